From an optimization exercise on the open Yosys and OpenROAD flow, aimed at small area, a short achievable clock period and few clock cycles; shortcuts taken in it are not production practice.
Where RTL was checked, it was by simulation tests only, not by an equivalence proof against the original.
The runs stand in the order in which they began. Some may have run side by side, so a run need not build on the results above it, and the first need not be the original design.
The series may have gaps, and a smaller design here may also do less where the tests do not look.
For run 2, only the layout was checked, not whether the RTL still works.
Power figures rest on the tool's default switching activity, not on a simulated workload.

### flow/run.sh
#!/bin/bash
# synth_recipe.tcl (not shown) runs the flow's synth.tcl, then flattens the netlist and writes it again
# the make line also repeats each setting of config.mk as NAME=value (left out here)
make -C /OpenROAD-flow-scripts/flow DESIGN_CONFIG=/design/flow/config.mk WORK_HOME=/design/flow/orfs CLKGATE_MAP_FILE= SYNTH_SCRIPT=/design/flow/synth_recipe.tcl finish
### flow/config.mk
export PLATFORM = sky130hd
export DESIGN_NAME = ptfc_cke
export DESIGN_NICKNAME = ptfc_cke
export VERILOG_FILES = /design/flow/design.v
export SDC_FILE = /design/flow/constraint.sdc
export NUM_CORES = 4
export LEC_CHECK = 0
export CAP_MARGIN = 20
export CORE_MARGIN = 2
export CORE_UTILIZATION = 35
export SLEW_MARGIN = 20
export SYNTH_MEMORY_MAX_BITS = 8192
### flow/constraint.sdc
create_clock -name core_clock -period 10.0 [get_ports {clk}]
set_input_delay 2.0000 -clock core_clock [delete_from_list [all_inputs] [get_ports {clk}]]
set_output_delay 2.0000 -clock core_clock [all_outputs]
set_load 0.01 [all_outputs]
### flow/design.v
module ptfc_cke (
    input  wire        clk,
    input  wire        rst,
    input  wire        ibuf_we,
    input  wire [9:0]  ibuf_addr,
    input  wire [7:0]  ibuf_wdata,
    input  wire        ilen_we,
    input  wire [15:0] ilen_wdata,
    input  wire        errlog_we,
    input  wire [15:0] errlog_wdata,
    input  wire        cmd_we,
    input  wire [7:0]  cmd,
    output wire        busy,
    output reg         done,
    output reg  [7:0]  status,
    output reg  [15:0] errlog,
    output reg  [7:0]  rsum,
    output reg  [15:0] rlen,
    output reg  [15:0] rpos,
    output reg  [15:0] rcrc,
    output reg  [7:0]  blen,
    output reg  [15:0] dcrc
);
    localparam BUF_CAP = 540;
    localparam OP_NOP  = 8'h00;
    localparam OP_OSUM = 8'h10;
    localparam OP_OVFY = 8'h11;
    localparam OP_ICRC = 8'h12;
    localparam E_ILL     = 4'd1;
    localparam E_NOSTART = 4'd2;
    localparam E_SHORT   = 4'd3;
    localparam E_OCHK    = 4'd4;
    localparam S_IDLE   = 4'd0;
    localparam S_SUM    = 4'd1;   
    localparam S_FIND   = 4'd2;   
    localparam S_LENHI  = 4'd3;   
    localparam S_LENLO  = 4'd4;   
    localparam S_BODY   = 4'd5;   
    localparam S_CRCCHK = 4'd6;   
    localparam S_CRC    = 4'd7;   
    reg [7:0] ibuf [0:BUF_CAP-1];
    reg [9:0] ilen;
    reg [3:0]  state;
    reg [9:0]  idx;
    reg [7:0]  acc;
    reg [15:0] crc;
    reg        nib;
    reg [7:0]  last;
    reg [9:0]  spos;
    reg [7:0]  lhi;
    reg [15:0] flen;
    wire [7:0] cur = ibuf[idx];
    assign busy = (state != S_IDLE);
    function [15:0] crc_tab;
        input [3:0] t;
        begin
            case (t)
                4'h0: crc_tab = 16'h0000;
                4'h1: crc_tab = 16'hA001;
                4'h2: crc_tab = 16'hE003;
                4'h3: crc_tab = 16'h4002;
                4'h4: crc_tab = 16'h6007;
                4'h5: crc_tab = 16'hC006;
                4'h6: crc_tab = 16'h8004;
                4'h7: crc_tab = 16'h2005;
                4'h8: crc_tab = 16'hC00E;
                4'h9: crc_tab = 16'h600F;
                4'hA: crc_tab = 16'h200D;
                4'hB: crc_tab = 16'h800C;
                4'hC: crc_tab = 16'hA009;
                4'hD: crc_tab = 16'h0008;
                4'hE: crc_tab = 16'h400A;
                default: crc_tab = 16'hE00B;
            endcase
        end
    endfunction
    wire [3:0]  nibble  = nib ? cur[3:0] : cur[7:4];
    wire [15:0] crc_nxt = {crc[11:0], 4'h0} ^ crc_tab(crc[15:12] ^ nibble);
    wire [7:0]  chk     = 8'hFF - acc;
    wire [16:0] fend    = {7'd0, spos} + {1'b0, flen} + 17'd4;
    always @(posedge clk) begin
        if (ibuf_we)
            ibuf[ibuf_addr] <= ibuf_wdata;
    end
    always @(posedge clk) begin
        if (rst) begin
            state  <= S_IDLE;
            done   <= 1'b0;
            status <= 8'h00;
            errlog <= 16'h0000;
            ilen   <= 10'd0;
            rsum   <= 8'h00;
            rlen   <= 16'h0000;
            rpos   <= 16'h0000;
            rcrc   <= 16'h0000;
            blen   <= 8'h00;
            dcrc   <= 16'h0000;
            idx    <= 10'd0;
            acc    <= 8'd0;
            crc    <= 16'h0000;
            nib    <= 1'b0;
            last   <= 8'd0;
            spos   <= 10'd0;
            lhi    <= 8'd0;
            flen   <= 16'h0000;
        end else begin
            done <= 1'b0;
            if (errlog_we && state == S_IDLE)
                errlog <= errlog & ~(errlog_wdata & 16'h07FE);
            if (ilen_we && state == S_IDLE) begin
                if (ilen_wdata > BUF_CAP)
                    errlog[10] <= 1'b1;
                else
                    ilen <= ilen_wdata[9:0];
            end
            case (state)
                S_IDLE: begin
                    if (cmd_we) begin
                        idx <= 10'd0;
                        acc <= 8'd0;
                        crc <= 16'h0000;
                        nib <= 1'b0;
                        case (cmd)
                            OP_NOP: begin
                                status <= 8'h00;
                                done   <= 1'b1;
                            end
                            OP_OSUM: state <= S_SUM;
                            OP_OVFY: state <= S_FIND;
                            OP_ICRC: begin
                                if (ilen < 10'd3) begin
                                    status     <= {4'h0, E_SHORT};
                                    errlog[3]  <= 1'b1;
                                    done       <= 1'b1;
                                end else begin
                                    state <= S_CRCCHK;
                                end
                            end
                            default: begin
                                status    <= {4'h0, E_ILL};
                                errlog[1] <= 1'b1;
                                done      <= 1'b1;
                            end
                        endcase
                    end
                end
                S_SUM: begin
                    if (idx == ilen) begin
                        rsum   <= chk;
                        status <= 8'h00;
                        done   <= 1'b1;
                        state  <= S_IDLE;
                    end else begin
                        acc <= acc + cur;
                        idx <= idx + 10'd1;
                    end
                end
                S_FIND: begin
                    if (idx == ilen) begin
                        status    <= {4'h0, E_NOSTART};
                        errlog[2] <= 1'b1;
                        done      <= 1'b1;
                        state     <= S_IDLE;
                    end else if (cur == 8'h7E) begin
                        spos  <= idx;
                        idx   <= idx + 10'd1;
                        state <= S_LENHI;
                    end else begin
                        idx <= idx + 10'd1;
                    end
                end
                S_LENHI: begin
                    if ({1'b0, spos} + 11'd3 > {1'b0, ilen}) begin
                        status    <= {4'h0, E_SHORT};
                        errlog[3] <= 1'b1;
                        done      <= 1'b1;
                        state     <= S_IDLE;
                    end else begin
                        lhi   <= cur;
                        idx   <= idx + 10'd1;
                        state <= S_LENLO;
                    end
                end
                S_LENLO: begin
                    flen <= {lhi, cur};
                    idx  <= idx + 10'd1;
                    state <= S_BODY;
                    if ({lhi, cur} < 16'd2 ||
                        {7'd0, spos} + {1'b0, lhi, cur} + 17'd4 > {7'd0, ilen}) begin
                        status    <= {4'h0, E_SHORT};
                        errlog[3] <= 1'b1;
                        done      <= 1'b1;
                        state     <= S_IDLE;
                    end
                end
                S_BODY: begin
                    if ({7'd0, idx} == fend - 17'd1) begin
                        if (cur == chk) begin
                            rsum   <= chk;
                            rlen   <= flen;
                            rpos   <= {6'd0, spos};
                            status <= 8'h10;
                        end else begin
                            status    <= {4'h0, E_OCHK};
                            errlog[4] <= 1'b1;
                        end
                        done  <= 1'b1;
                        state <= S_IDLE;
                    end else begin
                        acc <= acc + cur;
                        idx <= idx + 10'd1;
                    end
                end
                S_CRCCHK: begin
                    if ({2'b00, ibuf[2]} > ilen) begin
                        status    <= {4'h0, E_SHORT};
                        errlog[3] <= 1'b1;
                        done      <= 1'b1;
                        state     <= S_IDLE;
                    end else begin
                        last  <= ibuf[2];
                        state <= S_CRC;
                    end
                end
                S_CRC: begin
                    if (idx == {2'b00, last}) begin
                        rcrc <= crc;
                        blen <= last;
                        if (last >= 8'd5) begin
                            dcrc   <= {ibuf[4], ibuf[3]};
                            status <= ({ibuf[4], ibuf[3]} == crc) ? 8'h20 : 8'h00;
                        end else begin
                            dcrc   <= 16'h0000;
                            status <= 8'h00;
                        end
                        done  <= 1'b1;
                        state <= S_IDLE;
                    end else if (idx == 10'd3 || idx == 10'd4) begin
                        idx <= idx + 10'd1;
                    end else begin
                        crc <= crc_nxt;
                        nib <= ~nib;
                        if (nib)
                            idx <= idx + 10'd1;
                    end
                end
                default: state <= S_IDLE;
            endcase
        end
    end
endmodule
==> results of run 1 <==
## synthesized netlist by cell type (all sizes together) (8+ instances only)
library cell     n
edfxtp        4320
mux4          1069
nor2           762
nand2          449
buf            381
mux2i          254
dfxtp          190
clkbuf         185
a21oi          181
nand3          144
o22ai           94
mux2            83
ha              78
o21ai           77
a22oi           76
nor3            76
inv             58
xnor2           58
a211oi          48
and2            36
nand4           32
nand2b          29
nor2b           29
a31oi           28
nor4            27
xor2            27
a21o            25
and3            23
o211ai          21
o221ai          20
a2111oi         17
o21a            15
or3             15
a311oi          14
a32oi           12
a221oi          10
nand3b          10
nor3b           10
o31ai           10
or2              9
and3b            8
o311ai           8
o41ai            8
## critical path, delay by kind of cell (launching register included)
| family | cells | cell delay, ps |
|---|---|---|
| DFF | 1 | 1020 |
| muxes | 3 | 1240 |
| buffers and inverters | 5 | 1060 |
| adders and majority gates | 4 | 1230 |
| AOI/OAI and AO/OA | 12 | 2860 |
| and+or+nand+nor | 4 | 1100 |
| xor gates and xnor gates | 1 | 190 |
## layout make-up
cell class | instances | area share [%]
antenna | 35 | 0.0429
clock buffer | 558 | 5.82
clock inverter | 270 | 1.31
inverter | 61 | 0.121
multi-input combinational | 4003 | 20.8
sequential | 4510 | 65.5
tap | 6757 | 4.15
timing repair buffer | 476 | 2.26
## power by group through the flow
stage               Sequential (mW)  Combinational (mW)  Clock (mW)
finish                         20.7                1.15        16.8
global route                   20.7                1.21        17.7
CTS                            20.7                1.15        17.0
detailed placement             21.1                1.15           0
global placement               21.1                1.12           0
floorplan                      21.1               0.597           0
## layout by cell type (no fill, tap or decap), types with 130 or more instances in the layout
cell type / instances
buf_4: 278
clkdlybuf4s50_1: 139
nand2_1: 430
a21oi_1: 181
nand3_1: 130
nor2_1: 754
edfxtp_1: 4320
mux2i_1: 254
clkbuf_16: 456
dfxtp_1: 183
mux4_2: 966
## cell families (layout without fill, tap and decap cells)
group | after synthesis | count (layout) | share of synthesized area (%)
other | 1 | 50 | 0.00209
AND/OR/NAND/NOR | 1690 | 1690 | 4.13
XOR/XNOR | 86 | 86 | 0.431
flip-flops | 4510 | 4510 | 74.3
adder cells (fa/ha/maj) | 81 | 81 | 0.577
AO/OA/AOI/OAI | 725 | 725 | 2.72
multiplexers | 1406 | 1406 | 15.6
buffers and inverters | 629 | 1365 | 2.25
## layer usage
metal	wire, um	up-vias
li1	-	38100
met1	207000	50500
met2	245000	5440
met3	53800	1032
met4	23700	18
met5	119	-
## final timing paths
path,from,slack [ps],cells after the start,to
max,register,1000,29,status[0]
min,rlen[3],450,2,rlen[3]
max reg2reg,register,1000,29,status[0]
min reg2reg,rlen[3],450,2,rlen[3]
## through the flow
step	area, um2	cells	power [mW]	utilization (%)
finish	204000	16700	38.7	39.8
global route	204000	16600	39.6	39.8
CTS	204000	16600	38.8	39.8
detailed placement	189000	15800	22.3	37.0
global placement	189000	15800	22.2	37.0
floorplan	180000	9142	21.7	-
## sequential cells by signal, summed over array words and instances (netlist names), 10 cells and up, named ones only
| name | cells |
|---|---|
| flen | 16 |
| ibuf | 4320 |
| spos | 10 |
| rpos | 10 |
| dcrc | 16 |
| crc | 16 |
| rlen | 16 |
| rcrc | 16 |
| idx | 10 |
| ilen | 10 |
| errlog | 10 |
==> flow_metrics.py, run 1 <==
metrics = {
    "sta": {
        "setup_total_negative_slack_ps": 0,
        "finClkSkew_ps": 72.3,
        "finalWorstSetupSlack_ps": 1000,
        "final_hold_viol_count": 0,
        "min_period_ps": 9000,
        "min_period_over_period_pct": 90.0,
        "fin_hold_ws_ps": 452,
        "timing.final.max_slew_violations": 0,
        "fmaxAchievable_mhz": 111,
        "timing_worst_slew_pin_value_ps": 1220,
        "slew-limit-headroom_pct": 18.1,
        "setup_viol": 0,
        "rsz_0062_raised_after_global_routing": "no",
    },
    "synthesis": {
        "synth-seq-cells": 4510,
        "synthDistinctLibCells": 106,
        "postSynthCellCount": 9128,
        "yosysTopAreaCellShare_pct": 72.2,
        "ys_async_sr_fraction_pct": 0,
        "synth.yosys.seq_area_share_pct": 74.3,
        "synth_area_per_cell_um2": 19.7,
        "syn_area_um2": 180000,
        "synth.yosys.warnings": 1,
        "synth-main-ff-cell": "edfxtp_1",
        "synth_area_leaders": "edfxtp_1, mux4_2, dfxtp_1",
        "synth_enable_flop_cells": 4320,
        "cell_type_with_the_highest_aggregate_area_in_the_netlist": "edfxtp_1",
    },
    "clock_network": {
        "cts_buffers": 450,
        "clkTransAtPathRegs_ps": 60,
        "worstSkewPairLatency_ps": 1020,
        "tritoncts": "done",
        "count_of_hold_fix_buffers_inserted_at_cts": 0,
        "cts_root_buffer": "clkbuf_16",
        "cts_post_setup_buffers_inserted": 0,
        "ctsResizeCount": 0,
        "cts-root-to-sink-buffers": 4,
        "clock_sinks": 4510,
        "clock_tree.htree_level_count": 5,
    },
    "run_status": {
        "run_status": "finished clean",
    },
    "detailed_routing": {
        "drc": 0,
        "first_drt_pass_iteration_count": 14,
        "drt-wirelength-per-cell_um": 31.8,
        "vias_per_std_cell": 5.70,
        "detail_route.iter0.violations": 13100,
        "drtAntennaViolNets": 0,
        "num_vias": 95100,
        "routed_wirelength_um": 530000,
    },
    "floorplan": {
        "std_cell_rows": 263,
        "floorplan.core_area_um2": 512000,
        "die_w_um": 720,
        "num_io_pins": 170,
        "die_height_um": 720,
        "die_area_um2": 519000,
        "initial_core_util_pct": 35.1,
    },
    "pwr": {
        "power.switching_mw": 8.03,
        "ir_drop_mv": 0.169,
        "power_density_nw_per_um2": 190,
        "pwr-share-comb_pct": 3.0,
        "power.switching_fraction_pct": 20.8,
        "pwr-share-seq_pct": 53.6,
        "p_clk_share_pct": 43.5,
        "static-leakage-power_nw": 62.2,
        "intPower_mw": 30.6,
    },
    "cells_and_area": {
        "areaGrowthSynthToFinish_pct": 13.5,
        "regArea_um2": 134000,
        "finish.net_count": 9647,
        "multi_input_gate_area_in_the_final_layout_um2": 42400,
        "final.fill_count": 45100,
        "drive_above_1_share_pct": 21.5,
    },
    "placed_design": {
        "count_of_buffers_inserted_at_the_top_level_ports": 148,
        "placement.setup.worst_slack_ps": 998,
        "place_hpwl_um": 333000,
        "gpl.final_weighted_congestion": 0.883,
    },
    "global_route": {
        "first_global_vias": 93200,
        "grt_antenna_before_repair": 49,
        "met1_grt_util_pct": 27.2,
        "grt_start_max_net_pins": 202,
        "globalRouteMet3Util_pct": 4.19,
        "grt_use_total_pct": 19.9,
        "first_pass_grt_wire_length_um": 737000,
        "grt-busiest-layer": "met2",
        "met2_usage_pct": 31.0,
        "global_route.overflow_total": 0,
    },
    "worst_setup_path": {
        "timing_worst_setup_path_type": "reg -> reg",
        "cp_data_required_time_ps": 10820,
        "critical-path-slowest-cell": "dfxtp_4",
        "worstPathMaxFanout": 24,
        "timing.critical_path.to_type": "register",
        "critPathArrivalTime_ps": 9810,
        "cp_slowest_stage_delay_ps": 1020,
        "setup.worst_path.start_class": "register",
    },
    "job": {
        "max-cap-violations": 0,
    },
    "worst_hold_path": {
        "worstHoldPathType": "reg -> reg",
    },
}
Testbench counts, summed over its fixed seeds: cycles 1,366,619.
==> run 2: changes to the inputs <==
==> flow/design.v (replaced) <==
module ptfc_cke (
    input  wire        clk,
    input  wire        rst,
    input  wire        ibuf_we,
    input  wire [9:0]  ibuf_addr,
    input  wire [7:0]  ibuf_wdata,
    input  wire        ilen_we,
    input  wire [15:0] ilen_wdata,
    input  wire        errlog_we,
    input  wire [15:0] errlog_wdata,
    input  wire        cmd_we,
    input  wire [7:0]  cmd,
    output reg         busy,
    output reg         done,
    output reg  [7:0]  status,
    output reg  [15:0] errlog,
    output reg  [7:0]  rsum,
    output reg  [15:0] rlen,
    output reg  [15:0] rpos,
    output reg  [15:0] rcrc,
    output reg  [7:0]  blen,
    output reg  [15:0] dcrc
);
    localparam BUF_CAP = 540;
    localparam NGRP    = 9;       
    localparam OP_NOP  = 8'h00;
    localparam OP_OSUM = 8'h10;
    localparam OP_OVFY = 8'h11;
    localparam OP_ICRC = 8'h12;
    localparam E_ILL     = 4'd1;
    localparam E_NOSTART = 4'd2;
    localparam E_SHORT   = 4'd3;
    localparam E_OCHK    = 4'd4;
    localparam S_IDLE = 3'd0;
    localparam S_EVAL = 3'd1;   
    localparam S_RPA  = 3'd2;   
    localparam S_RPW  = 3'd3;   
    localparam S_RPX  = 3'd4;
    localparam S_RPB  = 3'd5;   
    localparam K_OSUM = 2'd0;
    localparam K_OVFY = 2'd1;
    localparam K_ICRC = 2'd2;
    function [15:0] crc_g;
        input [7:0] t;
        begin
            crc_g[ 0] = ^(t & 8'h97);
            crc_g[ 1] = ^(t & 8'h2E);
            crc_g[ 2] = ^(t & 8'h5C);
            crc_g[ 3] = ^(t & 8'hB8);
            crc_g[ 4] = ^(t & 8'h70);
            crc_g[ 5] = ^(t & 8'hE0);
            crc_g[ 6] = ^(t & 8'hC0);
            crc_g[ 7] = ^(t & 8'h80);
            crc_g[ 8] = ^(t & 8'h00);
            crc_g[ 9] = ^(t & 8'h00);
            crc_g[10] = ^(t & 8'h00);
            crc_g[11] = ^(t & 8'h00);
            crc_g[12] = ^(t & 8'h00);
            crc_g[13] = ^(t & 8'h97);
            crc_g[14] = ^(t & 8'h2E);
            crc_g[15] = ^(t & 8'hCB);
        end
    endfunction
    function [15:0] crc_byte;
        input [15:0] c;
        input [7:0]  b;
        begin
            crc_byte = {c[7:0], 8'h00} ^ crc_g(c[15:8] ^ b);
        end
    endfunction
    function [15:0] crc_zero16;
        input [15:0] c;
        begin
            crc_zero16[ 0] = ^(c & 16'h933D);
            crc_zero16[ 1] = ^(c & 16'h267A);
            crc_zero16[ 2] = ^(c & 16'h4CF4);
            crc_zero16[ 3] = ^(c & 16'h99E9);
            crc_zero16[ 4] = ^(c & 16'h33D2);
            crc_zero16[ 5] = ^(c & 16'h67A5);
            crc_zero16[ 6] = ^(c & 16'hCF4B);
            crc_zero16[ 7] = ^(c & 16'h9E96);
            crc_zero16[ 8] = ^(c & 16'h3D2C);
            crc_zero16[ 9] = ^(c & 16'h7A59);
            crc_zero16[10] = ^(c & 16'hF4B2);
            crc_zero16[11] = ^(c & 16'hE965);
            crc_zero16[12] = ^(c & 16'hD2CA);
            crc_zero16[13] = ^(c & 16'h36A8);
            crc_zero16[14] = ^(c & 16'h6D51);
            crc_zero16[15] = ^(c & 16'h499E);
        end
    endfunction
    function [7:0] mux4;
        input [7:0] a, b, c, d;
        input [1:0] s;
        begin
            case (s)
                2'd0:    mux4 = a;
                2'd1:    mux4 = b;
                2'd2:    mux4 = c;
                default: mux4 = d;
            endcase
        end
    endfunction
    reg  [2:0]  state;
    reg  [1:0]  kind;
    reg  [9:0]  ilen;
    reg        q_we;
    reg  [9:0] q_addr;
    reg  [7:0] q_data;      
    reg        q_clr, q_app, q_pat, q_gap;
    reg  [8*BUF_CAP-1:0] mem;
    integer i;
    always @(posedge clk) begin
        for (i = 0; i < BUF_CAP; i = i + 1)
            if (q_we && q_addr == i)
                mem[8*i +: 8] <= q_data;
    end
    wire [7:0] b0 = mem[7:0];
    wire [7:0] n  = mem[23:16];
    wire [7:0] b3 = mem[31:24];
    wire [7:0] b4 = mem[39:32];
    reg  [9:0]        raddr;    
    reg  [6*NGRP-1:0] rlo;      
    reg  [3:0]        rgrp;     
    reg  [8*NGRP-1:0] rpart;
    reg  [7:0]        rdata;    
    wire [8*64*NGRP-1:0] memx = {{(8*64*NGRP-8*BUF_CAP){1'b0}}, mem};
    reg  [8*16*NGRP-1:0] l1;
    reg  [8*4*NGRP-1:0]  l2;
    reg  [8*NGRP-1:0]    l3;
    integer k;
    always @* begin
        for (k = 0; k < 16*NGRP; k = k + 1)
            l1[8*k +: 8] = mux4(memx[32*k +: 8], memx[32*k+8 +: 8],
                                memx[32*k+16 +: 8], memx[32*k+24 +: 8], rlo[6*(k/16) +: 2]);
        for (k = 0; k < 4*NGRP; k = k + 1)
            l2[8*k +: 8] = mux4(l1[32*k +: 8], l1[32*k+8 +: 8],
                                l1[32*k+16 +: 8], l1[32*k+24 +: 8], rlo[6*(k/4)+2 +: 2]);
        for (k = 0; k < NGRP; k = k + 1)
            l3[8*k +: 8] = mux4(l2[32*k +: 8], l2[32*k+8 +: 8],
                                l2[32*k+16 +: 8], l2[32*k+24 +: 8], rlo[6*k+4 +: 2]);
    end
    reg [7:0] rsel;
    always @* begin
        case (rgrp)
            4'd0:    rsel = rpart[7:0];
            4'd1:    rsel = rpart[15:8];
            4'd2:    rsel = rpart[23:16];
            4'd3:    rsel = rpart[31:24];
            4'd4:    rsel = rpart[39:32];
            4'd5:    rsel = rpart[47:40];
            4'd6:    rsel = rpart[55:48];
            4'd7:    rsel = rpart[63:56];
            default: rsel = rpart[71:64];
        endcase
    end
    reg  [9:0] raddr_n;
    always @* begin
        raddr_n = raddr;
        if (state == S_IDLE) begin
            if (ibuf_we)
                raddr_n = ibuf_addr;
        end else if (state == S_RPA) begin
            raddr_n = 10'd0;
        end else if (state != S_EVAL) begin
            raddr_n = raddr + 10'd1;
        end
    end
    always @(posedge clk) begin
        raddr <= raddr_n;
        for (k = 0; k < NGRP; k = k + 1)
            if (raddr_n[9:6] == k)
                rlo[6*k +: 6] <= raddr_n[5:0];
        rpart <= l3;
        rgrp  <= raddr[9:6];
        rdata <= rsel;
    end
    reg  [9:0]  P;
    reg         peq;        
    reg         st_ok;      
    reg         ov_ok;      
    reg         cr_ok;      
    reg  [7:0]  S;          
    reg  [2:0]  ph;
    reg  [9:0]  s_pos;      
    reg  [15:0] L;
    reg  [15:0] brem;
    reg  [10:0] bend;       
    reg  [7:0]  B;          
    reg  [7:0]  cbyte;      
    reg  [15:0] crc_run;    
    wire        s_found = (ph != 3'd0);
    reg         d_pat;
    reg  [9:0]  d_addr;
    reg  [7:0]  d_new;
    reg         e_pat;
    reg  [9:0]  e_addr;
    reg  [7:0]  e_new;
    reg         fx_act;
    reg  [7:0]  fx_k;
    reg  [15:0] fx_f;
    reg         rp_on;      
    wire        ap_en  = rp_on || q_clr || q_app;
    wire [7:0]  ap_v   = q_data;
    wire [9:0]  pi     = e_addr;
    wire [7:0]  pnew   = e_new;
    wire [7:0]  pold   = rdata;
    wire [9:0]  s1     = s_pos + 10'd1;
    wire [9:0]  s2     = s_pos + 10'd2;
    wire        lo3    = (pi < 10'd3);
    wire [7:0]  fk     = n - 8'd1 - pi[7:0] - {7'd0, lo3 && n > 8'd3} - {7'd0, lo3 && n > 8'd4};
    reg  [9:0]  P_n;
    reg         st_ok_n, ov_ok_n, cr_ok_n;
    reg  [7:0]  S_n;
    reg  [2:0]  ph_n;
    reg  [9:0]  s_pos_n;
    reg  [15:0] L_n;
    reg  [15:0] brem_n;
    reg  [7:0]  B_n;
    reg  [7:0]  cbyte_n;
    reg  [15:0] crc_run_n;
    reg         fx_act_n;
    reg  [7:0]  fx_k_n;
    reg  [15:0] fx_f_n;
    always @* begin
        P_n       = P;
        st_ok_n   = st_ok;
        ov_ok_n   = ov_ok;
        cr_ok_n   = cr_ok;
        S_n       = S;
        ph_n      = ph;
        s_pos_n   = s_pos;
        L_n       = L;
        brem_n    = brem;
        B_n       = B;
        cbyte_n   = cbyte;
        crc_run_n = crc_run;
        fx_act_n  = fx_act;
        fx_k_n    = fx_k;
        fx_f_n    = fx_f;
        if (q_clr) begin
            P_n       = 10'd1;
            st_ok_n   = 1'b1;
            ov_ok_n   = 1'b1;
            cr_ok_n   = 1'b1;
            S_n       = ap_v;
            ph_n      = (ap_v == 8'h7E) ? 3'd1 : 3'd0;
            s_pos_n   = 10'd0;
            B_n       = 8'd0;
            crc_run_n = crc_g(ap_v);
        end else if (ap_en) begin
            P_n = P + 10'd1;
            S_n = S + ap_v;
            if (e_pat)
                st_ok_n = 1'b0;
            case (ph)
                3'd0: begin
                    if (ap_v == 8'h7E) begin
                        ph_n    = 3'd1;
                        s_pos_n = P;
                    end
                end
                3'd1: begin
                    L_n[15:8] = ap_v;
                    ph_n      = 3'd2;
                end
                3'd2: begin
                    L_n[7:0] = ap_v;
                    brem_n   = {L[15:8], ap_v};
                    ph_n     = 3'd3;
                end
                3'd3: begin
                    if (brem != 16'd0) begin
                        B_n    = B + ap_v;
                        brem_n = brem - 16'd1;
                    end else begin
                        cbyte_n = ap_v;
                        ph_n    = 3'd4;
                    end
                end
                default: ;
            endcase
            if (P < 10'd2 ||
                (P == 10'd2 && ap_v > 8'd2) ||
                (P > 10'd4 && P < {2'b00, n}))
                crc_run_n = crc_byte(crc_run, ap_v);
            else if (fx_act && fx_k == 8'd0)
                crc_run_n = crc_run ^ fx_f;
        end else if (e_pat) begin
            S_n = S - pold + pnew;
            if (!s_found) begin
                if (pnew == 8'h7E) ov_ok_n = 1'b0;
            end else if (pi < s_pos) begin
                if (pnew == 8'h7E) ov_ok_n = 1'b0;
            end else if (pi == s_pos) begin
                if (pnew != 8'h7E) ov_ok_n = 1'b0;
            end else if (pi == s1 || pi == s2) begin
                if (pnew != pold) ov_ok_n = 1'b0;
            end else if ({1'b0, pi} < bend) begin
                B_n = B - pold + pnew;
            end else if ({1'b0, pi} == bend) begin
                cbyte_n = pnew;
            end
            if (fx_act && fx_k == 8'd0)
                crc_run_n = crc_run ^ fx_f;
        end else begin
            if (fx_act && fx_k == 8'd0)
                crc_run_n = crc_run ^ fx_f;
        end
        if (fx_act) begin
            if (fx_k == 8'd0) begin
                fx_act_n = 1'b0;
            end else if (fx_k >= 8'd16) begin
                fx_f_n = crc_zero16(fx_f);
                fx_k_n = fx_k - 8'd16;
            end else begin
                fx_f_n = crc_byte(fx_f, 8'h00);
                fx_k_n = fx_k - 8'd1;
            end
        end
        if (e_pat && !ap_en) begin
            if (pi == 10'd2) begin
                if (pnew != pold) cr_ok_n = 1'b0;
            end else if (pi != 10'd3 && pi != 10'd4 && pi < {2'b00, n} && pnew != pold) begin
                if (fx_act || P < {2'b00, n} || P < 10'd3) begin
                    cr_ok_n = 1'b0;
                end else begin
                    fx_act_n = 1'b1;
                    fx_f_n   = crc_g(pnew ^ pold);
                    fx_k_n   = fk;
                end
            end
        end
        if (q_clr)
            fx_act_n = 1'b0;
        if (q_gap)
            st_ok_n = 1'b0;
        if (state == S_RPA) begin
            P_n       = 10'd0;
            st_ok_n   = 1'b1;
            ov_ok_n   = 1'b1;
            cr_ok_n   = 1'b1;
            S_n       = 8'd0;
            ph_n      = 3'd0;
            B_n       = 8'd0;
            crc_run_n = 16'h0000;
            fx_act_n  = 1'b0;
        end
    end
    wire       ilen_wr = ilen_we && state == S_IDLE && ilen_wdata <= BUF_CAP;
    wire [9:0] ilen_n  = ilen_wr ? ilen_wdata[9:0] : ilen;
    wire       h_we    = ibuf_we && state == S_IDLE;
    wire       h_zero  = (ibuf_addr == 10'd0);
    wire icrc_short = (ilen < 10'd3) || ({2'b00, n} > ilen);
    wire [1:0] cmd_kind = (cmd == OP_OVFY) ? K_OVFY : (cmd == OP_ICRC) ? K_ICRC : K_OSUM;
    wire [1:0] ekind    = (state == S_IDLE) ? cmd_kind : kind;
    wire need_rp = (!peq || !st_ok ||
                    (ekind == K_OVFY && !ov_ok) ||
                    (ekind == K_ICRC && !cr_ok)) &&
                   !(ekind == K_ICRC && icrc_short);
    wire eval_wait = d_pat || e_pat || fx_act;
    wire fast_ok   = !q_we && !eval_wait && !need_rp;
    wire [7:0]  chk    = ~B;
    wire [15:0] crcv   = (n == 8'd0) ? 16'h0000 :
                         (n == 8'd1) ? crc_g(b0) : crc_run;
    wire [15:0] dc     = {b4, b3};
    wire        l_lt2  = (L < 16'd2);
    task finish_cmd;
        begin
            case (ekind)
                K_OSUM: begin
                    rsum   <= ~S;
                    status <= 8'h00;
                end
                K_OVFY: begin
                    if (!s_found) begin
                        status    <= {4'h0, E_NOSTART};
                        errlog[2] <= 1'b1;
                    end else if (ph != 3'd4 || l_lt2) begin
                        status    <= {4'h0, E_SHORT};
                        errlog[3] <= 1'b1;
                    end else if (cbyte != chk) begin
                        status    <= {4'h0, E_OCHK};
                        errlog[4] <= 1'b1;
                    end else begin
                        rsum   <= chk;
                        rlen   <= L;
                        rpos   <= {6'd0, s_pos};
                        status <= 8'h10;
                    end
                end
                default: begin
                    if (icrc_short) begin
                        status    <= {4'h0, E_SHORT};
                        errlog[3] <= 1'b1;
                    end else begin
                        rcrc <= crcv;
                        blen <= n;
                        if (n >= 8'd5) begin
                            dcrc   <= dc;
                            status <= (dc == crcv) ? 8'h20 : 8'h00;
                        end else begin
                            dcrc   <= 16'h0000;
                            status <= 8'h00;
                        end
                    end
                end
            endcase
        end
    endtask
    wire [16:0] bsum = {7'd0, s_pos} + {1'b0, L} + 17'd3;
    always @(posedge clk)
        bend <= (bsum[16:11] != 6'd0) ? 11'h7FF : bsum[10:0];
    always @(posedge clk) begin
        if (rst) begin
            state   <= S_IDLE;
            kind    <= K_OSUM;
            busy    <= 1'b0;
            done    <= 1'b0;
            status  <= 8'h00;
            errlog  <= 16'h0000;
            ilen    <= 10'd0;
            rsum    <= 8'h00;
            rlen    <= 16'h0000;
            rpos    <= 16'h0000;
            rcrc    <= 16'h0000;
            blen    <= 8'h00;
            dcrc    <= 16'h0000;
            q_we    <= 1'b0;
            q_clr   <= 1'b0;
            q_app   <= 1'b0;
            q_pat   <= 1'b0;
            q_gap   <= 1'b0;
            q_addr  <= 10'd0;
            q_data  <= 8'd0;
            rp_on   <= 1'b0;
            d_pat   <= 1'b0;
            d_addr  <= 10'd0;
            d_new   <= 8'd0;
            e_pat   <= 1'b0;
            e_addr  <= 10'd0;
            e_new   <= 8'd0;
            P       <= 10'd0;
            peq     <= 1'b1;
            st_ok   <= 1'b1;
            ov_ok   <= 1'b1;
            cr_ok   <= 1'b1;
            S       <= 8'd0;
            ph      <= 3'd0;
            s_pos   <= 10'd0;
            L       <= 16'h0000;
            brem    <= 16'h0000;
            B       <= 8'd0;
            cbyte   <= 8'd0;
            crc_run <= 16'h0000;
            fx_act  <= 1'b0;
            fx_k    <= 8'd0;
            fx_f    <= 16'h0000;
        end else begin
            done <= 1'b0;
            q_we   <= h_we;
            q_clr  <= h_we && h_zero;
            q_app  <= h_we && !h_zero && (ibuf_addr == P_n);
            q_pat  <= h_we && !h_zero && (ibuf_addr < P_n);
            q_gap  <= h_we && !h_zero && (ibuf_addr > P_n);
            q_addr <= ibuf_addr;
            q_data <= (state == S_IDLE) ? ibuf_wdata : rsel;
            d_pat  <= q_pat;
            d_addr <= q_addr;
            d_new  <= q_data;
            e_pat  <= d_pat;
            e_addr <= d_addr;
            e_new  <= d_new;
            P       <= P_n;
            peq     <= (P_n == ilen_n);
            st_ok   <= st_ok_n;
            ov_ok   <= ov_ok_n;
            cr_ok   <= cr_ok_n;
            S       <= S_n;
            ph      <= ph_n;
            s_pos   <= s_pos_n;
            L       <= L_n;
            brem    <= brem_n;
            B       <= B_n;
            cbyte   <= cbyte_n;
            crc_run <= crc_run_n;
            fx_act  <= fx_act_n;
            fx_k    <= fx_k_n;
            fx_f    <= fx_f_n;
            if (errlog_we && state == S_IDLE)
                errlog <= errlog & ~(errlog_wdata & 16'h07FE);
            if (ilen_we && state == S_IDLE) begin
                if (ilen_wdata > BUF_CAP)
                    errlog[10] <= 1'b1;
                else
                    ilen <= ilen_wdata[9:0];
            end
            case (state)
                S_IDLE: begin
                    if (cmd_we) begin
                        case (cmd)
                            OP_NOP: begin
                                status <= 8'h00;
                                done   <= 1'b1;
                            end
                            OP_OSUM, OP_OVFY, OP_ICRC: begin
                                kind <= cmd_kind;
                                if (fast_ok) begin
                                    done <= 1'b1;
                                    finish_cmd();
                                end else begin
                                    state <= S_EVAL;
                                    busy  <= 1'b1;
                                end
                            end
                            default: begin
                                status    <= {4'h0, E_ILL};
                                errlog[1] <= 1'b1;
                                done      <= 1'b1;
                            end
                        endcase
                    end
                end
                S_EVAL: begin
                    if (eval_wait) begin
                        state <= S_EVAL;
                    end else if (need_rp) begin
                        state <= S_RPA;
                    end else begin
                        done  <= 1'b1;
                        busy  <= 1'b0;
                        state <= S_IDLE;
                        finish_cmd();
                    end
                end
                S_RPA: begin
                    state <= S_RPW;
                end
                S_RPW: begin
                    state <= S_RPX;
                end
                S_RPX: begin
                    rp_on <= (ilen != 10'd0);
                    state <= S_RPB;
                end
                S_RPB: begin
                    if (!rp_on || P + 10'd1 == ilen) begin
                        rp_on <= 1'b0;
                        state <= S_EVAL;
                    end
                end
                default: state <= S_IDLE;
            endcase
        end
    end
endmodule
==> flow/flow/run.sh (new file) <==
#!/bin/bash
set -euo pipefail
bash standard.sh SETUP_SLACK_MARGIN=6.3 finish > standard_flow.log 2>&1
==> flow/standard.sh (new file) <==
#!/bin/bash
# synth_recipe.tcl (not shown) runs the flow's synth.tcl, then flattens the netlist and writes it again
# the make line also repeats each setting of config.mk as NAME=value (left out here)
make -C /OpenROAD-flow-scripts/flow DESIGN_CONFIG=/design/flow/config.mk WORK_HOME=/design/flow/orfs CLKGATE_MAP_FILE= SYNTH_SCRIPT=/design/flow/synth_recipe.tcl "${@:-finish}"
--- a/flow/config.mk
+++ b/flow/config.mk
@@ -6,7 +6,8 @@
 export NUM_CORES = 4
 export LEC_CHECK = 0
+export ABC_CLOCK_PERIOD_IN_PS = 3500
 export CAP_MARGIN = 20
 export CORE_MARGIN = 2
-export CORE_UTILIZATION = 35
+export CORE_UTILIZATION = 50
 export SLEW_MARGIN = 20
 export SYNTH_MEMORY_MAX_BITS = 8192
removed: flow/run.sh
==> run 2 against run 1 <==
  * Die area fell by 25%
  * Critical path depth decreased by 25
  * Cell area is 5.7% higher
  * Via count up 2.7%
  * Synthesized cell count rose by 11%
  * First-iteration DRC count is 11% lower
  * Clock power grew 8%
  * Global-route usage rose by 5.2 points
==> flow_metrics.py, run 2 <==
metrics = {
    "run_status": {
        "run_status": "finished clean",
    },
    "synthesis": {
        "synth_area_per_cell_um2": 18.9,
        "synth.yosys.seq_area_share_pct": 73.0,
        "yosysTopAreaCellShare_pct": 68.8,
        "synthDistinctLibCells": 95,
        "syn_area_um2": 191000,
        "synth.yosys.warnings": 1,
        "synth_comb_area_leader": "multiplexers",
        "synth-simple-area-share_pct": 3.96,
        "synth_top_cells_by_count": "edfxtp_1, mux4_2, nor2_1, clkbuf_1, dfxtp_1",
        "synth_adder_area_share_pct": 1.12,
        "synth-main-ff-cell": "edfxtp_1",
        "synth_area_leaders": "edfxtp_1, mux4_2, dfxtp_1",
        "synth-seq-cells": 4771,
        "synth-xor-area-share_pct": 1.34,
        "ys_async_sr_fraction_pct": 0,
        "post-synth-top-count-cell": "edfxtp_1",
        "postSynthCellCount": 10100,
        "synthMuxAreaShare_pct": 16.2,
        "synth-compound-area-share_pct": 2.78,
        "synth_enable_flop_cells": 4374,
        "cell_type_with_the_highest_aggregate_area_in_the_netlist": "edfxtp_1",
    },
    "placed_design": {
        "placed_area_um2": 198000,
        "cell_count_after_placement": 14800,
        "placement.setup.worst_slack_ps": 3840,
        "gpl.final_weighted_congestion": 0.865,
        "place_hpwl_um": 290000,
        "count_of_buffers_inserted_at_the_top_level_ports": 148,
    },
    "detailed_routing": {
        "drt-wirelength-per-cell_um": 31.1,
        "detail_route.iter0.violations": 11600,
        "vias_per_std_cell": 6.18,
        "first_drt_pass_iteration_count": 6,
        "num_vias": 97600,
        "drtAntennaViolNets": 0,
        "drc": 0,
        "routed_wirelength_um": 491000,
    },
    "sta": {
        "final_hold_viol_count": 0,
        "setup_viol": 0,
        "fin_hold_ws_ps": 395,
        "finClkSkew_ps": 65.4,
        "fmaxAchievable_mhz": 259,
        "rsz_0062_raised_after_global_routing": "yes",
        "setup_total_negative_slack_ps": 0,
        "finalWorstSetupSlack_ps": 6140,
        "min_period_over_period_pct": 38.6,
        "timing_worst_slew_pin_value_ps": 1200,
        "min_period_ps": 3860,
        "timing.final.max_slew_violations": 0,
        "slew-limit-headroom_pct": 20.1,
    },
    "pwr": {
        "design_power_total_mw": 42.1,
        "power_density_nw_per_um2": 195,
        "static-leakage-power_nw": 69.0,
        "ir_drop_mv": 0.162,
    },
    "job": {
        "max-cap-violations": 0,
    },
    "global_route": {
        "grt_antenna_before_repair": 33,
        "first_global_vias": 97700,
        "grt_use_total_pct": 25.1,
        "global_route.overflow_total": 0,
        "first_pass_grt_wire_length_um": 706000,
        "grt_start_max_net_pins": 213,
    },
    "worst_setup_path": {
        "setup.worst_path.start_class": "register",
        "timing.critical_path.to_type": "register",
        "cp_slowest_stage_delay_ps": 880,
        "critPathArrivalTime_ps": 4450,
        "worst-r2r-setup-slack_ps": 6140,
        "cp_data_required_time_ps": 10600,
        "critical-path-slowest-cell": "nor2_1",
        "timing_worst_setup_path_type": "reg -> reg",
        "worstPathMaxFanout": 16,
        "timing.critical_path.cells": "or3b_2 -> nor2_4 -> nand2_1 -> nor2_1",
    },
    "clock_network": {
        "cts_buffers": 476,
        "cts_root_buffer": "clkbuf_16",
        "clock_tree.htree_level_count": 5,
        "count_of_hold_fix_buffers_inserted_at_cts": 0,
        "worstSkewPairLatency_ps": 990,
        "tritoncts": "done",
        "cts-root-to-sink-buffers": 4,
        "clkTransAtPathRegs_ps": 60,
        "clock_sinks": 4771,
    },
    "cells_and_area": {
        "mostFrequentLayoutCell": "edfxtp_1",
        "drive_above_1_share_pct": 24.0,
        "largest_register_ffs": 4320,
        "areaGrowthSynthToFinish_pct": 12.9,
        "finish.net_count": 10600,
        "top_regs": "mem x4320, rpart x72, rlo x54",
        "mostFrequentLayoutCells": "edfxtp_1, mux4_2, nor2_1",
        "instances_no_fill": 15800,
        "finish.utilization_pct": 56.8,
        "design_area_um2": 216000,
        "largest-register": "mem",
    },
    "floorplan": {
        "die_w_um": 622,
        "initial_core_util_pct": 50.3,
        "num_io_pins": 170,
        "floorplan.core_area_um2": 379000,
        "die_height_um": 622,
        "std_cell_rows": 226,
        "die_area_um2": 387000,
    },
    "worst_hold_path": {
        "worstHoldPathType": "reg -> reg",
    },
}
## run 2: cell count changes in the layout (fill, tap and decap cells not counted), sizes merged, moves of 94 or more
cell           before   now
dfxtp             190   397
clkdlybuf4s50     139    45
buf               337   211
inv                74   199
xnor2              58   203
mux4             1069  1257
nor2              762   878
o21ai              77   268
## run 2: critical path: cells and delay by family, from the launching register on
family        cells  cell delay [ps]
flops             1              660
simple gates      4             2760
## run 2: path summary, 6_finish.rpt
| check | startpoint | endpoint | cells after the start |
|---|---|---|---|
| worst max-delay path | q_we | mem[1674] | 4 |
| worst min register to register | raddr[9] | rgrp[3] | 0 |
| worst max register to register | q_we | mem[1674] | 4 |
| worst min-delay path | raddr[9] | rgrp[3] | 0 |
## run 2: cell families (layout without fill, tap and decap cells)
group	count (synthesis)	after routing
multiplexers	1509	1509
AND/OR/NAND/NOR	1732	1739
flip-flops	4771	4771
XOR/XNOR	288	288
other	1	25
buffers and inverters	794	1439
AO/OA/AOI/OAI	852	852
adder cells (fa/ha/maj)	157	157
## run 2: layout make-up
cell class | count | area, um2
timing repair buffer | 360 | 3530
fill | 28400 | 164000
tap | 5016 | 6280
antenna | 10 | 25.0
inverter | 185 | 694
clock buffer | 625 | 12900
sequential | 4771 | 139000
clock inverter | 269 | 3010
multi-input combinational | 4560 | 49800
## run 2: repair_timing
item | 4_1_cts | 5_1_grt
gates cloned | 9 | 4
gates resized for setup | 326 | 216
endpoints found under the setup margin | 2397 | 1753
pin swaps | 16 | 13
setup buffers | 32 | 7
## run 2: power by group
| part | internal [mW] | total (mW) | switching [mW] |
|---|---|---|---|
| registers | 21.8 | 22.0 | 0.117 |
| clock network | 10.5 | 18.1 | 7.62 |
| logic | 0.684 | 1.95 | 1.27 |
## run 2: routing by layer
metal	GRT usage [%]	part of all wire (%)	up-vias
met2	39.5	48	3990
met4	7.57	3.1	2
met1	36.6	42	51900
met3	3.64	7.6	734
li1	-	-	41000
met5	0	0.0033	-
==> run 3: changes to the inputs <==
--- a/flow/design.v
+++ b/flow/design.v
@@ -200,4 +200,7 @@
     reg  [7:0]  fx_k;
     reg  [15:0] fx_f;
+    reg         fq_v;
+    reg  [7:0]  fq_d;
+    reg  [7:0]  fq_k;
     reg         rp_on;      
     wire        ap_en  = rp_on || q_clr || q_app;
@@ -223,4 +226,7 @@
     reg  [7:0]  fx_k_n;
     reg  [15:0] fx_f_n;
+    reg         fq_v_n;
+    reg  [7:0]  fq_d_n;
+    reg  [7:0]  fq_k_n;
     always @* begin
         P_n       = P;
@@ -239,4 +245,7 @@
         fx_k_n    = fx_k;
         fx_f_n    = fx_f;
+        fq_v_n    = fq_v;
+        fq_d_n    = fq_d;
+        fq_k_n    = fq_k;
         if (q_clr) begin
             P_n       = 10'd1;
@@ -310,5 +319,8 @@
         if (fx_act) begin
             if (fx_k == 8'd0) begin
-                fx_act_n = 1'b0;
+                fx_act_n = fq_v;
+                fx_f_n   = crc_g(fq_d);
+                fx_k_n   = fq_k;
+                fq_v_n   = 1'b0;
             end else if (fx_k >= 8'd16) begin
                 fx_f_n = crc_zero16(fx_f);
@@ -323,15 +335,23 @@
                 if (pnew != pold) cr_ok_n = 1'b0;
             end else if (pi != 10'd3 && pi != 10'd4 && pi < {2'b00, n} && pnew != pold) begin
-                if (fx_act || P < {2'b00, n} || P < 10'd3) begin
+                if (P < {2'b00, n} || P < 10'd3) begin
                     cr_ok_n = 1'b0;
-                end else begin
+                end else if (!fx_act || (fx_k == 8'd0 && !fq_v)) begin
                     fx_act_n = 1'b1;
                     fx_f_n   = crc_g(pnew ^ pold);
                     fx_k_n   = fk;
+                end else if (!fq_v || fx_k == 8'd0) begin
+                    fq_v_n = 1'b1;
+                    fq_d_n = pnew ^ pold;
+                    fq_k_n = fk;
+                end else begin
+                    cr_ok_n = 1'b0;
                 end
             end
         end
-        if (q_clr)
+        if (q_clr) begin
             fx_act_n = 1'b0;
+            fq_v_n   = 1'b0;
+        end
         if (q_gap)
             st_ok_n = 1'b0;
@@ -346,4 +366,5 @@
             crc_run_n = 16'h0000;
             fx_act_n  = 1'b0;
+            fq_v_n    = 1'b0;
         end
     end
@@ -352,61 +373,37 @@
     wire       h_we    = ibuf_we && state == S_IDLE;
     wire       h_zero  = (ibuf_addr == 10'd0);
-    wire icrc_short = (ilen < 10'd3) || ({2'b00, n} > ilen);
-    wire [1:0] cmd_kind = (cmd == OP_OVFY) ? K_OVFY : (cmd == OP_ICRC) ? K_ICRC : K_OSUM;
-    wire [1:0] ekind    = (state == S_IDLE) ? cmd_kind : kind;
-    wire need_rp = (!peq || !st_ok ||
-                    (ekind == K_OVFY && !ov_ok) ||
-                    (ekind == K_ICRC && !cr_ok)) &&
-                   !(ekind == K_ICRC && icrc_short);
-    wire eval_wait = d_pat || e_pat || fx_act;
-    wire fast_ok   = !q_we && !eval_wait && !need_rp;
-    wire [7:0]  chk    = ~B;
-    wire [15:0] crcv   = (n == 8'd0) ? 16'h0000 :
-                         (n == 8'd1) ? crc_g(b0) : crc_run;
-    wire [15:0] dc     = {b4, b3};
-    wire        l_lt2  = (L < 16'd2);
-    task finish_cmd;
-        begin
-            case (ekind)
-                K_OSUM: begin
-                    rsum   <= ~S;
-                    status <= 8'h00;
-                end
-                K_OVFY: begin
-                    if (!s_found) begin
-                        status    <= {4'h0, E_NOSTART};
-                        errlog[2] <= 1'b1;
-                    end else if (ph != 3'd4 || l_lt2) begin
-                        status    <= {4'h0, E_SHORT};
-                        errlog[3] <= 1'b1;
-                    end else if (cbyte != chk) begin
-                        status    <= {4'h0, E_OCHK};
-                        errlog[4] <= 1'b1;
-                    end else begin
-                        rsum   <= chk;
-                        rlen   <= L;
-                        rpos   <= {6'd0, s_pos};
-                        status <= 8'h10;
-                    end
-                end
-                default: begin
-                    if (icrc_short) begin
-                        status    <= {4'h0, E_SHORT};
-                        errlog[3] <= 1'b1;
-                    end else begin
-                        rcrc <= crcv;
-                        blen <= n;
-                        if (n >= 8'd5) begin
-                            dcrc   <= dc;
-                            status <= (dc == crcv) ? 8'h20 : 8'h00;
-                        end else begin
-                            dcrc   <= 16'h0000;
-                            status <= 8'h00;
-                        end
-                    end
-                end
-            endcase
-        end
-    endtask
+    wire        icrc_short = (ilen < 10'd3) || ({2'b00, n} > ilen);
+    wire        pend_pat   = d_pat || e_pat;
+    wire        pend_fix   = fx_act || fq_v;
+    wire        st_cur     = peq && st_ok;
+    wire        ok_osum = !pend_pat && st_cur;
+    wire        ok_ovfy = !pend_pat && st_cur && ov_ok;
+    wire        ok_icrc = !pend_pat && !pend_fix && (icrc_short || (st_cur && cr_ok));
+    wire        is_osum = (cmd == OP_OSUM);
+    wire        is_ovfy = (cmd == OP_OVFY);
+    wire        is_icrc = (cmd == OP_ICRC);
+    wire        idle    = (state == S_IDLE);
+    wire        in_eval = (state == S_EVAL);
+    wire        c_new   = idle && cmd_we && !q_we;
+    wire        go_osum = (c_new && is_osum && ok_osum) || (in_eval && kind == K_OSUM && ok_osum);
+    wire        go_ovfy = (c_new && is_ovfy && ok_ovfy) || (in_eval && kind == K_OVFY && ok_ovfy);
+    wire        go_icrc = (c_new && is_icrc && ok_icrc) || (in_eval && kind == K_ICRC && ok_icrc);
+    wire        go_any  = go_osum || go_ovfy || go_icrc;
+    wire        ev_wait = pend_pat || (kind == K_ICRC && pend_fix);
+    wire [7:0]  chk     = ~B;
+    wire        l_lt2   = (L < 16'd2);
+    wire        ov_nos  = !s_found;
+    wire        ov_shrt = s_found && (ph != 3'd4 || l_lt2);
+    wire        ov_bad  = s_found && !ov_shrt && (cbyte != chk);
+    wire        ov_good = s_found && !ov_shrt && (cbyte == chk);
+    wire [7:0]  ov_stat = ov_nos ? {4'h0, E_NOSTART} :
+                          ov_shrt ? {4'h0, E_SHORT} :
+                          ov_bad ? {4'h0, E_OCHK} : 8'h10;
+    wire [15:0] crcv    = (n == 8'd0) ? 16'h0000 :
+                          (n == 8'd1) ? crc_g(b0) : crc_run;
+    wire [15:0] dc      = {b4, b3};
+    wire        n_ge5   = (n >= 8'd5);
+    wire [7:0]  ic_stat = icrc_short ? {4'h0, E_SHORT} :
+                          (n_ge5 && dc == crcv) ? 8'h20 : 8'h00;
     wire [16:0] bsum = {7'd0, s_pos} + {1'b0, L} + 17'd3;
     always @(posedge clk)
@@ -457,4 +454,7 @@
             fx_k    <= 8'd0;
             fx_f    <= 16'h0000;
+            fq_v    <= 1'b0;
+            fq_d    <= 8'd0;
+            fq_k    <= 8'd0;
         end else begin
             done <= 1'b0;
@@ -488,4 +488,7 @@
             fx_k    <= fx_k_n;
             fx_f    <= fx_f_n;
+            fq_v    <= fq_v_n;
+            fq_d    <= fq_d_n;
+            fq_k    <= fq_k_n;
             if (errlog_we && state == S_IDLE)
                 errlog <= errlog & ~(errlog_wdata & 16'h07FE);
@@ -499,37 +502,26 @@
                 S_IDLE: begin
                     if (cmd_we) begin
-                        case (cmd)
-                            OP_NOP: begin
-                                status <= 8'h00;
-                                done   <= 1'b1;
+                        if (is_osum || is_ovfy || is_icrc) begin
+                            kind <= is_ovfy ? K_OVFY : is_icrc ? K_ICRC : K_OSUM;
+                            if (!go_any) begin
+                                state <= S_EVAL;
+                                busy  <= 1'b1;
                             end
-                            OP_OSUM, OP_OVFY, OP_ICRC: begin
-                                kind <= cmd_kind;
-                                if (fast_ok) begin
-                                    done <= 1'b1;
-                                    finish_cmd();
-                                end else begin
-                                    state <= S_EVAL;
-                                    busy  <= 1'b1;
-                                end
-                            end
-                            default: begin
-                                status    <= {4'h0, E_ILL};
-                                errlog[1] <= 1'b1;
-                                done      <= 1'b1;
-                            end
-                        endcase
+                        end else if (cmd == OP_NOP) begin
+                            status <= 8'h00;
+                            done   <= 1'b1;
+                        end else begin
+                            status    <= {4'h0, E_ILL};
+                            errlog[1] <= 1'b1;
+                            done      <= 1'b1;
+                        end
                     end
                 end
                 S_EVAL: begin
-                    if (eval_wait) begin
-                        state <= S_EVAL;
-                    end else if (need_rp) begin
-                        state <= S_RPA;
-                    end else begin
-                        done  <= 1'b1;
+                    if (go_any) begin
                         busy  <= 1'b0;
                         state <= S_IDLE;
-                        finish_cmd();
+                    end else if (!ev_wait) begin
+                        state <= S_RPA;
                     end
                 end
@@ -552,4 +544,31 @@
                 default: state <= S_IDLE;
             endcase
+            if (go_any)
+                done <= 1'b1;
+            if (go_osum) begin
+                rsum   <= ~S;
+                status <= 8'h00;
+            end
+            if (go_ovfy) begin
+                status <= ov_stat;
+                if (ov_nos)  errlog[2] <= 1'b1;
+                if (ov_shrt) errlog[3] <= 1'b1;
+                if (ov_bad)  errlog[4] <= 1'b1;
+                if (ov_good) begin
+                    rsum <= chk;
+                    rlen <= L;
+                    rpos <= {6'd0, s_pos};
+                end
+            end
+            if (go_icrc) begin
+                status <= ic_stat;
+                if (icrc_short) begin
+                    errlog[3] <= 1'b1;
+                end else begin
+                    rcrc <= crcv;
+                    blen <= n;
+                    dcrc <= n_ge5 ? dc : 16'h0000;
+                end
+            end
         end
     end
--- a/flow/config.mk
+++ b/flow/config.mk
@@ -9,5 +9,7 @@
 export CAP_MARGIN = 20
 export CORE_MARGIN = 2
-export CORE_UTILIZATION = 50
+export CORE_UTILIZATION = 55
+export CTS_CLUSTER_DIAMETER = 100
+export CTS_CLUSTER_SIZE = 25
 export SLEW_MARGIN = 20
 export SYNTH_MEMORY_MAX_BITS = 8192
==> run 3 against run 2 <==
  * Still clean
  * Setup slack improved by 24 ps
  * Highest routed layer unchanged
  * Hold slack got worse by 9.8 ps
  * Sequential power increased by 4%
  * Register-to-register slack improved by 20 ps
==> flow_metrics.py, run 3 <==
metrics = {
    "synthesis": {
        "cell_type_with_the_highest_aggregate_area_in_the_netlist": "edfxtp_1",
        "syn_area_um2": 192000,
        "synth-seq-cells": 4788,
        "synth-main-ff-cell": "edfxtp_1",
        "synthDistinctLibCells": 93,
        "synth_area_leaders": "edfxtp_1, mux4_2, dfxtp_1",
        "synth.yosys.warnings": 1,
        "synth_area_per_cell_um2": 18.7,
        "synth_enable_flop_cells": 4374,
        "ys_async_sr_fraction_pct": 0,
        "postSynthCellCount": 10200,
        "synth.yosys.seq_area_share_pct": 72.8,
        "yosysTopAreaCellShare_pct": 68.5,
        "synth_top_cells_by_count": "edfxtp_1, mux4_2, nor2_1, clkbuf_1, dfxtp_1",
        "post-synth-top-count-cell": "edfxtp_1",
    },
    "detailed_routing": {
        "vias_per_std_cell": 6.41,
        "detail_route.iter0.violations": 10900,
        "drt-wirelength-per-cell_um": 32.4,
        "first_drt_pass_iteration_count": 8,
        "drc": 0,
        "num_vias": 96100,
        "drtAntennaViolNets": 0,
        "routed_wirelength_um": 486000,
    },
    "global_route": {
        "grt_antenna_before_repair": 27,
        "global_route.overflow_total": 0,
        "grt_start_max_net_pins": 209,
        "met1_grt_util_pct": 40.6,
        "grt_use_total_pct": 27.3,
        "globalRouteMet3Util_pct": 3.94,
        "first_global_vias": 94600,
        "met2_usage_pct": 43.5,
        "first_pass_grt_wire_length_um": 695000,
        "grt-busiest-layer": "met2",
    },
    "pwr": {
        "power_density_nw_per_um2": 184,
        "design_power_total_mw": 38.0,
        "ir_drop_mv": 0.163,
        "static-leakage-power_nw": 64.8,
    },
    "floorplan": {
        "floorplan.core_area_um2": 346000,
        "die_w_um": 594,
        "die_area_um2": 353000,
        "die_height_um": 594,
        "num_io_pins": 170,
        "initial_core_util_pct": 55.3,
        "std_cell_rows": 216,
    },
    "clock_network": {
        "clkTransAtPathRegs_ps": 100,
        "cts-root-to-sink-buffers": 4,
        "tritoncts": "done",
        "clock_tree.htree_level_count": 4,
        "clock_sinks": 4788,
        "cts_root_buffer": "clkbuf_16",
        "worstSkewPairLatency_ps": 980,
        "cts_buffers": 216,
    },
    "sta": {
        "fmaxAchievable_mhz": 261,
        "min_period_over_period_pct": 38.3,
        "setup_total_negative_slack_ps": 0,
        "fin_hold_ws_ps": 385,
        "timing.final.max_slew_violations": 0,
        "finalWorstSetupSlack_ps": 6170,
        "timing_worst_slew_pin_value_ps": 1200,
        "rsz_0062_raised_after_global_routing": "yes",
        "final_hold_viol_count": 0,
        "setup_viol": 0,
        "slew-limit-headroom_pct": 19.4,
        "finClkSkew_ps": 46.7,
        "min_period_ps": 3830,
    },
    "run_status": {
        "run_status": "finished clean",
    },
    "placed_design": {
        "gpl.final_weighted_congestion": 0.870,
        "cell_count_after_placement": 14500,
        "count_of_buffers_inserted_at_the_top_level_ports": 148,
        "placement.setup.worst_slack_ps": 4790,
        "placed_area_um2": 198000,
        "place_hpwl_um": 293000,
    },
    "cells_and_area": {
        "largest_register_ffs": 4320,
        "design_area_um2": 206000,
        "multi_input_gate_area_in_the_final_layout_um2": 49900,
        "final.fill_count": 25200,
        "mostFrequentLayoutCells": "edfxtp_1, mux4_2, nor2_1",
        "drive_above_1_share_pct": 20.2,
        "finish.net_count": 10500,
        "areaGrowthSynthToFinish_pct": 7.57,
        "instances_no_fill": 15000,
        "regArea_um2": 140000,
        "mostFrequentLayoutCell": "edfxtp_1",
        "top_regs": "mem x4320, rpart x72, rlo x54",
        "finish.utilization_pct": 59.5,
        "largest-register": "mem",
    },
    "worst_setup_path": {
        "worstPathMaxFanout": 2,
        "setup.worst_path.start_class": "register",
        "critPathArrivalTime_ps": 4710,
        "cp_data_required_time_ps": 10880,
        "timing.critical_path.to_type": "register",
        "worst-r2r-setup-slack_ps": 6170,
        "timing_worst_setup_path_type": "reg -> reg",
    },
    "job": {
        "max-cap-violations": 0,
    },
    "worst_hold_path": {
        "worstHoldPathType": "reg -> reg",
    },
}
[run 3: cell types whose count changed after synthesis, sizes merged, moves of 13 or more]
cell	delta
clkbuf	+32
mux2	+22
nand2	-54
nand3	-22
dfxtp	+17
a22oi	+16
buf	-17
o221ai	+14
o22ai	+24
nor3	-13
o21ai	-17
a211oi	+26
nor2	+123
mux4	-20
[run 3: timing repair]
item,CTS,global route
pin swaps,23,33
cloned,4,5
gates resized for setup,359,109
endpoints found under the hold margin,0,0
setup buffers,22,21
hold buffers,0,0
endpoints found under the setup margin,3055,1730
[run 3: final cells by class]
cell class	instances	area share [%]
antenna	24	0.0291
clock buffer	364	2.93
multi-input combinational	4651	24.2
inverter	197	0.361
tap	4578	2.78
sequential	4788	67.7
clock inverter	19	0.100
timing repair buffer	377	1.85
[run 3: logic make-up (layout without fill, tap and decap cells)]
group | count (synthesis) | in the layout | synth area share, %
and+or+nand+nor | 1745 | 1745 | 3.93
other | 1 | 39 | 0.00196
buffers and inverters | 821 | 957 | 1.73
DFF | 4788 | 4788 | 72.8
xor gates and xnor gates | 295 | 295 | 1.35
AOI/OAI and AO/OA | 921 | 921 | 3.02
muxes | 1518 | 1518 | 16.0
adders and majority gates | 157 | 157 | 1.11
[run 3: path summary, 6_finish.rpt]
| kind | to | cells after the start | start |
|---|---|---|---|
| hold / removal | rgrp[3] | 0 | raddr[9] |
| hold reg to reg | rgrp[3] | 0 | raddr[9] |
| setup / recovery | fx_k[7] | 16 | mem[22] |
| setup reg to reg | fx_k[7] | 16 | mem[22] |
[run 3: where the power goes]
part | total, mW | internal [mW] | switching [mW] | leakage [nW]
logic | 4.85 | 1.78 | 3.06 | 18.5
registers | 22.8 | 22.5 | 0.347 | 43.3
clock network | 10.3 | 4.18 | 6.12 | 2.96
[run 3: per-layer routing]
| metal | part of all wire [%] | routed length [um] |
|---|---|---|
| met5 | 0.010 | 51 |
| met4 | 2.4 | 11900 |
| met3 | 7.1 | 34600 |
| met2 | 48 | 234000 |
| met1 | 42 | 205000 |
[run 3: critical path: stages (launching register included)]
cell and delay, ps:
edfxtp_1 420, or4_4 580, nor2_4 150, a221oi_2 80, a21boi_2 190, fa_2 330, inv_2 60, fa_2 470
ha_4 230, a21o_1 160, a21oi_2 150, nor2_1 60, o21ai_1 180, a31oi_1 130, xnor2_1 310, nor2_1 80
nor3_1 160
Testbench counts for the RTL of run 3, summed over its fixed seeds: cycles 339,668.
==> run 4: changes to the inputs <==
--- a/flow/design.v
+++ b/flow/design.v
@@ -111,7 +111,9 @@
     reg  [8*BUF_CAP-1:0] mem;
     integer i;
+    reg  [16:0] wdh;
+    reg  [31:0] wdl;
     always @(posedge clk) begin
         for (i = 0; i < BUF_CAP; i = i + 1)
-            if (q_we && q_addr == i)
+            if (wdh[i/32] && wdl[i%32])
                 mem[8*i +: 8] <= q_data;
     end
@@ -211,6 +213,7 @@
     wire [9:0]  s1     = s_pos + 10'd1;
     wire [9:0]  s2     = s_pos + 10'd2;
-    wire        lo3    = (pi < 10'd3);
-    wire [7:0]  fk     = n - 8'd1 - pi[7:0] - {7'd0, lo3 && n > 8'd3} - {7'd0, lo3 && n > 8'd4};
+    wire        d_lo3  = (d_addr < 10'd3);
+    wire [7:0]  d_fk   = n - 8'd1 - d_addr[7:0] - {7'd0, d_lo3 && n > 8'd3} - {7'd0, d_lo3 && n > 8'd4};
+    reg  [7:0]  fk;
     reg  [9:0]  P_n;
     reg         st_ok_n, ov_ok_n, cr_ok_n;
@@ -407,6 +410,9 @@
                           (n_ge5 && dc == crcv) ? 8'h20 : 8'h00;
     wire [16:0] bsum = {7'd0, s_pos} + {1'b0, L} + 17'd3;
-    always @(posedge clk)
+    always @(posedge clk) begin
         bend <= (bsum[16:11] != 6'd0) ? 11'h7FF : bsum[10:0];
+        for (i = 0; i < 32; i = i + 1)
+            wdl[i] <= (ibuf_addr[4:0] == i);
+    end
     always @(posedge clk) begin
         if (rst) begin
@@ -438,4 +444,6 @@
             e_addr  <= 10'd0;
             e_new   <= 8'd0;
+            fk      <= 8'd0;
+            wdh     <= 17'd0;
             P       <= 10'd0;
             peq     <= 1'b1;
@@ -472,4 +480,7 @@
             e_addr <= d_addr;
             e_new  <= d_new;
+            fk     <= d_fk;
+            for (i = 0; i < 17; i = i + 1)
+                wdh[i] <= h_we && ibuf_addr[9:5] == i;
             P       <= P_n;
             peq     <= (P_n == ilen_n);
==> flow/flow/run.sh (replaced) <==
#!/bin/bash
set -euo pipefail
bash standard.sh SETUP_SLACK_MARGIN=6.6 MATCH_CELL_FOOTPRINT=0 \
  "CTS_ARGS=-sink_clustering_enable -repair_clock_nets -sink_clustering_size 25 -sink_clustering_max_diameter 100 -distance_between_buffers 200" \
  finish > standard_flow.log 2>&1
==> run 4 against run 3 <==
  * Routed wire length up 2.6%
  * Largest cell class unchanged
  * Clock skew up 9.2 ps
  * Utilization grew 0.29 points
  * Sequential share of layout area fell by 0.35 points
  * Sequential power down 3%
  * Fmax grew 9.4%
  * Critical path depth shrank 1
  * Area after synthesis rose by 1.1%
  * Sequential cell count up 57
  * The layout now fails its checks (antenna rules)
==> flow_metrics.py, run 4 <==
metrics = {
    "run_status": {
        "run_status": "complete, but fails checks",
        "checkFailReasons": "antenna rules",
    },
    "worst_setup_path": {
        "cp_data_required_time_ps": 10780,
        "timing_worst_setup_path_type": "reg -> reg",
        "critPathArrivalTime_ps": 4280,
        "worstPathMaxFanout": 2,
        "setup.worst_path.start_class": "register",
        "timing.critical_path.to_type": "register",
    },
    "floorplan": {
        "die_height_um": 598,
        "initial_core_util_pct": 55.4,
        "num_io_pins": 170,
        "die_area_um2": 357000,
        "die_w_um": 598,
        "std_cell_rows": 217,
        "floorplan.core_area_um2": 350000,
    },
    "synthesis": {
        "synth_area_per_cell_um2": 19.1,
        "synth_enable_flop_cells": 4374,
        "synthDistinctLibCells": 77,
        "cell_type_with_the_highest_aggregate_area_in_the_netlist": "edfxtp_1",
        "synth_top_cells_by_count": "edfxtp_1, mux4_2, and2_1, dfxtp_1, nor2_1",
        "ys_async_sr_fraction_pct": 0,
        "synth.yosys.seq_area_share_pct": 72.6,
        "post-synth-top-count-cell": "edfxtp_1",
        "synth-main-ff-cell": "edfxtp_1",
        "synth_area_leaders": "edfxtp_1, mux4_2, dfxtp_1",
        "syn_area_um2": 194000,
        "yosysTopAreaCellShare_pct": 67.8,
        "synth.yosys.warnings": 1,
        "postSynthCellCount": 10100,
        "synth-seq-cells": 4845,
    },
    "sta": {
        "timing_worst_slew_pin_value_ps": 1160,
        "setup_total_negative_slack_ps": 0,
        "slew-limit-headroom_pct": 22.6,
        "timing.final.max_slew_violations": 0,
        "fmaxAchievable_mhz": 285,
        "min_period_over_period_pct": 35.0,
        "finClkSkew_ps": 55.9,
        "setup_viol": 0,
        "final_hold_viol_count": 0,
        "min_period_ps": 3500,
        "rsz_0062_raised_after_global_routing": "yes",
    },
    "clock_network": {
        "tritoncts": "done",
        "clock_sinks": 4845,
        "worstSkewPairLatency_ps": 900,
        "cts_root_buffer": "clkbuf_16",
        "clock_tree.htree_level_count": 4,
        "cts-root-to-sink-buffers": 4,
        "cts_buffers": 219,
        "clkTransAtPathRegs_ps": 100,
        "count_of_hold_fix_buffers_inserted_at_cts": 0,
    },
    "global_route": {
        "grt_start_max_net_pins": 207,
        "met2_usage_pct": 44.4,
        "grt-busiest-layer": "met2",
        "met1_grt_util_pct": 41.4,
        "global_route.overflow_total": 0,
        "first_pass_grt_wire_length_um": 707000,
        "globalRouteMet3Util_pct": 3.51,
        "grt_antenna_before_repair": 63,
        "first_global_vias": 95800,
        "grt_use_total_pct": 27.8,
    },
    "cells_and_area": {
        "largest-register": "mem",
        "top_regs": "mem x4320, rpart x72, rlo x54",
        "mostFrequentLayoutCells": "edfxtp_1, mux4_2, and2_1",
        "mostFrequentLayoutCell": "edfxtp_1",
        "multi_input_gate_area_in_the_final_layout_um2": 50600,
        "final.fill_count": 25300,
        "largest_register_ffs": 4320,
        "drive_above_1_share_pct": 21.3,
        "areaGrowthSynthToFinish_pct": 8.00,
        "finish.net_count": 10400,
        "regArea_um2": 141000,
    },
    "pwr": {
        "ir_drop_mv": 0.185,
        "p_clk_share_pct": 30.3,
        "power.switching_fraction_pct": 21.6,
        "power_density_nw_per_um2": 165,
        "pwr-share-seq_pct": 64.4,
        "static-leakage-power_nw": 66.5,
        "pwr-share-comb_pct": 5.3,
        "design_power_total_mw": 34.5,
        "power.switching_mw": 7.45,
        "intPower_mw": 27.1,
    },
    "detailed_routing": {
        "drc": 0,
        "vias_per_std_cell": 6.43,
        "routed_wirelength_um": 499000,
        "detail_route.iter0.violations": 11400,
        "drt-wirelength-per-cell_um": 33.1,
        "first_drt_pass_iteration_count": 6,
        "drtAntennaViolNets": 1,
        "num_vias": 97000,
    },
    "placed_design": {
        "place_hpwl_um": 302000,
        "count_of_buffers_inserted_at_the_top_level_ports": 148,
        "gpl.final_weighted_congestion": 0.885,
    },
    "worst_hold_path": {
        "worstHoldPathType": "reg -> reg",
    },
    "job": {
        "max-cap-violations": 0,
    },
}
## run 4: final cells by class
class / count / area share, %
clock inverters: 16 / 0.0980
flip-flops and latches: 4845 / 67.4
multi-input cells: 4507 / 24.2
clock buffers: 369 / 2.95
repair buffers: 431 / 2.14
inverters: 178 / 0.321
well taps: 4599 / 2.75
diodes: 138 / 0.165
## run 4: metrics by stage
step                      worst slack (ps)  std cells  area (um2)  util (%)  hold WS, ps
after global routing                  6360      15000      209000      59.7          410
after floorplan                       5310      10100      194000         -          362
after global placement                4020      14500      200000      57.3          377
after detailed placement              4370      14500      200000      57.3          388
final                                 6500      15100      209000      59.8          405
after CTS                             6440      14900      208000      59.5          400
## run 4: worst max-delay path, stage by stage (launching register included)
cell and delay, ps:
dfxtp_2 330, or4_4 530, a2111oi_4 330, o31a_1 220, fa_2 180, inv_1 40, fa_1 460, ha_1 310
nor2b_4 130, o21ai_2 140, a21boi_2 100, o21ai_2 160, a21boi_2 80, o21a_1 210, o21ai_1 130, o31ai_1 70
## run 4: final timing paths
kind | depth (start not counted) | start | slack, ps | to
setup reg to reg | 15 | d_addr[8] | 6500 | fk[7]
hold reg to reg | 0 | raddr[9] | 400 | rgrp[3]
setup / recovery | 15 | d_addr[8] | 6500 | fk[7]
hold / removal | 0 | raddr[9] | 400 | rgrp[3]
## run 4: kinds of logic (layout without fill, tap and decap cells)
family	after synthesis	in the layout	share of synthesized area, %
other cells	1	153	0.00194
xor+xnor	299	299	1.37
buf+inv	787	994	1.59
compound gates	819	819	2.64
fa+ha+maj	155	155	1.08
flops	4845	4845	72.6
simple gates	1704	1706	4.52
mux	1512	1513	16.2
## run 4: power by group through the flow
| stage | logic [mW] | clock network [mW] | registers [mW] |
|---|---|---|---|
| after global routing | 1.94 | 11.3 | 22.2 |
| after floorplan | 0.944 | 0 | 22.8 |
| after CTS | 1.81 | 10.7 | 22.2 |
| after detailed placement | 1.75 | 0 | 22.7 |
| after global placement | 1.73 | 0 | 22.7 |
| final | 1.83 | 10.5 | 22.2 |
## run 4: timing repair
action                                  4_1_cts  5_1_grt
resized for setup                           607       89
setup buffers                                63       23
pin swaps                                    36       30
gates cloned                                 10        4
endpoints found under the setup margin      958      440
## run 4: per-layer routing
| layer | up-vias | part of all wire (%) |
|---|---|---|
| li1 | 40600 | - |
| met1 | 51900 | 41 |
| met2 | 3949 | 48 |
| met3 | 568 | 8.0 |
| met4 | 6 | 2.4 |
| met5 | - | 0.0068 |
Testbench counts for the RTL of run 4, summed over its fixed seeds: cycles 339,668.
==> run 5: changes to the inputs <==
--- a/flow/design.v
+++ b/flow/design.v
@@ -214,5 +214,7 @@
     wire [9:0]  s2     = s_pos + 10'd2;
     wire        d_lo3  = (d_addr < 10'd3);
-    wire [7:0]  d_fk   = n - 8'd1 - d_addr[7:0] - {7'd0, d_lo3 && n > 8'd3} - {7'd0, d_lo3 && n > 8'd4};
+    wire [2:0]  d_sub3 = {1'b0, d_addr[1:0]} + 3'd1 + {2'b00, n > 8'd3} + {2'b00, n > 8'd4};
+    wire [7:0]  d_sub  = d_lo3 ? {5'd0, d_sub3} : d_addr[7:0] + 8'd1;
+    wire [7:0]  d_fk   = n - d_sub;
     reg  [7:0]  fk;
     reg  [9:0]  P_n;
==> run 5 against run 4 <==
  * Routed wire length rose by 0.48%
  * Largest power group unchanged
  * Power grew 10%
  * Combinational power rose by 150%
  * Critical endpoint unchanged
  * Register-to-register slack about the same
  * Critical path depth up 4
  * Sequential share of layout area down 0.19 points
  * Setup slack lost 12 ps
  * Global-route usage about the same
  * Non-clock buffer count fell by 6
  * The run now finishes clean
==> flow_metrics.py, run 5 <==
metrics = {
    "clock_network": {
        "cts_buffers": 219,
        "cts_root_buffer": "clkbuf_16",
        "cts-root-to-sink-buffers": 4,
        "tritoncts": "done",
        "clock_tree.htree_level_count": 4,
        "clock_sinks": 4845,
        "clkTransAtPathRegs_ps": 100,
        "worstSkewPairLatency_ps": 900,
    },
    "floorplan": {
        "die_area_um2": 358000,
        "die_w_um": 598,
        "num_io_pins": 170,
        "std_cell_rows": 218,
        "floorplan.core_area_um2": 352000,
        "die_height_um": 598,
        "initial_core_util_pct": 55.2,
    },
    "synthesis": {
        "postSynthCellCount": 10300,
        "synth_enable_flop_cells": 4374,
        "synth_top_cells_by_count": "edfxtp_1, mux4_2, and2_1, dfxtp_1, clkbuf_1",
        "synth-seq-cells": 4845,
        "post-synth-top-count-cell": "edfxtp_1",
        "synth-main-ff-cell": "edfxtp_1",
        "syn_area_um2": 194000,
        "yosysTopAreaCellShare_pct": 67.7,
        "cell_type_with_the_highest_aggregate_area_in_the_netlist": "edfxtp_1",
        "synthDistinctLibCells": 96,
        "synth.yosys.seq_area_share_pct": 72.5,
        "ys_async_sr_fraction_pct": 0,
        "synth_area_leaders": "edfxtp_1, mux4_2, dfxtp_1",
        "synth.yosys.warnings": 1,
        "synth_area_per_cell_um2": 18.9,
    },
    "detailed_routing": {
        "num_vias": 98300,
        "first_drt_pass_iteration_count": 6,
        "vias_per_std_cell": 6.45,
        "drtAntennaViolNets": 0,
        "routed_wirelength_um": 501000,
        "drc": 0,
        "drt-wirelength-per-cell_um": 32.9,
        "detail_route.iter0.violations": 12700,
    },
    "worst_setup_path": {
        "cp_data_required_time_ps": 10770,
        "critPathArrivalTime_ps": 4290,
        "timing.critical_path.to_type": "register",
        "worstPathMaxFanout": 2,
        "setup.worst_path.start_class": "register",
        "r2r-start": "mem[19]",
        "crit_path_start": "mem[19]",
        "timing_worst_setup_path_type": "reg -> reg",
    },
    "sta": {
        "final_hold_viol_count": 0,
        "fmaxAchievable_mhz": 284,
        "timing_worst_slew_pin_value_ps": 1260,
        "finalWorstSetupSlack_ps": 6480,
        "min_period_over_period_pct": 35.2,
        "min_period_ps": 3520,
        "slew-limit-headroom_pct": 16.1,
        "timing.final.max_slew_violations": 0,
        "rsz_0062_raised_after_global_routing": "yes",
        "finClkSkew_ps": 28.2,
        "setup_viol": 0,
        "setup_total_negative_slack_ps": 0,
    },
    "worst_hold_path": {
        "hp-start": "raddr[9]",
        "worstHoldPathType": "reg -> reg",
    },
    "cells_and_area": {
        "areaGrowthSynthToFinish_pct": 8.17,
        "final.fill_count": 25500,
        "largest_register_ffs": 4320,
        "top_regs": "mem x4320, rpart x72, rlo x54",
        "finish.net_count": 10500,
        "mostFrequentLayoutCells": "edfxtp_1, mux4_2, and2_1",
        "drive_above_1_share_pct": 21.2,
        "largest-register": "mem",
        "finish.utilization_pct": 59.7,
        "mostFrequentLayoutCell": "edfxtp_1",
    },
    "placed_design": {
        "count_of_buffers_inserted_at_the_top_level_ports": 148,
        "placement.setup.worst_slack_ps": 4550,
        "place_hpwl_um": 301000,
        "gpl.final_weighted_congestion": 0.884,
    },
    "pwr": {
        "ir_drop_mv": 0.188,
        "design_power_total_mw": 38.0,
        "static-leakage-power_nw": 66.7,
        "power_density_nw_per_um2": 181,
    },
    "global_route": {
        "global_route.overflow_total": 0,
        "first_global_vias": 95000,
        "grt_start_max_net_pins": 187,
        "grt_antenna_before_repair": 62,
        "grt_use_total_pct": 27.8,
        "first_pass_grt_wire_length_um": 709000,
    },
    "job": {
        "max-cap-violations": 0,
    },
    "run_status": {
        "run_status": "finished clean",
    },
}
==> run 5: area by class of cell <==
cell class	instances	area (um2)	share of cell area (%)
Sequential cell	4845	141000	67.2
Antenna cell	159	398	0.189
Timing Repair Buffer	425	4520	2.15
Clock buffer	358	6130	2.92
Multi-Input combinational cell	4632	51200	24.4
Clock inverter	15	214	0.102
Tap cell	4620	5780	2.75
Inverter	181	686	0.327
==> run 5: metal layers <==
layer	GRT usage [%]	part of all wire [%]	wire length, um	up-vias
li1	-	-	-	41000
met1	41.9	42	208000	52300
met2	43.5	47	237000	4477
met3	4.37	9.1	45500	525
met4	5.80	2.1	10400	2
met5	0	0.0026	13	-
==> run 5: critical path, stage by stage, from the launching register on <==
cell	delay (ps)
edfxtp_1	470
nor3_4	280
nand3_4	110
inv_4	80
ha_4	190
inv_2	60
ha_4	120
inv_2	30
fa_1	500
nor2_2	40
a21oi_2	140
ha_1	240
nor2b_1	130
o21ai_1	170
a21boi_1	110
o21ai_1	230
a21boi_2	90
o21a_1	200
o21ai_1	120
o31ai_1	80
==> run 5: final timing paths <==
check	endpoint	slack, ps	depth (start not counted)
min	rgrp[3]	390	0
min reg2reg	rgrp[3]	390	0
max	fk[7]	6480	19
max reg2reg	fk[7]	6480	19
==> run 5: metrics by stage <==
step	std cells	instance area (um2)	hold WS [ps]
6_report	15200	210000	395
5_1_grt	15100	210000	406
4_1_cts	15000	208000	392
3_5_place_dp	14600	201000	377
3_3_place_gp	14600	201000	376
2_1_floorplan	10300	194000	362
==> run 5: kinds of logic (layout without fill, tap and decap cells) <==
group / count (synthesis) / count (layout) / share of synthesized area [%]
DFF: 4845 / 4845 / 72.5
AOI/OAI and AO/OA: 869 / 869 / 2.75
xor gates and xnor gates: 294 / 294 / 1.33
adders and majority gates: 152 / 152 / 1.05
muxes: 1505 / 1505 / 15.9
and+or+nand+nor: 1797 / 1797 / 4.80
other: 1 / 174 / 0.00193
buffers and inverters: 801 / 979 / 1.67
==> run 5: timing repair <==
action	in CTS	in global routing
setup buffers	35	29
hold buffers	0	0
pin swaps	16	78
endpoints found under the hold margin	0	0
gates cloned	14	8
endpoints found under the setup margin	923	542
gates resized for setup	580	194
==> run 5: where the power goes <==
part           switching, mW  internal (mW)  leakage [nW]
combinational           2.89           1.64          19.8
clock                   6.17           4.31          3.03
sequential             0.273           22.7          43.9
total                   9.33           28.7          66.7
Testbench counts for the RTL of run 5, summed over its fixed seeds: cycles 339,668.
==> run 6: changes to the inputs <==
--- a/flow/design.v
+++ b/flow/design.v
@@ -215,7 +215,6 @@
     wire        d_lo3  = (d_addr < 10'd3);
     wire [2:0]  d_sub3 = {1'b0, d_addr[1:0]} + 3'd1 + {2'b00, n > 8'd3} + {2'b00, n > 8'd4};
-    wire [7:0]  d_sub  = d_lo3 ? {5'd0, d_sub3} : d_addr[7:0] + 8'd1;
-    wire [7:0]  d_fk   = n - d_sub;
-    reg  [7:0]  fk;
+    reg  [7:0]  e_sub;
+    wire [7:0]  fk     = n - e_sub;
     reg  [9:0]  P_n;
     reg         st_ok_n, ov_ok_n, cr_ok_n;
@@ -446,5 +445,5 @@
             e_addr  <= 10'd0;
             e_new   <= 8'd0;
-            fk      <= 8'd0;
+            e_sub   <= 8'd0;
             wdh     <= 17'd0;
             P       <= 10'd0;
@@ -482,5 +481,5 @@
             e_addr <= d_addr;
             e_new  <= d_new;
-            fk     <= d_fk;
+            e_sub  <= d_lo3 ? {5'd0, d_sub3} : d_addr[7:0] + 8'd1;
             for (i = 0; i < 17; i = i + 1)
                 wdh[i] <= h_we && ibuf_addr[9:5] == i;
--- a/flow/config.mk
+++ b/flow/config.mk
@@ -9,5 +9,5 @@
 export CAP_MARGIN = 20
 export CORE_MARGIN = 2
-export CORE_UTILIZATION = 55
+export CORE_UTILIZATION = 62
 export CTS_CLUSTER_DIAMETER = 100
 export CTS_CLUSTER_SIZE = 25
==> run 6 against run 5 <==
  * Area after synthesis about the same
  * Sequential share of layout area increased by 0.57 points
  * Combinational power decreased by 3%
  * Critical path depth decreased by 18
  * Die area decreased by 11%
  * Sequential power about the same
  * Cell area decreased by 0.92%
  * Global-route usage increased by 2.8 points
  * Non-clock buffer count decreased by 46
  * First-iteration DRC count increased by 7.1%
  * Critical path type is now reg -> out
==> flow_metrics.py, run 6 <==
metrics = {
    "synthesis": {
        "synth_top_cells_by_count": "edfxtp_1, mux4_2, and2_1, dfxtp_1, nor2_1",
        "postSynthCellCount": 10200,
        "synth_area_leaders": "edfxtp_1, mux4_2, dfxtp_1",
        "ys_async_sr_fraction_pct": 0,
        "yosysTopAreaCellShare_pct": 67.7,
        "synth_area_per_cell_um2": 19.0,
        "synth.yosys.seq_area_share_pct": 72.5,
        "cell_type_with_the_highest_aggregate_area_in_the_netlist": "edfxtp_1",
        "synth_enable_flop_cells": 4374,
        "synthDistinctLibCells": 99,
        "post-synth-top-count-cell": "edfxtp_1",
        "synth.yosys.warnings": 1,
        "synth-main-ff-cell": "edfxtp_1",
        "synth-seq-cells": 4845,
        "syn_area_um2": 194000,
    },
    "worst_setup_path": {
        "worstPathMaxFanout": 2,
        "worst_r2r_endpoint": "rlo[44]",
        "critical_path.n_buffers_inverters": 1,
        "timing_worst_setup_path_type": "reg -> out",
        "worst-r2r-setup-slack_ps": 6660,
        "setup.worst_path.start_class": "register",
        "critical-path-slowest-cell": "dfxtp_4",
        "cp_data_required_time_ps": 8000,
        "critical-path-top-delay-family": "flip-flops",
        "worstRegToRegCells": 6,
        "r2r-start": "state[1]",
        "timing.critical_path.cells": "buf_6",
        "timing.critical_path.to_type": "output pin",
        "critPathArrivalTime_ps": 1380,
        "cp_slowest_stage_delay_ps": 370,
    },
    "job": {
        "max-cap-violations": 0,
    },
    "cells_and_area": {
        "final.fill_count": 20600,
        "mostFrequentLayoutCells": "edfxtp_1, mux4_2, and2_1",
        "mostFrequentLayoutCell": "edfxtp_1",
        "largest_register_ffs": 4320,
        "areaGrowthSynthToFinish_pct": 7.19,
        "largest-register": "mem",
        "regArea_um2": 141000,
        "finish.net_count": 10400,
        "drive_above_1_share_pct": 20.3,
        "top_regs": "mem x4320, rpart x72, rlo x54",
        "multi_input_gate_area_in_the_final_layout_um2": 50600,
    },
    "clock_network": {
        "clock_tree.htree_level_count": 4,
        "worstSkewPairLatency_ps": 930,
        "clkTransAtPathRegs_ps": 100,
        "count_of_hold_fix_buffers_inserted_at_cts": 0,
        "cts_buffers": 218,
        "tritoncts": "done",
        "clock_sinks": 4845,
        "cts-root-to-sink-buffers": 4,
        "cts_root_buffer": "clkbuf_16",
    },
    "global_route": {
        "met2_usage_pct": 47.9,
        "grt_use_total_pct": 30.6,
        "globalRouteMet3Util_pct": 4.87,
        "grt_start_max_net_pins": 231,
        "grt-busiest-layer": "met2",
        "met1_grt_util_pct": 46.4,
        "first_global_vias": 94900,
        "global_route.overflow_total": 0,
        "first_pass_grt_wire_length_um": 693000,
        "grt_antenna_before_repair": 62,
    },
    "run_status": {
        "run_status": "finished clean",
    },
    "sta": {
        "setup_viol": 0,
        "timing.final.max_slew_violations": 0,
        "final_hold_viol_count": 0,
        "min_period_over_period_pct": 33.8,
        "fmaxAchievable_mhz": 296,
        "setup_total_negative_slack_ps": 0,
        "slew-limit-headroom_pct": 20.3,
        "finClkSkew_ps": 78.0,
        "rsz_0062_raised_after_global_routing": "yes",
        "timing_worst_slew_pin_value_ps": 1200,
        "min_period_ps": 3380,
    },
    "detailed_routing": {
        "detail_route.iter0.violations": 13600,
        "drt-wirelength-per-cell_um": 33.0,
        "routed_wirelength_um": 486000,
        "first_drt_pass_iteration_count": 9,
        "vias_per_std_cell": 6.68,
        "drc": 0,
        "drtAntennaViolNets": 0,
        "num_vias": 98400,
    },
    "placed_design": {
        "place_hpwl_um": 292000,
        "count_of_buffers_inserted_at_the_top_level_ports": 148,
        "gpl.final_weighted_congestion": 0.913,
    },
    "worst_hold_path": {
        "min_delay_worst_endpoint": "rgrp[3]",
        "hold_depth": 0,
        "hp-start": "raddr[9]",
        "worstHoldPathType": "reg -> reg",
    },
    "floorplan": {
        "die_height_um": 564,
        "initial_core_util_pct": 62.3,
        "die_w_um": 564,
        "num_io_pins": 170,
        "die_area_um2": 318000,
        "floorplan.core_area_um2": 312000,
        "std_cell_rows": 205,
    },
    "pwr": {
        "static-leakage-power_nw": 66.1,
        "design_power_total_mw": 37.8,
        "ir_drop_mv": 0.155,
        "power_density_nw_per_um2": 182,
    },
}
[run 6: changes by cell type after synthesis, sizes merged, moves of 13 or more]
cell    change
buf        +46
clkbuf     -65
mux2i      -16
mux4       +16
nand2      -26
nand4b     -13
nor2       +18
o21ai      -24
o22ai      -17
[run 6: layout make-up]
type	count	area share (%)
inverters	180	0.325
clock inverters	17	0.121
diodes	221	0.266
multi-input cells	4581	24.3
clock buffers	364	2.91
flip-flops and latches	4845	67.8
repair buffers	379	1.80
well taps	4140	2.49
[run 6: power by group]
part	internal [mW]	total [mW]	switching [mW]
registers	22.7	23.1	0.341
clock network	4.25	10.3	6.08
logic	1.64	4.41	2.78
total	28.6	37.8	9.20
[run 6: worst max-delay path by stage]
stage	from	to	slack, ps	cells after the start
global placement	cmd[7]	rlen[1]	4800	10
detailed placement	cmd[7]	rpos[4]	4760	10
finish	rcrc[14]	rcrc[14]	6620	1
global route	rlo[18]	rpart[31]	6580	10
CTS	cmd[5]	rpos[4]	6560	11
floorplan	q_data[3]	crc_run[6]	5320	10
[run 6: per-layer routing]
metal | part of all wire, % | up-vias | wire length, um
li1 | - | 40800 | -
met1 | 40 | 51800 | 193000
met2 | 48 | 5139 | 233000
met3 | 10 | 563 | 49900
met4 | 2.0 | 0 | 9870
met5 | 0 | - | 0
[run 6: through the flow]
stage               instance area, um2  hold slack, ps  utilization [%]  cells  worst slack, ps
floorplan                       194000             351                -  10200             5320
global placement                200000             405             64.1  14100             4800
detailed placement              200000             406             64.1  14100             4760
CTS                             207000             434             66.4  14500             6560
global route                    208000             453             66.6  14600             6580
finish                          208000             438             66.8  14700             6620
[run 6: cells by family (layout without fill, tap and decap cells)]
family          count (synthesis)  after routing  share of synthesized area [%]
mux                          1503           1503                           16.0
compound gates                834            834                           2.70
xor+xnor                      300            300                           1.38
flops                        4845           4845                           72.5
other cells                     1            236                        0.00193
buf+inv                       780            940                           1.67
fa+ha+maj                     152            152                           1.05
simple gates                 1775           1777                           4.71
[run 6: what timing repair did]
| item | CTS | global route |
|---|---|---|
| setup buffers | 26 | 23 |
| gates cloned | 7 | 1 |
| setup endpoints to repair | 806 | 419 |
| pin swaps | 16 | 11 |
| resized for setup | 465 | 79 |
Testbench counts for the RTL of run 6, summed over its fixed seeds: cycles 339,668.

==> what the ideal ports hide <==
How much do the figures lean on ideal ports? The routed layouts below were timed once more, with nothing changed but the port constraints. Step 1 assumes that a clkbuf_16 drives the clock port and a buf_2 every other input. Step 2 moves the port delays by t, midway between the first and last clock arrival at a register: inputs arrive t later, outputs are due t later. That takes back most of the time a late clock gives input paths. a / b / c = ideal ports / drivers / drivers and shift; a / b = the first two.
| run | t (ns) | setup slack, ns | latest minus earliest clock arrival (ns) | worst register clock-pin slew, ns | worst slew at a driven data input, ns |
|---|---|---|---|---|---|
| run 1 | 1.091 | 1.005 / 1.005 / 1.005 | 0.073 / 0.073 | 0.07 / 0.07 | 0.16 |
| run 2 | 1.062 | 6.144 / 6.144 / 5.351 | 0.085 / 0.084 | 0.07 / 0.07 | 0.16 |
| run 3 | 1.053 | 6.168 / 6.168 / 5.224 | 0.054 / 0.054 | 0.11 / 0.11 | 0.07 |
| run 4 | 0.974 | 6.496 / 6.472 / 5.675 | 0.060 / 0.061 | 0.11 / 0.11 | 0.17 |
| run 5 | 1.002 | 6.484 / 6.456 / 5.606 | 0.032 / 0.033 | 0.11 / 0.11 | 0.23 |
| run 6 | 0.991 | 6.623 / 6.523 / 5.749 | 0.082 / 0.082 | 0.11 / 0.11 | 0.15 |
The setup slack of run 3, which loses most, moves by 0.000 ns with the drivers and by -0.944 ns with both steps.
